What follows belongs to an exercise in optimizing a design on an open flow for small area; a production flow would make more cautious choices.
Where RTL was checked, it was by simulation tests only, not by an equivalence proof against the original.
Order is by start time. A run may have started before the one above it ended, and the first run may already hold edits.
Not every run is shown, and edits may drop behaviour that the tests do not exercise.
For runs 1, 3 and 4, only the layout was checked, not whether the RTL still works.
Power is estimated from default activity; no workload was simulated.

**flow/config.mk**
```make
export PLATFORM = sky130hd
export DESIGN_NAME = tkbt
export DESIGN_NICKNAME = tkbt
export VERILOG_FILES = /design/flow/design.v
export SDC_FILE = /design/flow/constraint.sdc
export NUM_CORES = 4
export LEC_CHECK = 0
export CAP_MARGIN = 20
export CORE_MARGIN = 2
export CORE_UTILIZATION = 40
export PLACE_DENSITY = 0.6
export SLEW_MARGIN = 20
```
**flow/constraint.sdc**
```tcl
create_clock -name core_clock -period 50.0 [get_ports {clk}]
set_input_delay 10.0000 -clock core_clock [delete_from_list [all_inputs] [get_ports {clk}]]
set_output_delay 10.0000 -clock core_clock [all_outputs]
set_load 0.01 [all_outputs]
```
**flow/design.v**
```verilog
module tkbt (
    input  wire        clk,
    input  wire        rst,         
    input  wire        cmd_valid,
    input  wire [31:0] cmd_data,
    output wire [31:0] res,
    output wire        irq_off,
    input  wire        scl_i,
    input  wire        sda_i,
    input  wire        int_i,
    output reg         scl_oe,
    output reg         scl_o,
    output reg         sda_oe,
    output reg         sda_o,
    output reg         int_oe,
    output reg         int_o
);
    localparam [30:0] T_BIT       = 31'd100;       
    localparam [30:0] T_HALF      = 31'd50;        
    localparam [30:0] CYC_PER_US  = 31'd20;
    localparam [30:0] CYC_PER_MS  = 31'd20000;
    localparam [19:0] T_WAIT      = 20'd1000000;   
    localparam [7:0]  N_PRECISE   = 8'd200;        
    localparam [30:0] T_MODE_CLK  = 31'd60;        
    localparam [30:0] T_MODE_PLS  = 31'd200;       
    localparam [30:0] T_MODE_XTRA = 31'd600;       
    localparam [14:0] MODE_PATTERN = 15'h2AF8;
    localparam [1:0] C_OK = 2'd0, C_TIMEOUT = 2'd1, C_NAK = 2'd2, C_ILLEGAL = 2'd3;
    localparam [4:0] OP_ILLEGAL = 5'd0,  OP_SETLINE = 5'd1,  OP_GETLINE = 5'd2,
                     OP_WAITCLK = 5'd3,  OP_GDIR    = 5'd4,  OP_GSET    = 5'd5,
                     OP_GGET    = 5'd6,  OP_DBIT    = 5'd7,  OP_DHALF   = 5'd8,
                     OP_DUS     = 5'd9,  OP_DMS     = 5'd10, OP_START   = 5'd11,
                     OP_STOP    = 5'd12, OP_SEND    = 5'd13, OP_RECV    = 5'd14,
                     OP_MODE    = 5'd15, OP_MSEND   = 5'd16, OP_MRECV   = 5'd17;
    localparam [4:0] S_IDLE     = 5'd0,
                     S_DISPATCH = 5'd1,
                     S_DLY      = 5'd2,    
                     S_WCH_REL  = 5'd3,    
                     S_WCH      = 5'd4,    
                     S_TIMEOUT  = 5'd5,    
                     S_DONE_OK  = 5'd6,
                     S_START1   = 5'd7,    
                     S_START2   = 5'd8,    
                     S_STOP1    = 5'd9,    
                     S_STOP_REL = 5'd10,   
                     S_SB_BIT   = 5'd11,   
                     S_SB_LOW   = 5'd12,   
                     S_SB_NEXT  = 5'd13,
                     S_SB_ACK   = 5'd14,   
                     S_RB_START = 5'd15,   
                     S_RB_SAMP  = 5'd16,   
                     S_RB_NEXT  = 5'd17,
                     S_ATTFAIL  = 5'd18,   
                     S_ME_BIT   = 5'd19,   
                     S_ME_LOW   = 5'd20,   
                     S_ME_HIGH  = 5'd21,   
                     S_ME_NEXT  = 5'd22,
                     S_ME_ADV   = 5'd23,
                     S_ME_DONE  = 5'd24;
    localparam [1:0] PH_ADDR = 2'd0, PH_VAL = 2'd1, PH_RECV = 2'd2, PH_STOP = 2'd3;
    function [4:0] decode;
        input [31:0] w;
        begin
            decode = OP_ILLEGAL;
            case (w[31:24])
                8'h01: if (w[23:17] == 7'd0 && w[15:1] == 15'd0) decode = OP_SETLINE;
                8'h02: if (w[23:17] == 7'd0 && w[15:0] == 16'd0) decode = OP_GETLINE;
                8'h03: if (w[23:0] == 24'd0)                     decode = OP_WAITCLK;
                8'h04: if (w[23:18] == 6'd0 && w[15:1] == 15'd0 && w[17:16] != 2'd3) decode = OP_GDIR;
                8'h05: if (w[23:18] == 6'd0 && w[15:1] == 15'd0 && w[17:16] != 2'd3) decode = OP_GSET;
                8'h06: if (w[23:18] == 6'd0 && w[15:0] == 16'd0 && w[17:16] != 2'd3) decode = OP_GGET;
                8'h10: begin
                    if      (w[23:16] == 8'd0 && w[15:0] == 16'd0) decode = OP_DBIT;
                    else if (w[23:16] == 8'd1 && w[15:0] == 16'd0) decode = OP_DHALF;
                    else if (w[23:16] == 8'd2)                      decode = OP_DUS;
                    else if (w[23:16] == 8'd3)                      decode = OP_DMS;
                end
                8'h20: if (w[23:0] == 24'd0)                     decode = OP_START;
                8'h21: if (w[23:0] == 24'd0)                     decode = OP_STOP;
                8'h22: if (w[23:8] == 16'd0)                     decode = OP_SEND;
                8'h23: if (w[23:0] == 24'd0)                     decode = OP_RECV;
                8'h30: if (w[23:0] == 24'd0)                     decode = OP_MODE;
                8'h40: if (w[23:16] == 8'd0)                     decode = OP_MSEND;
                8'h41: if (w[23:16] == 8'd0 && w[7:0] == 8'd0)   decode = OP_MRECV;
                default: decode = OP_ILLEGAL;
            endcase
        end
    endfunction
    reg [4:0]  state;
    reg [31:0] cmd;           
    reg [4:0]  op;            
    reg        busy;
    reg        precise;
    reg        irq_off_r;
    reg [1:0]  res_code;
    reg        res_ack;
    reg        res_lvl;
    reg [7:0]  res_data;
    reg [1:0]  res_attempts;
    reg [30:0] dly_cnt;       
    reg [4:0]  dly_next;      
    reg [19:0] wait_cnt;      
    reg [7:0]  npoll;         
    reg [4:0]  wch_next;      
    reg [3:0]  bitidx;
    reg [7:0]  sbyte;         
    reg [7:0]  acc;           
    reg [1:0]  att;           
    reg [1:0]  phase;         
    reg        last_to;       
    wire [4:0] dec_op = decode(cmd);
    wire [1:0] line   = cmd[17:16];
    wire       v_bit  = cmd[0];
    wire [15:0] imm16 = cmd[15:0];
    wire int_level = int_oe ? int_o : int_i;
    assign irq_off = irq_off_r;
    assign res = {6'd0, res_attempts, res_data, 5'd0, irq_off_r, precise, busy,
                  2'd0, res_lvl, res_ack, 2'd0, res_code};
    always @(posedge clk) begin
        if (rst) begin
            state     <= S_IDLE;
            busy      <= 1'b0;
            precise   <= 1'b0;
            irq_off_r <= 1'b0;
            res_code  <= C_OK;
            scl_oe    <= 1'b0;
            scl_o     <= 1'b0;
            sda_oe    <= 1'b0;
            sda_o     <= 1'b0;
            int_oe    <= 1'b0;
            int_o     <= 1'b0;
        end else begin
            case (state)
            S_IDLE: begin
                if (cmd_valid) begin
                    cmd   <= cmd_data;
                    busy  <= 1'b1;
                    state <= S_DISPATCH;
                end
            end
            S_DISPATCH: begin
                op <= dec_op;
                case (dec_op)
                OP_SETLINE: begin
                    if (line[0]) begin
                        if (v_bit) sda_oe <= 1'b0;
                        else begin sda_o <= 1'b0; sda_oe <= 1'b1; end
                    end else begin
                        if (v_bit) scl_oe <= 1'b0;
                        else begin scl_o <= 1'b0; scl_oe <= 1'b1; end
                    end
                    res_code <= C_OK;
                    busy     <= 1'b0;
                    state    <= S_IDLE;
                end
                OP_GETLINE, OP_GGET: begin
                    case (line)
                        2'd0:    res_lvl <= scl_i;
                        2'd1:    res_lvl <= sda_i;
                        default: res_lvl <= int_level;
                    endcase
                    res_code <= C_OK;
                    busy     <= 1'b0;
                    state    <= S_IDLE;
                end
                OP_GDIR: begin
                    case (line)
                        2'd0:    scl_oe <= ~v_bit;
                        2'd1:    sda_oe <= ~v_bit;
                        default: int_oe <= ~v_bit;
                    endcase
                    res_code <= C_OK;
                    busy     <= 1'b0;
                    state    <= S_IDLE;
                end
                OP_GSET: begin
                    case (line)
                        2'd0:    scl_o <= v_bit;
                        2'd1:    sda_o <= v_bit;
                        default: int_o <= v_bit;
                    endcase
                    res_code <= C_OK;
                    busy     <= 1'b0;
                    state    <= S_IDLE;
                end
                OP_WAITCLK: begin
                    wch_next <= S_DONE_OK;
                    state    <= S_WCH_REL;
                end
                OP_DBIT, OP_DHALF, OP_DUS, OP_DMS: begin
                    case (dec_op)
                        OP_DBIT:  dly_cnt <= T_BIT;
                        OP_DHALF: dly_cnt <= T_HALF;
                        OP_DUS:   dly_cnt <= {15'd0, imm16} * CYC_PER_US;
                        default:  dly_cnt <= {15'd0, imm16} * CYC_PER_MS;
                    endcase
                    dly_next <= S_DONE_OK;
                    state    <= S_DLY;
                end
                OP_START: begin
                    state <= S_START1;
                end
                OP_STOP: begin
                    state <= S_STOP1;
                end
                OP_SEND: begin
                    sbyte  <= cmd[7:0];
                    bitidx <= 4'd7;
                    state  <= S_SB_BIT;
                end
                OP_RECV: begin
                    state <= S_RB_START;
                end
                OP_MODE: begin
                    irq_off_r <= 1'b1;
                    bitidx    <= 4'd14;
                    state     <= S_ME_BIT;
                end
                OP_MSEND, OP_MRECV: begin
                    att   <= 2'd1;
                    state <= S_START1;
                end
                default: begin
                    res_code <= C_ILLEGAL;
                    busy     <= 1'b0;
                    state    <= S_IDLE;
                end
                endcase
            end
            S_DLY: begin
                if (dly_cnt == 31'd0)
                    state <= dly_next;
                else
                    dly_cnt <= dly_cnt - 31'd1;
            end
            S_WCH_REL: begin
                scl_oe   <= 1'b0;
                wait_cnt <= 20'd0;
                npoll    <= 8'd0;
                state    <= S_WCH;
            end
            S_WCH: begin
                if (scl_i) begin
                    dly_cnt  <= T_BIT;
                    dly_next <= wch_next;
                    state    <= S_DLY;
                end else if (precise && (npoll + 8'd1 >= N_PRECISE)) begin
                    state <= S_TIMEOUT;
                end else if (wait_cnt > T_WAIT) begin
                    state <= S_TIMEOUT;
                end else begin
                    npoll    <= npoll + 8'd1;
                    wait_cnt <= wait_cnt + 20'd1;
                end
            end
            S_TIMEOUT: begin
                case (op)
                OP_MODE: begin
                    precise   <= 1'b0;
                    irq_off_r <= 1'b0;
                    res_code  <= C_TIMEOUT;
                    busy      <= 1'b0;
                    state     <= S_IDLE;
                end
                OP_MSEND, OP_MRECV: begin
                    if (phase == PH_ADDR || phase == PH_VAL) begin
                        last_to <= 1'b1;
                        state   <= S_ATTFAIL;
                    end else begin
                        res_attempts <= att;
                        res_code     <= C_TIMEOUT;
                        busy         <= 1'b0;
                        state        <= S_IDLE;
                    end
                end
                default: begin
                    res_code <= C_TIMEOUT;
                    busy     <= 1'b0;
                    state    <= S_IDLE;
                end
                endcase
            end
            S_DONE_OK: begin
                res_code <= C_OK;
                busy     <= 1'b0;
                state    <= S_IDLE;
            end
            S_START1: begin
                sda_o  <= 1'b0;
                sda_oe <= 1'b1;
                state  <= S_START2;
            end
            S_START2: begin
                scl_o  <= 1'b0;
                scl_oe <= 1'b1;
                if (op == OP_START) begin
                    res_code <= C_OK;
                    busy     <= 1'b0;
                    state    <= S_IDLE;
                end else begin
                    phase  <= PH_ADDR;
                    sbyte  <= cmd[15:8];
                    bitidx <= 4'd7;
                    state  <= S_SB_BIT;
                end
            end
            S_STOP1: begin
                sda_o    <= 1'b0;
                sda_oe   <= 1'b1;
                phase    <= PH_STOP;
                wch_next <= S_STOP_REL;
                state    <= S_WCH_REL;
            end
            S_STOP_REL: begin
                sda_oe   <= 1'b0;
                if (op == OP_MSEND)
                    res_attempts <= att;
                res_code <= C_OK;
                busy     <= 1'b0;
                state    <= S_IDLE;
            end
            S_SB_BIT: begin
                if (sbyte[bitidx[2:0]]) sda_oe <= 1'b0;
                else begin sda_o <= 1'b0; sda_oe <= 1'b1; end
                wch_next <= S_SB_LOW;
                state    <= S_WCH_REL;
            end
            S_SB_LOW: begin
                scl_o    <= 1'b0;
                scl_oe   <= 1'b1;
                dly_cnt  <= (bitidx == 4'd0) ? T_HALF : T_BIT;
                dly_next <= S_SB_NEXT;
                state    <= S_DLY;
            end
            S_SB_NEXT: begin
                if (bitidx == 4'd0) begin
                    sda_oe   <= 1'b0;
                    wch_next <= S_SB_ACK;
                    state    <= S_WCH_REL;
                end else begin
                    bitidx <= bitidx - 4'd1;
                    state  <= S_SB_BIT;
                end
            end
            S_SB_ACK: begin
                case (op)
                OP_SEND: begin
                    res_ack  <= ~sda_i;
                    res_code <= C_OK;
                    busy     <= 1'b0;
                    state    <= S_IDLE;
                end
                OP_MSEND: begin
                    if (sda_i) begin
                        last_to <= 1'b0;
                        state   <= S_ATTFAIL;
                    end else if (phase == PH_ADDR) begin
                        phase  <= PH_VAL;
                        sbyte  <= cmd[7:0];
                        bitidx <= 4'd7;
                        state  <= S_SB_BIT;
                    end else begin
                        state <= S_STOP1;
                    end
                end
                default: begin  
                    if (sda_i) begin
                        last_to <= 1'b0;
                        state   <= S_ATTFAIL;
                    end else begin
                        res_attempts <= att;
                        phase        <= PH_RECV;
                        state        <= S_RB_START;
                    end
                end
                endcase
            end
            S_RB_START: begin
                sda_oe   <= 1'b0;
                bitidx   <= 4'd7;
                wch_next <= S_RB_SAMP;
                state    <= S_WCH_REL;
            end
            S_RB_SAMP: begin
                acc      <= {acc[6:0], sda_i};
                scl_o    <= 1'b0;
                scl_oe   <= 1'b1;
                dly_cnt  <= (bitidx == 4'd0) ? T_HALF : T_BIT;
                dly_next <= S_RB_NEXT;
                state    <= S_DLY;
            end
            S_RB_NEXT: begin
                if (bitidx == 4'd0) begin
                    res_data <= acc;
                    if (op == OP_RECV) begin
                        res_code <= C_OK;
                        busy     <= 1'b0;
                        state    <= S_IDLE;
                    end else begin
                        state <= S_STOP1;
                    end
                end else begin
                    bitidx   <= bitidx - 4'd1;
                    wch_next <= S_RB_SAMP;
                    state    <= S_WCH_REL;
                end
            end
            S_ATTFAIL: begin
                if (att == 2'd3) begin
                    res_attempts <= att;
                    res_code     <= last_to ? C_TIMEOUT : C_NAK;
                    busy         <= 1'b0;
                    state        <= S_IDLE;
                end else begin
                    att   <= att + 2'd1;
                    state <= S_START1;
                end
            end
            S_ME_BIT: begin
                if (MODE_PATTERN[bitidx]) scl_oe <= 1'b0;
                else begin scl_o <= 1'b0; scl_oe <= 1'b1; end
                dly_cnt  <= T_MODE_CLK;
                dly_next <= S_ME_LOW;
                state    <= S_DLY;
            end
            S_ME_LOW: begin
                sda_o    <= 1'b0;
                sda_oe   <= 1'b1;
                dly_cnt  <= T_MODE_PLS;
                dly_next <= S_ME_HIGH;
                state    <= S_DLY;
            end
            S_ME_HIGH: begin
                sda_oe   <= 1'b0;
                dly_cnt  <= T_MODE_PLS;
                dly_next <= S_ME_NEXT;
                state    <= S_DLY;
            end
            S_ME_NEXT: begin
                if (bitidx == 4'd5) begin
                    dly_cnt  <= T_MODE_XTRA;
                    dly_next <= S_ME_ADV;
                    state    <= S_DLY;
                end else begin
                    state <= S_ME_ADV;
                end
            end
            S_ME_ADV: begin
                if (bitidx == 4'd0) begin
                    precise  <= 1'b1;
                    wch_next <= S_ME_DONE;
                    state    <= S_WCH_REL;
                end else begin
                    bitidx <= bitidx - 4'd1;
                    state  <= S_ME_BIT;
                end
            end
            S_ME_DONE: begin
                precise   <= 1'b0;
                irq_off_r <= 1'b0;
                res_code  <= C_OK;
                busy      <= 1'b0;
                state     <= S_IDLE;
            end
            default: state <= S_IDLE;
            endcase
        end
    end
endmodule
```
**flow/run.sh**
```bash
#!/bin/bash
# synth_recipe.tcl (not shown) runs the flow's synth.tcl, then flattens the netlist and writes it again
# the make line also repeats each setting of config.mk as NAME=value (left out here)
make -C /OpenROAD-flow-scripts/flow DESIGN_CONFIG=/design/flow/config.mk WORK_HOME=/design/flow/orfs CLKGATE_MAP_FILE= SYNTH_SCRIPT=/design/flow/synth_recipe.tcl finish
```
==> results.cfg, run 1 <==
[outcome]
outcome = complete, no violations

[floorplan]
die_area_um2 = 34500
rows = 66
io_pins = 77
core_area_um2 = 32500
die_x_um = 186
start_util = 0.406
die_height_um = 186

[critical_path]
critical_path_class = in -> reg
crit_family = compound AO/OA/AOI/OAI gates
cp_max_fo = 9
cp.required_ns = 50.07
worst_setup_path_end_kind = flop
path_cells = clkdlybuf4s50_1 > inv_1 > a31o_2 > nand3_1 > a31oi_1
worst-path-buf-inv = 2
max_stage_delay_ns = 0.69
cp.arrival_ns = 11.89
worst_path_max_delay_cell = a31oi_1
start_kind = input pin

[placed_design]
dp_hpwl_mm = 27.2
placed_area_um2 = 14200
portBuffers = 61
gp_congestion = 0.935

[clock_tree]
cts.repair.resized = 0
cts_buffers = 17
clock_latency_ns = 0.45
post_cts_buffers = 0
ctsHoldBuffers = 0
clk_path_buf_depth = 2
clock-root-buffer = clkbuf_16
clk_pin_slew_ns = 0.07
htreeDepth = 4
cts_tree = built
cts.sinks = 158

[job]
drv_cap = 0

[detailed_routing]
drtPass1Iterations = 6
postRouteAntennaNets = 0
drc = 0
first_iter_violations = 1025
viasPerCell = 5.79
drt-total-wl_mm = 35.9
wl_per_cell_um = 19.1
vias = 10887

[finish]
final_area_um2 = 14800
final_cell_mix = edfxtp_1, inv_1, ha_1
post-route-util = 0.455
n_antenna_cell = 0
ff_latch_area_um2 = 4580
drive_above_1_share = 0.0640
layout_commonest_cell = edfxtp_1
multi_input_area_um2 = 7830
n_fill_cell = 3116
fin_nets = 1620
area_growth_pct = 11.9

[hold_path]
hp-class = reg -> reg

[global_routing]
grt_pass1_wl_mm = 57.3
grt_antenna_before_repair = 1
grt-ovfl-total = 0
grt_pass1_vias = 10410
grtUsageTotal = 0.215
grt_max_degree = 44

[yosys]
synth_xor_xnor_area_share = 0.0550
synthFlopType = edfxtp_1
synthCells = 1387
async_reset_ff_frac = 0
synth_cell_type_count = 99
muxShareOfSynthArea = 0.00890
synth_compound_area_frac = 0.161
synth-seq-area-share = 0.347
synth_edf_count = 142
synth_top_area_share = 0.323
avgSynthCellArea_um2 = 9.53
synth-simple-area-share = 0.192
yosysTopAreaCell = edfxtp_1
synth_fa_ha_area_frac = 0.170
syn_area_um2 = 13200
yosys_register_bits = 158
yosysWarnings = 1
netlist_top_cells_area = edfxtp_1, ha_1, fa_1, inv_1, xnor2_1
synth_comb_area_leader = simple AND/OR/NAND/NOR gates

[pwr]
ir_drop_mv = 0.0527
cellPowerDensity_nw_per_um2 = 61.5
p_leak_nw = 5.70

[timing]
finClkSkew_ns = 0.0118
worst_hold_slack_ns = 0.460
fin_tns_setup_ns = 0
relSlewSlack = 0.264
period_minus_slack_ns = 11.82
hold_viol_final = 0
final-max-slew-violation-count = 0
rsz0062_at_grt = no
max_slew.worst_pin.slew_ns = 1.08
min_period_over_period = 0.236
fmaxAchievable_ghz = 0.0846
finalSetupViolations = 0
==> worst paths after layout <==
path / start / to / slack, ns / cells after the start
max reg2reg: cmd[7] / dly_cnt[29] / 44.80 / 17
min reg2reg: att[1] / res_attempts[1] / 0.46 / 0
max: sda_i / sbyte[5] / 38.18 / 5
min: att[1] / res_attempts[1] / 0.46 / 0
==> cells in the mapped netlist (6+ instances only) <==
cell	number
and3_1	20
xor2_1	38
nand2_1	99
a221o_1	6
xnor2_1	45
a21o_1	14
a31oi_1	20
a21oi_1	63
or3_1	12
and2_1	10
o31a_1	7
a211oi_1	13
nand3b_1	7
nor3b_1	7
o31ai_1	10
dfxtp_1	16
nor2b_1	17
nand2b_1	10
ha_1	122
nor2_1	99
o21ai_0	68
inv_1	127
edfxtp_1	142
or4_1	6
o21a_1	8
nor4_1	24
a32oi_1	7
nand3_1	35
nand4_1	17
fa_1	36
clkbuf_1	33
nor4b_1	9
nor3_1	47
o22ai_1	22
buf_2	13
buf_4	21
==> layer usage <==
layer / up-vias / track usage / share of wire
li1: 5162 / - / -
met3: 74 / 0.0385 / 0.068
met2: 417 / 0.339 / 0.45
met4: 0 / 0.0696 / 0.025
met1: 5234 / 0.298 / 0.46
met5: - / 0 / 0
==> power breakdown <==
group          internal, W  switching [W]
clock network    0.0000751      0.0000601
logic             0.000232       0.000323
registers         0.000193      0.0000260
==> registers in the layout, indices dropped and copies added (netlist names), 2 cells and up <==
name          count
acc               8
cmd              32
wait_cnt         20
sbyte             8
state             5
res_data          8
bitidx            4
phase             2
res_code          2
res_attempts      2
wch_next          4
dly_next          5
op                5
att               2
dly_cnt          31
npoll             8
==> stage by stage <==
| step | cells | worst slack, ns | power [W] |
|---|---|---|---|
| 6_report | 1879 | 38.18 | 0.000909 |
| 5_1_grt | 1879 | 38.05 | 0.000993 |
| 4_1_cts | 1879 | 38.19 | 0.000908 |
| 3_5_place_dp | 1847 | 37.73 | 0.000769 |
| 3_3_place_gp | 1847 | 37.76 | 0.000762 |
| 2_1_floorplan | 1401 | 36.91 | 0.000630 |
==> kinds of logic after synthesis <==
family | after synthesis
compound gates | 311
other cells | 1
buf+inv | 204
simple gates | 463
fa+ha+maj | 158
xor+xnor | 83
flops | 158
mux | 9
==> area by class of cell <==
class / count / share of cell area
Timing Repair Buffer: 77 / 0.0494
Multi-Input combinational cell: 1039 / 0.530
Clock inverter: 15 / 0.0116
Sequential cell: 158 / 0.310
Inverter: 131 / 0.0332
Clock buffer: 17 / 0.0288
Tap cell: 442 / 0.0374
==> run 2, diff against run 1 <==
==> flow/design.v (replaced) <==
module tkbt (
    input  wire        clk,
    input  wire        rst,         
    input  wire        cmd_valid,
    input  wire [31:0] cmd_data,
    output wire [31:0] res,
    output wire        irq_off,
    input  wire        scl_i,
    input  wire        sda_i,
    input  wire        int_i,
    output reg         scl_oe,
    output reg         scl_o,
    output reg         sda_oe,
    output reg         sda_o,
    output reg         int_oe,
    output reg         int_o
);
    localparam [14:0] MODE_PATTERN = 15'h2AF8;
    localparam [1:0] C_OK = 2'd0, C_TIMEOUT = 2'd1, C_NAK = 2'd2, C_ILLEGAL = 2'd3;
    localparam [3:0] OP_ILLEGAL = 4'd0,  OP_SETLINE = 4'd1,  OP_GET   = 4'd2,
                     OP_WAITCLK = 4'd3,  OP_GDIR    = 4'd4,  OP_GSET  = 4'd5,
                     OP_DHALF   = 4'd6,  OP_DUS     = 4'd7,  OP_DMS   = 4'd8,
                     OP_START   = 4'd9,  OP_STOP    = 4'd10, OP_SEND  = 4'd11,
                     OP_RECV    = 4'd12, OP_MODE    = 4'd13, OP_MSEND = 4'd14,
                     OP_MRECV   = 4'd15;
    localparam [4:0] M_IDLE     = 5'd0,
                     M_DISPATCH = 5'd1,
                     M_TIMEOUT  = 5'd2,
                     M_DONE_OK  = 5'd3,
                     M_START1   = 5'd4,
                     M_START2   = 5'd5,
                     M_STOP1    = 5'd6,
                     M_STOP_REL = 5'd7,
                     M_SB_BIT   = 5'd8,
                     M_SB_LOW   = 5'd9,
                     M_SB_NEXT  = 5'd10,
                     M_SB_ACK   = 5'd11,
                     M_RB_START = 5'd12,
                     M_RB_SAMP  = 5'd13,
                     M_RB_NEXT  = 5'd14,
                     M_ATTFAIL  = 5'd15,
                     M_ME_BIT   = 5'd16,
                     M_ME_LOW   = 5'd17,
                     M_ME_HIGH  = 5'd18,
                     M_ME_NEXT  = 5'd19,
                     M_ME_ADV   = 5'd20,
                     M_ME_DONE  = 5'd21,
                     M_TO_MODE  = 5'd22;
    localparam [1:0] S_EXEC = 2'd0, S_WREL = 2'd1, S_WPOLL = 2'd2, S_DLY = 2'd3;
    function [3:0] decode;
        input [31:0] w;
        begin
            decode = OP_ILLEGAL;
            case (w[31:24])
                8'h01: if (w[23:17] == 7'd0 && w[15:1] == 15'd0) decode = OP_SETLINE;
                8'h02: if (w[23:17] == 7'd0 && w[15:0] == 16'd0) decode = OP_GET;
                8'h03: if (w[23:0] == 24'd0)                     decode = OP_WAITCLK;
                8'h04: if (w[23:18] == 6'd0 && w[15:1] == 15'd0 && w[17:16] != 2'd3) decode = OP_GDIR;
                8'h05: if (w[23:18] == 6'd0 && w[15:1] == 15'd0 && w[17:16] != 2'd3) decode = OP_GSET;
                8'h06: if (w[23:18] == 6'd0 && w[15:0] == 16'd0 && w[17:16] != 2'd3) decode = OP_GET;
                8'h10: begin
                    if      (w[23:16] == 8'd0 && w[15:0] == 16'd0) decode = OP_DUS;    
                    else if (w[23:16] == 8'd1 && w[15:0] == 16'd0) decode = OP_DHALF;
                    else if (w[23:16] == 8'd2)                      decode = OP_DUS;
                    else if (w[23:16] == 8'd3)                      decode = OP_DMS;
                end
                8'h20: if (w[23:0] == 24'd0)                     decode = OP_START;
                8'h21: if (w[23:0] == 24'd0)                     decode = OP_STOP;
                8'h22: if (w[23:8] == 16'd0)                     decode = OP_SEND;
                8'h23: if (w[23:0] == 24'd0)                     decode = OP_RECV;
                8'h30: if (w[23:0] == 24'd0)                     decode = OP_MODE;
                8'h40: if (w[23:16] == 8'd0)                     decode = OP_MSEND;
                8'h41: if (w[23:16] == 8'd0 && w[7:0] == 8'd0)   decode = OP_MRECV;
                default: decode = OP_ILLEGAL;
            endcase
        end
    endfunction
    wire [3:0] dec_op = decode(cmd_data);
    wire dec_dbit = (cmd_data[31:16] == 16'h1000);
    wire [15:0] load_p = {cmd_data[15:10],
                          cmd_data[9:8] | (cmd_data[17:16] & {2{~cmd_data[28]}}),
                          cmd_data[7:3], cmd_data[2] | dec_dbit, cmd_data[1],
                          cmd_data[0] | dec_dbit};
    reg [4:0]  m;
    reg [1:0]  s;
    reg [3:0]  op;
    reg [15:0] p;
    reg [19:0] c;
    reg [3:0]  bitidx;
    reg        phase;        
    reg [1:0]  res_code;
    reg        res_ack;
    reg        res_lvl;
    reg [7:0]  res_data;
    reg [1:0]  att;          
    reg [1:0]  res_att;
    wire       busy    = (m != M_IDLE);
    wire       precise = (m == M_ME_DONE) || (m == M_TO_MODE);
    wire       irq_r   = (m >= M_ME_BIT);
    wire [1:0] line  = p[9:8];
    wire       v_bit = p[0];
    wire       int_level = int_oe ? int_o : int_i;
    assign irq_off = irq_r;
    assign res = {6'd0, res_att, res_data, 5'd0, irq_r, precise, busy,
                  2'd0, res_lvl, res_ack, 2'd0, res_code};
    reg [9:0] dlen;
    always @* begin
        case (m)
            M_DONE_OK:  dlen = (op == OP_DHALF) ? 10'd50 : 10'd100;
            M_SB_NEXT,
            M_RB_NEXT:  dlen = (bitidx[2:0] == 3'd0) ? 10'd50 : 10'd100;
            M_ME_LOW:   dlen = 10'd60;
            M_ME_HIGH,
            M_ME_NEXT:  dlen = 10'd200;
            M_ME_ADV:   dlen = 10'd600;
            M_ATTFAIL:  dlen = 10'd0;
            default:    dlen = 10'd100;
        endcase
    end
    wire c_hi0   = (c[19:10] == 10'd0);
    wire dly_fix = ((c[9:0] & dlen) == dlen);
    wire unit    = (m == M_DONE_OK) && (op == OP_DUS || op == OP_DMS);
    wire pre_end = (op == OP_DMS) ? ((c & 20'd19999) == 20'd19999)
                                  : ((c & 20'd19) == 20'd19);
    wire p_zero  = (p == 16'd0);
    wire dly_end = unit ? p_zero : dly_fix;
    wire to_hit  = ((c & 20'd1000001) == 20'd1000001) ||
                   ((m == M_ME_DONE) && ((c & 20'd199) == 20'd199));
    wire sb_bit  = phase ? p[bitidx[2:0]] : p[{1'b1, bitidx[2:0]}];
    always @(posedge clk) begin
        if (rst) begin
            m        <= M_IDLE;
            s        <= S_EXEC;
            res_code <= C_OK;
            scl_oe   <= 1'b0;
            scl_o    <= 1'b0;
            sda_oe   <= 1'b0;
            sda_o    <= 1'b0;
            int_oe   <= 1'b0;
            int_o    <= 1'b0;
        end else begin
            case (s)
            S_WREL: begin
                scl_oe <= 1'b0;
                c      <= 20'd0;
                s      <= S_WPOLL;
            end
            S_WPOLL: begin
                if (scl_i) begin
                    c <= 20'd0;
                    s <= S_DLY;
                end else if (to_hit) begin
                    c <= 20'd0;
                    res_code <= C_TIMEOUT;
                    if ((m == M_SB_LOW || m == M_SB_ACK) && (op == OP_MSEND || op == OP_MRECV)) begin
                        m <= M_ATTFAIL;
                        s <= S_DLY;
                    end else begin
                        m <= (m == M_ME_DONE) ? M_TO_MODE : M_TIMEOUT;
                        s <= S_EXEC;
                    end
                end else
                    c <= c + 20'd1;
            end
            S_DLY: begin
                if (dly_end) begin
                    c <= 20'd0;
                    s <= S_EXEC;
                end else if (unit && pre_end) begin
                    c <= 20'd0;
                    p <= p - 16'd1;
                end else
                    c <= c + 20'd1;
            end
            default: begin  
            c <= 20'd0;
            if ((op == OP_MSEND || op == OP_MRECV) &&
                (m == M_TIMEOUT || m == M_STOP_REL || (m == M_ATTFAIL && att == 2'd3) ||
                 (m == M_SB_ACK && !sda_i)))
                res_att <= att;
            case (m)
            M_IDLE: begin
                if (cmd_valid) begin
                    op <= dec_op;
                    p  <= load_p;
                    m  <= M_DISPATCH;
                end
            end
            M_DISPATCH: begin
                case (op)
                OP_SETLINE: begin
                    if (line[0]) begin
                        if (v_bit) sda_oe <= 1'b0;
                        else begin sda_o <= 1'b0; sda_oe <= 1'b1; end
                    end else begin
                        if (v_bit) scl_oe <= 1'b0;
                        else begin scl_o <= 1'b0; scl_oe <= 1'b1; end
                    end
                    res_code <= C_OK;
                    m        <= M_IDLE;
                end
                OP_GET: begin
                    case (line)
                        2'd0:    res_lvl <= scl_i;
                        2'd1:    res_lvl <= sda_i;
                        default: res_lvl <= int_level;
                    endcase
                    res_code <= C_OK;
                    m        <= M_IDLE;
                end
                OP_GDIR: begin
                    case (line)
                        2'd0:    scl_oe <= ~v_bit;
                        2'd1:    sda_oe <= ~v_bit;
                        default: int_oe <= ~v_bit;
                    endcase
                    res_code <= C_OK;
                    m        <= M_IDLE;
                end
                OP_GSET: begin
                    case (line)
                        2'd0:    scl_o <= v_bit;
                        2'd1:    sda_o <= v_bit;
                        default: int_o <= v_bit;
                    endcase
                    res_code <= C_OK;
                    m        <= M_IDLE;
                end
                OP_WAITCLK: begin
                    m <= M_DONE_OK;
                    s <= S_WREL;
                end
                OP_DHALF, OP_DUS, OP_DMS: begin
                    m <= M_DONE_OK;
                    s <= S_DLY;
                end
                OP_START: m <= M_START1;
                OP_MSEND, OP_MRECV: begin
                    att <= 2'd1;
                    m   <= M_START1;
                end
                OP_STOP: m <= M_STOP1;
                OP_SEND: begin
                    phase  <= 1'b1;
                    bitidx <= 4'd7;
                    m      <= M_SB_BIT;
                end
                OP_RECV: m <= M_RB_START;
                OP_MODE: begin
                    bitidx <= 4'd14;
                    m      <= M_ME_BIT;
                end
                default: begin
                    res_code <= C_ILLEGAL;
                    m        <= M_IDLE;
                end
                endcase
            end
            M_TIMEOUT, M_TO_MODE: m <= M_IDLE;
            M_DONE_OK, M_ME_DONE: begin
                res_code <= C_OK;
                m        <= M_IDLE;
            end
            M_START1: begin
                sda_o  <= 1'b0;
                sda_oe <= 1'b1;
                m      <= M_START2;
            end
            M_START2: begin
                scl_o  <= 1'b0;
                scl_oe <= 1'b1;
                if (op == OP_START) begin
                    res_code <= C_OK;
                    m        <= M_IDLE;
                end else begin
                    phase  <= 1'b0;
                    bitidx <= 4'd7;
                    m      <= M_SB_BIT;
                end
            end
            M_STOP1: begin
                sda_o  <= 1'b0;
                sda_oe <= 1'b1;
                m      <= M_STOP_REL;
                s      <= S_WREL;
            end
            M_STOP_REL: begin
                sda_oe   <= 1'b0;
                res_code <= C_OK;
                m        <= M_IDLE;
            end
            M_SB_BIT: begin
                if (sb_bit) sda_oe <= 1'b0;
                else begin sda_o <= 1'b0; sda_oe <= 1'b1; end
                m <= M_SB_LOW;
                s <= S_WREL;
            end
            M_SB_LOW, M_RB_SAMP: begin
                if (m == M_RB_SAMP) p[7:0] <= {p[6:0], sda_i};
                scl_o  <= 1'b0;
                scl_oe <= 1'b1;
                m      <= (m == M_RB_SAMP) ? M_RB_NEXT : M_SB_NEXT;
                s      <= S_DLY;
            end
            M_SB_NEXT: begin
                if (bitidx[2:0] == 3'd0) begin
                    sda_oe <= 1'b0;
                    m      <= M_SB_ACK;
                    s      <= S_WREL;
                end else begin
                    bitidx <= bitidx - 4'd1;
                    m      <= M_SB_BIT;
                end
            end
            M_SB_ACK: begin
                if (op == OP_SEND) begin
                    res_ack  <= ~sda_i;
                    res_code <= C_OK;
                    m        <= M_IDLE;
                end else if (sda_i) begin
                    res_code <= C_NAK;
                    m        <= M_ATTFAIL;
                end else if (op == OP_MRECV) begin
                    m <= M_RB_START;
                end else if (!phase) begin
                    phase  <= 1'b1;
                    bitidx <= 4'd7;
                    m      <= M_SB_BIT;
                end else begin
                    m <= M_STOP1;
                end
            end
            M_RB_START: begin
                sda_oe <= 1'b0;
                bitidx <= 4'd7;
                m      <= M_RB_SAMP;
                s      <= S_WREL;
            end
            M_RB_NEXT: begin
                if (bitidx[2:0] == 3'd0) begin
                    res_data <= p[7:0];
                    if (op == OP_RECV) begin
                        res_code <= C_OK;
                        m        <= M_IDLE;
                    end else
                        m <= M_STOP1;
                end else begin
                    bitidx <= bitidx - 4'd1;
                    m      <= M_RB_SAMP;
                    s      <= S_WREL;
                end
            end
            M_ATTFAIL: begin
                if (att == 2'd3)
                    m <= M_IDLE;
                else begin
                    att <= att + 2'd1;
                    m   <= M_START1;
                end
            end
            M_ME_BIT: begin
                if (MODE_PATTERN[bitidx]) scl_oe <= 1'b0;
                else begin scl_o <= 1'b0; scl_oe <= 1'b1; end
                m <= M_ME_LOW;
                s <= S_DLY;
            end
            M_ME_LOW: begin
                sda_o  <= 1'b0;
                sda_oe <= 1'b1;
                m      <= M_ME_HIGH;
                s      <= S_DLY;
            end
            M_ME_HIGH: begin
                sda_oe <= 1'b0;
                m      <= M_ME_NEXT;
                s      <= S_DLY;
            end
            M_ME_NEXT: begin
                m <= M_ME_ADV;
                if (bitidx == 4'd5) s <= S_DLY;
            end
            M_ME_ADV: begin
                if (bitidx == 4'd0) begin
                    m <= M_ME_DONE;
                    s <= S_WREL;
                end else begin
                    bitidx <= bitidx - 4'd1;
                    m      <= M_ME_BIT;
                end
            end
            default: m <= M_IDLE;
            endcase
            end
            endcase
        end
    end
endmodule
--- a/flow/config.mk
+++ b/flow/config.mk
@@ -6,4 +6,5 @@
 export NUM_CORES = 4
 export LEC_CHECK = 0
+export ABC_AREA = 1
 export CAP_MARGIN = 20
 export CORE_MARGIN = 2
==> results.cfg, run 2 <==
[clock_tree]
cts_buffers = 9
cts_tree = built
cts.repair.resized = 0
cts.sinks = 74
clock-root-buffer = clkbuf_16
clk_pin_slew_ns = 0.06
clock_latency_ns = 0.36
ctsHoldBuffers = 0
htreeDepth = 3
post_cts_buffers = 0
clk_path_buf_depth = 2

[critical_path]
critical_path_class = reg -> out
start_kind = flop
worst_path_max_delay_cell = clkdlybuf4s50_1
r2r_slack_ns = 46.82
crit_family = simple AND/OR/NAND/NOR gates
r2r_cells = 12
cp_max_fo = 11
worst_setup_path_end_kind = output pin
worst-path-buf-inv = 2
regToRegEndpoint = p[4]
cp.required_ns = 40.00
path_cells = nor2_2 > nand2_1 > nor2_1 > inv_1 > clkdlybuf4s50_1
cp.arrival_ns = 2.20
max_stage_delay_ns = 0.49
r2r-start = bitidx[0]

[detailed_routing]
first_iter_violations = 482
viasPerCell = 5.31
drtPass1Iterations = 6
postRouteAntennaNets = 0
vias = 5786
drc = 0
drt-total-wl_mm = 17.2
wl_per_cell_um = 15.8

[floorplan]
io_pins = 77
die_height_um = 125
start_util = 0.405
die_x_um = 125
core_area_um2 = 14400
rows = 44
die_area_um2 = 15500

[hold_path]
hp-class = reg -> reg
hold_depth = 0
hold_path.startpoint = att[1]
hold-path-endpoint = res_att[1]

[finish]
area_growth_pct = 16.8
top_register = c
n_fill_cell = 1507
largest_register_ff_count = 20
multi_input_area_um2 = 3120
final_cell_mix = nand2_1, nor2_1, inv_1
layout_commonest_cell = nand2_1
fin_nets = 949
post-route-util = 0.472
ff_latch_area_um2 = 2070
n_antenna_cell = 0
drive_above_1_share = 0.0497
largestRegisters = c x20, p x16, res_data x8
stdcell_count = 1089

[timing]
hold_viol_final = 0
rsz0062_at_grt = no
relSlewSlack = 0.296
min_period_over_period = 0.244
finClkSkew_ns = 0.00823
fin_tns_setup_ns = 0
max_slew.worst_pin.slew_ns = 1.05
final-max-slew-violation-count = 0
fmaxAchievable_ghz = 0.0820
period_minus_slack_ns = 12.20
finalSetupViolations = 0

[pwr]
cellPowerDensity_nw_per_um2 = 37.4
p_leak_nw = 2.82
total_power_w = 0.000254
ir_drop_mv = 0.0187

[yosys]
yosysWarnings = 1
synth_edf_count = 59
synthCells = 852
synth-seq-area-share = 0.356
async_reset_ff_frac = 0
avgSynthCellArea_um2 = 6.82
yosysTopAreaCell = edfxtp_1
synthTopCellsByCount = nand2_1, nor2_1, inv_1
synth_top_area_share = 0.305
synth_cell_type_count = 42
synthFlopType = edfxtp_1
yosys.cell_count.top_type = nand2_1
netlist_top_cells_area = edfxtp_1, nand2_1, nor2_1, inv_1, dfxtp_1
yosys_register_bits = 74
syn_area_um2 = 5810

[global_routing]
grtUsageTotal = 0.222
grt_pass1_wl_mm = 27.6
grt-ovfl-total = 0
grt_pass1_vias = 5382
grt_antenna_before_repair = 0
grt_max_degree = 30

[outcome]
outcome = complete, no violations

[placed_design]
numPlacedInstances = 1073
portBuffers = 61
dp_hpwl_mm = 13.5
gp_congestion = 0.958

[job]
drv_cap = 0
## run 2: per-stage QoR
stage          hold slack (ns)  setup WS [ns]  cell area [um^2]
5_1_grt                  0.483          37.73              6790
3_3_place_gp             0.455          37.72              6460
6_report                 0.465          37.80              6790
4_1_cts                  0.470          37.81              6790
3_5_place_dp             0.456          37.69              6460
2_1_floorplan            0.431          38.67              5870
## run 2: cell type report
type / instances / area share
timing repair buffer: 61 / 0.0899
multi-input combinational: 640 / 0.460
inverter: 114 / 0.0630
clock buffer: 9 / 0.0332
clock inverter: 7 / 0.0146
tap: 184 / 0.0339
sequential: 74 / 0.305
## run 2: per-layer routing
| metal | share of wire | vias up | global-route usage |
|---|---|---|---|
| met4 | 0.022 | 0 | 0.0753 |
| met5 | 0 | - | 0 |
| met1 | 0.46 | 2616 | 0.313 |
| met2 | 0.44 | 241 | 0.345 |
| met3 | 0.072 | 30 | 0.0404 |
| li1 | - | 2899 | - |
## run 2: cells by family (layout without fill, tap and decap cells)
family | after synthesis | in the layout | synth area share
and+or+nand+nor | 453 | 453 | 0.337
buffers and inverters | 152 | 191 | 0.115
other | 1 | 15 | 0.000645
DFF | 74 | 74 | 0.356
AOI/OAI and AO/OA | 136 | 136 | 0.130
xor gates and xnor gates | 25 | 25 | 0.0377
adders and majority gates | 11 | 11 | 0.0237
## run 2: worst reg2reg max path, delay by kind of cell, from the launching register on
family / cells / cell delay (ns)
AOI/OAI and AO/OA: 2 / 0.85
adders and majority gates: 1 / 0.18
buffers and inverters: 2 / 0.45
DFF: 1 / 0.60
and+or+nand+nor: 7 / 0.72
## run 2: how the worst max path moves through the flow
stage	start	to	slack, ns	depth (start not counted)
after floorplan	rst	att[0]	38.67	4
after global placement	rst	c[15]	37.72	2
after detailed placement	rst	c[18]	37.69	2
after CTS	m[1]	res[8]	37.81	5
after global routing	m[1]	res[8]	37.73	5
final	m[1]	res[8]	37.80	5
## run 2: report_power, final
| group | total [W] | leakage, nW | switching [W] | internal (W) |
|---|---|---|---|---|
| combinational | 0.0000945 | 1.99 | 0.0000628 | 0.0000316 |
| clock | 0.0000725 | 0.157 | 0.0000284 | 0.0000441 |
| sequential | 0.0000867 | 0.678 | 0.00000997 | 0.0000767 |
==> run 3, diff against run 2 <==
==> flow/design.v (replaced) <==
module tkbt (
    input  wire        clk,
    input  wire        rst,         
    input  wire        cmd_valid,
    input  wire [31:0] cmd_data,
    output wire [31:0] res,
    output wire        irq_off,
    input  wire        scl_i,
    input  wire        sda_i,
    input  wire        int_i,
    output reg         scl_oe,
    output reg         scl_o,
    output reg         sda_oe,
    output reg         sda_o,
    output reg         int_oe,
    output reg         int_o
);
    localparam [14:0] MODE_PATTERN = 15'h2AF8;
    localparam [1:0] C_OK = 2'd0, C_TIMEOUT = 2'd1, C_NAK = 2'd2, C_ILLEGAL = 2'd3;
    localparam [3:0] OP_ILLEGAL = 4'd0,  OP_SETLINE = 4'd1,  OP_GET   = 4'd2,
                     OP_WAITCLK = 4'd3,  OP_GDIR    = 4'd4,  OP_GSET  = 4'd5,
                     OP_DHALF   = 4'd6,  OP_DUS     = 4'd7,  OP_DMS   = 4'd8,
                     OP_START   = 4'd9,  OP_STOP    = 4'd10, OP_SEND  = 4'd11,
                     OP_RECV    = 4'd12, OP_MODE    = 4'd13, OP_MSEND = 4'd14,
                     OP_MRECV   = 4'd15;
    localparam [4:0] M_IDLE     = 5'd0,
                     M_DISPATCH = 5'd1,
                     M_TIMEOUT  = 5'd2,
                     M_DONE_OK  = 5'd3,
                     M_START1   = 5'd4,
                     M_START2   = 5'd5,
                     M_STOP1    = 5'd6,
                     M_STOP_REL = 5'd7,
                     M_SB_BIT   = 5'd8,
                     M_SB_LOW   = 5'd9,
                     M_SB_NEXT  = 5'd10,
                     M_SB_ACK   = 5'd11,
                     M_RB_START = 5'd12,
                     M_RB_SAMP  = 5'd13,
                     M_RB_NEXT  = 5'd14,
                     M_ATTFAIL  = 5'd15,
                     M_ME_BIT   = 5'd16,
                     M_ME_LOW   = 5'd17,
                     M_ME_HIGH  = 5'd18,
                     M_ME_LAST  = 5'd19,
                     M_ME_DONE  = 5'd20,
                     M_TO_MODE  = 5'd21;
    localparam [1:0] S_EXEC = 2'd0, S_WREL = 2'd1, S_WPOLL = 2'd2, S_DLY = 2'd3;
    function [3:0] decode;
        input [31:0] w;
        begin
            decode = OP_ILLEGAL;
            case (w[31:24])
                8'h01: if (w[23:17] == 7'd0 && w[15:1] == 15'd0) decode = OP_SETLINE;
                8'h02: if (w[23:17] == 7'd0 && w[15:0] == 16'd0) decode = OP_GET;
                8'h03: if (w[23:0] == 24'd0)                     decode = OP_WAITCLK;
                8'h04: if (w[23:18] == 6'd0 && w[15:1] == 15'd0 && w[17:16] != 2'd3) decode = OP_GDIR;
                8'h05: if (w[23:18] == 6'd0 && w[15:1] == 15'd0 && w[17:16] != 2'd3) decode = OP_GSET;
                8'h06: if (w[23:18] == 6'd0 && w[15:0] == 16'd0 && w[17:16] != 2'd3) decode = OP_GET;
                8'h10: begin
                    if      (w[23:16] == 8'd0 && w[15:0] == 16'd0) decode = OP_DUS;    
                    else if (w[23:16] == 8'd1 && w[15:0] == 16'd0) decode = OP_DHALF;
                    else if (w[23:16] == 8'd2)                      decode = OP_DUS;
                    else if (w[23:16] == 8'd3)                      decode = OP_DMS;
                end
                8'h20: if (w[23:0] == 24'd0)                     decode = OP_START;
                8'h21: if (w[23:0] == 24'd0)                     decode = OP_STOP;
                8'h22: if (w[23:8] == 16'd0)                     decode = OP_SEND;
                8'h23: if (w[23:0] == 24'd0)                     decode = OP_RECV;
                8'h30: if (w[23:0] == 24'd0)                     decode = OP_MODE;
                8'h40: if (w[23:16] == 8'd0)                     decode = OP_MSEND;
                8'h41: if (w[23:16] == 8'd0 && w[7:0] == 8'd0)   decode = OP_MRECV;
                default: decode = OP_ILLEGAL;
            endcase
        end
    endfunction
    wire [3:0] dec_op = decode(cmd_data);
    wire dec_dbit = (cmd_data[31:16] == 16'h1000);
    wire [15:0] load_p = {cmd_data[15:10],
                          cmd_data[9:8] | (cmd_data[17:16] & {2{~cmd_data[28]}}),
                          cmd_data[7:3], cmd_data[2] | dec_dbit, cmd_data[1],
                          cmd_data[0] | dec_dbit};
    reg [4:0]  m;
    reg [1:0]  s;
    reg [3:0]  op;
    reg [15:0] p;
    reg [19:0] c;
    reg [3:0]  bitidx;
    reg        phase;        
    reg [1:0]  res_code;
    reg        res_ack;
    reg        res_lvl;
    reg [7:0]  res_data;
    reg [1:0]  att;          
    reg [1:0]  res_att;
    wire       busy    = (m != M_IDLE);
    wire       precise = (m == M_ME_DONE) || (m == M_TO_MODE);
    wire       irq_r   = m[4];
    wire [1:0] line  = p[9:8];
    wire       v_bit = p[0];
    wire       int_level = int_oe ? int_o : int_i;
    assign irq_off = irq_r;
    assign res = {6'd0, res_att, res_data, 5'd0, irq_r, precise, busy,
                  2'd0, res_lvl, res_ack, 2'd0, res_code};
    wire ex      = (s == S_EXEC);
    wire in_wrel = (s == S_WREL);
    wire in_poll = (s == S_WPOLL);
    wire in_dly  = (s == S_DLY);
    wire x_idle  = ex & (m == M_IDLE);
    wire x_disp  = ex & (m == M_DISPATCH);
    wire x_to    = ex & ((m == M_TIMEOUT) | (m == M_TO_MODE));
    wire x_done  = ex & ((m == M_DONE_OK) | (m == M_ME_DONE));
    wire x_st1   = ex & (m == M_START1);
    wire x_st2   = ex & (m == M_START2);
    wire x_sp1   = ex & (m == M_STOP1);
    wire x_sprel = ex & (m == M_STOP_REL);
    wire x_sbbit = ex & (m == M_SB_BIT);
    wire x_sblow = ex & (m == M_SB_LOW);
    wire x_sbnxt = ex & (m == M_SB_NEXT);
    wire x_sback = ex & (m == M_SB_ACK);
    wire x_rbst  = ex & (m == M_RB_START);
    wire x_rbsmp = ex & (m == M_RB_SAMP);
    wire x_rbnxt = ex & (m == M_RB_NEXT);
    wire x_attf  = ex & (m == M_ATTFAIL);
    wire x_mebit = ex & (m == M_ME_BIT);
    wire x_melow = ex & (m == M_ME_LOW);
    wire x_mehi  = ex & (m == M_ME_HIGH);
    wire x_melst = ex & (m == M_ME_LAST);
    wire o_setl  = (op == OP_SETLINE);
    wire o_get   = (op == OP_GET);
    wire o_wait  = (op == OP_WAITCLK);
    wire o_gdir  = (op == OP_GDIR);
    wire o_gset  = (op == OP_GSET);
    wire o_dhalf = (op == OP_DHALF);
    wire o_dus   = (op == OP_DUS);
    wire o_dms   = (op == OP_DMS);
    wire o_start = (op == OP_START);
    wire o_stop  = (op == OP_STOP);
    wire o_send  = (op == OP_SEND);
    wire o_recv  = (op == OP_RECV);
    wire o_mode  = (op == OP_MODE);
    wire o_msend = (op == OP_MSEND);
    wire o_mrecv = (op == OP_MRECV);
    wire o_reg   = o_msend | o_mrecv;
    wire o_dly   = o_dhalf | o_dus | o_dms;
    wire o_ill   = (op == OP_ILLEGAL);
    wire last    = (bitidx[2:0] == 3'd0);
    reg [9:0] dlen;
    always @* begin
        case (m)
            M_DONE_OK:  dlen = o_dhalf ? 10'd50 : 10'd100;
            M_SB_NEXT,
            M_RB_NEXT:  dlen = last ? 10'd50 : 10'd100;
            M_ME_LOW:   dlen = 10'd60;
            M_ME_HIGH:  dlen = 10'd200;
            M_ME_BIT:   dlen = (bitidx == 4'd4) ? 10'd803 : 10'd202;
            M_ME_LAST:  dlen = 10'd201;
            M_ATTFAIL:  dlen = 10'd0;
            default:    dlen = 10'd100;
        endcase
    end
    wire dly_fix = ((c[9:0] & dlen) == dlen);
    wire unit    = (m == M_DONE_OK) & (o_dus | o_dms);
    wire pre_end = o_dms ? ((c & 20'd19999) == 20'd19999)
                         : ((c & 20'd19) == 20'd19);
    wire p_zero  = (p == 16'd0);
    wire dly_end = unit ? p_zero : dly_fix;
    wire to_hit  = ((c & 20'd1000001) == 20'd1000001) ||
                   ((m == M_ME_DONE) && ((c & 20'd199) == 20'd199));
    wire retry   = o_reg & ((m == M_SB_LOW) | (m == M_SB_ACK));
    wire poll_hi = in_poll & scl_i;
    wire poll_to = in_poll & ~scl_i & to_hit;
    wire dly_dn  = in_dly & dly_end;
    wire c_inc   = (in_poll & ~scl_i & ~to_hit) | (in_dly & ~dly_end & ~(unit & pre_end));
    wire p_dec   = in_dly & ~dly_end & unit & pre_end;
    wire sb_bit  = phase ? p[bitidx[2:0]] : p[{1'b1, bitidx[2:0]}];
    wire me_bit  = MODE_PATTERN[bitidx];
    wire d_line  = x_disp & (o_setl | o_gdir | o_gset);
    wire d_end   = x_disp & (o_setl | o_get | o_gdir | o_gset | o_ill);
    wire sda_drive = x_st1 | x_sp1 | x_melow | (x_sbbit & ~sb_bit) |
                     (x_disp & o_setl & line[0] & ~v_bit);
    wire sda_rel   = (x_sbbit & sb_bit) | (x_sbnxt & last) | x_rbst | x_sprel | x_mehi |
                     (x_disp & o_setl & line[0] & v_bit);
    wire scl_drive = x_st2 | x_sblow | x_rbsmp | (x_mebit & ~me_bit) |
                     (x_disp & o_setl & ~line[0] & ~v_bit);
    wire scl_rel   = in_wrel | (x_mebit & me_bit) |
                     (x_disp & o_setl & ~line[0] & v_bit);
    wire end_ok    = (x_disp & ~o_ill & d_end) | x_done | (x_st2 & o_start) | x_sprel |
                     (x_sback & o_send) | (x_rbnxt & last & o_recv);
    wire end_any   = end_ok | (x_disp & o_ill) | x_to | (x_attf & (att == 2'd3));
    always @(posedge clk) begin
        c <= c_inc ? c + 20'd1 : 20'd0;
        if (x_idle & cmd_valid)
            p <= load_p;
        else if (p_dec)
            p <= p - 16'd1;
        else if (x_rbsmp)
            p[7:0] <= {p[6:0], sda_i};
        if (x_idle & cmd_valid)
            op <= dec_op;
        if ((x_disp & o_send) | (x_st2 & ~o_start) | (x_sback & ~phase) | x_rbst)
            bitidx <= 4'd7;
        else if (x_disp & o_mode)
            bitidx <= 4'd14;
        else if ((x_sbnxt & ~last) | (x_rbnxt & ~last) | (x_mehi & (bitidx != 4'd0)))
            bitidx <= bitidx - 4'd1;
        if (x_disp & o_send)
            phase <= 1'b1;
        else if (x_st2)
            phase <= 1'b0;
        else if (x_sback)
            phase <= 1'b1;
        if (x_disp)
            att <= 2'd1;
        else if (x_attf)
            att <= att + 2'd1;
        if (rst) begin
            m        <= M_IDLE;
            s        <= S_EXEC;
            res_code <= C_OK;
            scl_oe   <= 1'b0;
            scl_o    <= 1'b0;
            sda_oe   <= 1'b0;
            sda_o    <= 1'b0;
            int_oe   <= 1'b0;
            int_o    <= 1'b0;
        end else begin
            if ((o_reg & (x_to | x_sprel | (x_attf & (att == 2'd3)))) | (o_mrecv & x_sback & ~sda_i))
                res_att <= att;
            if (x_sback & o_send)
                res_ack <= ~sda_i;
            if (x_disp & o_get)
                res_lvl <= (line == 2'd0) ? scl_i : (line == 2'd1) ? sda_i : int_level;
            if (x_rbnxt & last)
                res_data <= p[7:0];
            if (end_ok)
                res_code <= C_OK;
            else if (x_disp & o_ill)
                res_code <= C_ILLEGAL;
            else if (poll_to)
                res_code <= C_TIMEOUT;
            else if (x_sback & sda_i)
                res_code <= C_NAK;
            if (sda_drive | sda_rel)
                sda_oe <= sda_drive;
            else if (d_line & o_gdir & (line == 2'd1))
                sda_oe <= ~v_bit;
            if (sda_drive)
                sda_o <= 1'b0;
            else if (d_line & o_gset & (line == 2'd1))
                sda_o <= v_bit;
            if (scl_drive | scl_rel)
                scl_oe <= scl_drive;
            else if (d_line & o_gdir & (line == 2'd0))
                scl_oe <= ~v_bit;
            if (scl_drive)
                scl_o <= 1'b0;
            else if (d_line & o_gset & (line == 2'd0))
                scl_o <= v_bit;
            if (d_line & o_gdir & line[1])
                int_oe <= ~v_bit;
            if (d_line & o_gset & line[1])
                int_o <= v_bit;
            case (s)
                S_WREL:  s <= S_WPOLL;
                S_WPOLL: if (poll_hi | (poll_to & retry)) s <= S_DLY;
                         else if (poll_to) s <= S_EXEC;
                S_DLY:   if (dly_end) s <= S_EXEC;
                default: begin
                    if ((x_disp & o_wait) | x_sp1 | x_sbbit | (x_sbnxt & last) | x_rbst |
                        (x_rbnxt & ~last) | x_melst)
                        s <= S_WREL;
                    else if ((x_disp & o_dly) | x_sblow | x_rbsmp | x_mebit | x_melow | x_mehi)
                        s <= S_DLY;
                end
            endcase
            if (poll_to)
                m <= retry ? M_ATTFAIL : (m == M_ME_DONE) ? M_TO_MODE : M_TIMEOUT;
            else if (ex) begin
                if (end_any)
                    m <= M_IDLE;
                else case (m)
                    M_IDLE:     if (cmd_valid) m <= M_DISPATCH;
                    M_DISPATCH: begin
                        if (o_wait | o_dly) m <= M_DONE_OK;
                        else if (o_start | o_reg) m <= M_START1;
                        else if (o_stop) m <= M_STOP1;
                        else if (o_send) m <= M_SB_BIT;
                        else if (o_recv) m <= M_RB_START;
                        else m <= M_ME_BIT;
                    end
                    M_START1:   m <= M_START2;
                    M_START2:   m <= M_SB_BIT;
                    M_STOP1:    m <= M_STOP_REL;
                    M_SB_BIT:   m <= M_SB_LOW;
                    M_SB_LOW:   m <= M_SB_NEXT;
                    M_SB_NEXT:  m <= last ? M_SB_ACK : M_SB_BIT;
                    M_SB_ACK:   m <= sda_i ? M_ATTFAIL : o_mrecv ? M_RB_START :
                                     phase ? M_STOP1 : M_SB_BIT;
                    M_RB_START: m <= M_RB_SAMP;
                    M_RB_SAMP:  m <= M_RB_NEXT;
                    M_RB_NEXT:  m <= last ? M_STOP1 : M_RB_SAMP;
                    M_ATTFAIL:  m <= M_START1;
                    M_ME_BIT:   m <= M_ME_LOW;
                    M_ME_LOW:   m <= M_ME_HIGH;
                    M_ME_HIGH:  m <= (bitidx == 4'd0) ? M_ME_LAST : M_ME_BIT;
                    M_ME_LAST:  m <= M_ME_DONE;
                    default:    m <= M_IDLE;
                endcase
            end
        end
    end
endmodule
==> results.cfg, run 3 <==
[global_routing]
grt_antenna_before_repair = 0
grt_max_degree = 21
grt_pass1_wl_mm = 26.2
met3_usage = 0.0420
grtUsageTotal = 0.222
busiest_layer = met2
gr-usage-met2 = 0.339
grt_pass1_vias = 5302
globalRouteMet1Util = 0.304
grt-ovfl-total = 0

[placed_design]
numPlacedInstances = 1062
gp_congestion = 0.986
dp_hpwl_mm = 12.7
portBuffers = 61

[clock_tree]
clk_path_buf_depth = 2
cts_buffers = 9
htreeDepth = 3
ctsHoldBuffers = 0
post_cts_buffers = 0
cts_tree = built
clk_pin_slew_ns = 0.06
cts.repair.resized = 0
clock-root-buffer = clkbuf_16
cts.sinks = 74
clock_latency_ns = 0.35

[timing]
final-max-slew-violation-count = 0
max_slew.worst_pin.slew_ns = 1.03
finClkSkew_ns = 0.00951
min_period_over_period = 0.246
hold_viol_final = 0
finalSetupViolations = 0
fin_tns_setup_ns = 0
relSlewSlack = 0.311
fmaxAchievable_ghz = 0.0814
period_minus_slack_ns = 12.29
rsz0062_at_grt = no
worst_hold_slack_ns = 0.474

[critical_path]
cp.required_ns = 50.01
r2r_slack_ns = 46.50
cp.arrival_ns = 12.30
r2r_cells = 10
r2r-start = p[0]
regToRegEndpoint = p[6]
start_kind = input pin
cp_max_fo = 20
critical_path_class = in -> reg
critPathLaunch = cmd_valid
worst_setup_path_end_kind = flop
critPathCapture = p[6]

[pwr]
ir_drop_mv = 0.0218
cellPowerDensity_nw_per_um2 = 41.6
p_leak_nw = 2.83
total_power_w = 0.000276

[detailed_routing]
first_iter_violations = 463
wl_per_cell_um = 15.1
viasPerCell = 5.27
drc = 0
postRouteAntennaNets = 0
vias = 5682
drt-total-wl_mm = 16.3
drtPass1Iterations = 5

[yosys]
synth_edf_count = 32
yosysWarnings = 1
avgSynthCellArea_um2 = 6.77
yosys_register_bits = 74
muxShareOfSynthArea = 0
synthTopCellsByCount = nand2_1, inv_1, nor2_1
netlist_top_cells_area = edfxtp_1, dfxtp_1, nand2_1, inv_1, nor2_1
synth_xor_xnor_area_share = 0.0400
synth_fa_ha_area_frac = 0.0242
synth_compound_area_frac = 0.136
synth-seq-area-share = 0.317
yosys.cell_count.top_type = nand2_1
synth-simple-area-share = 0.361
syn_area_um2 = 5690
synth_top_area_share = 0.169
synth_comb_area_leader = simple AND/OR/NAND/NOR gates
synthCells = 840
synthFlopType = dfxtp_1
synth_cell_type_count = 50
yosysTopAreaCell = edfxtp_1
async_reset_ff_frac = 0

[finish]
largest_register_ff_count = 20
largestRegisters = c x20, p x16, res_data x8
stdcell_count = 1078
drive_above_1_share = 0.0690
top_register = c
layout_commonest_cell = nand2_1
final_cell_mix = nand2_1, inv_1, nor2_1
fin_nets = 942
area_growth_pct = 16.7
n_fill_cell = 1456
n_antenna_cell = 0

[floorplan]
die_x_um = 123
die_area_um2 = 15200
die_height_um = 123
core_area_um2 = 13900
rows = 43
io_pins = 77
start_util = 0.410

[outcome]
outcome = complete, no violations

[job]
drv_cap = 0

[hold_path]
hold_path.startpoint = att[1]
hp-class = reg -> reg
[run 3: power by group]
| part | total, W | internal [W] | leakage [nW] | switching, W |
|---|---|---|---|---|
| registers | 0.0000941 | 0.0000778 | 0.635 | 0.0000163 |
| logic | 0.000118 | 0.0000398 | 2.05 | 0.0000786 |
| clock network | 0.0000637 | 0.0000380 | 0.142 | 0.0000257 |
| total | 0.000276 | 0.000156 | 2.83 | 0.000121 |
[run 3: area by class of cell]
type                       instances  area (um^2)  area share
sequential                        74         1800       0.272
clock inverter                     7         60.1     0.00905
tap                              180          225      0.0339
clock buffer                       9          225      0.0339
inverter                         117          440      0.0664
timing repair buffer              63          633      0.0954
multi-input combinational        628         3250       0.490
[run 3: how the worst min path moves through the flow]
stage	depth (start not counted)	endpoint	slack, ns
floorplan	0	res_att[1]	0.43
global placement	0	res_att[1]	0.44
detailed placement	0	res_att[1]	0.46
CTS	0	res_att[1]	0.48
global route	2	int_oe	0.50
finish	0	res_att[1]	0.47
[run 3: cells by family after synthesis]
| family | count (synthesis) |
|---|---|
| AND/OR/NAND/NOR | 451 |
| buffers and inverters | 152 |
| AO/OA/AOI/OAI | 125 |
| flip-flops | 74 |
| XOR/XNOR | 26 |
| adder cells (fa/ha/maj) | 11 |
| other | 1 |
[run 3: critical path, cell delays in order]
cell             delay, ns
clkdlybuf4s50_1       0.47
inv_1                 0.07
nor3_4                0.16
buf_4                 0.29
clkinv_1              0.43
nand2_1               0.46
or2_1                 0.39
[run 3: layer usage]
layer | vias up | part of all wire
met1 | 2581 | 0.47
li1 | 2867 | -
met3 | 29 | 0.058
met2 | 203 | 0.44
met4 | 2 | 0.025
met5 | - | 0.0021
[run 3: stage by stage]
step	utilization	instance area, um^2	setup slack, ns
2_1_floorplan	-	5740	38.57
3_5_place_dp	0.457	6350	37.36
5_1_grt	0.478	6640	37.53
3_3_place_gp	0.456	6330	37.38
4_1_cts	0.478	6640	37.71
6_report	0.478	6640	37.71
==> run 4, diff against run 3 <==
--- a/flow/config.mk
+++ b/flow/config.mk
@@ -10,4 +10,7 @@
 export CORE_MARGIN = 2
 export CORE_UTILIZATION = 40
+export CTS_BUF_LIST = sky130_fd_sc_hd__clkbuf_8
+export CTS_CLUSTER_DIAMETER = 500
+export CTS_CLUSTER_SIZE = 100
 export PLACE_DENSITY = 0.6
 export SLEW_MARGIN = 20
==> results.cfg, run 4 <==
[placed_design]
gp_congestion = 0.986
dp_hpwl_mm = 12.7
portBuffers = 61
placed_area_um2 = 6350

[floorplan]
rows = 43
die_height_um = 123
die_x_um = 123
io_pins = 77
core_area_um2 = 13900
start_util = 0.410
die_area_um2 = 15200

[yosys]
synth_comb_area_leader = simple AND/OR/NAND/NOR gates
netlist_top_cells_area = edfxtp_1, dfxtp_1, nand2_1, inv_1, nor2_1
yosys.cell_count.top_type = nand2_1
synthFlopType = dfxtp_1
yosysTopAreaCell = edfxtp_1
async_reset_ff_frac = 0
synth_compound_area_frac = 0.136
synthCells = 840
yosys_register_bits = 74
synth_cell_type_count = 50
synth_xor_xnor_area_share = 0.0400
synth-seq-area-share = 0.317
synth_edf_count = 32
syn_area_um2 = 5690
synth-simple-area-share = 0.361
synth_top_area_share = 0.169
muxShareOfSynthArea = 0
avgSynthCellArea_um2 = 6.77
synthTopCellsByCount = nand2_1, inv_1, nor2_1
yosysWarnings = 1
synth_fa_ha_area_frac = 0.0242

[detailed_routing]
drt-total-wl_mm = 16.2
drtPass1Iterations = 5
wl_per_cell_um = 15.1
viasPerCell = 5.29
first_iter_violations = 476
drc = 0
vias = 5705
postRouteAntennaNets = 0

[clock_tree]
cts_buffers = 9
clock-root-buffer = clkbuf_8
htreeDepth = 3
cts.sinks = 74
clock_latency_ns = 0.38
cts.repair.resized = 0
post_cts_buffers = 0
clk_path_buf_depth = 2
clk_pin_slew_ns = 0.08
cts_tree = built
ctsHoldBuffers = 0

[finish]
layout_commonest_cell = nand2_1
drive_above_1_share = 0.0690
n_antenna_cell = 0
ff_latch_area_um2 = 1800
largestRegisters = c x20, p x16, res_data x8
largest_register_ff_count = 20
multi_input_area_um2 = 3250
top_register = c
area_growth_pct = 14.9
fin_nets = 942
final_cell_mix = nand2_1, inv_1, nor2_1
n_fill_cell = 1463
final_area_um2 = 6530

[timing]
rsz0062_at_grt = no
fin_tns_setup_ns = 0
relSlewSlack = 0.315
min_period_over_period = 0.245
period_minus_slack_ns = 12.26
max_slew.worst_pin.slew_ns = 1.03
hold_viol_final = 0
final-max-slew-violation-count = 0
finalSetupViolations = 0
finClkSkew_ns = 0.0151
fmaxAchievable_ghz = 0.0816

[pwr]
ir_drop_mv = 0.0167
p_leak_nw = 2.78
cellPowerDensity_nw_per_um2 = 39.5

[outcome]
outcome = complete, no violations

[critical_path]
cp.arrival_ns = 12.30
cp.required_ns = 50.04
start_kind = input pin
worst_setup_path_end_kind = flop
critical_path_class = in -> reg
cp_max_fo = 20

[global_routing]
grt_pass1_wl_mm = 26.1
grt_max_degree = 21
grt-ovfl-total = 0
grt_pass1_vias = 5310
grtUsageTotal = 0.221
grt_antenna_before_repair = 0

[hold_path]
hp-class = reg -> reg

[job]
drv_cap = 0
run 4: worst paths after layout:
check / slack, ns / depth (start not counted) / endpoint / startpoint
worst min-delay path: 0.48 / 0 / res_att[1] / att[1]
worst min register to register: 0.48 / 0 / res_att[1] / att[1]
worst max register to register: 46.48 / 10 / p[2] / p[0]
worst max-delay path: 37.74 / 7 / p[2] / cmd_valid
run 4: metal layers:
metal  vias to the layer above  part of all wire  GRT usage
met3                        42             0.057     0.0434
met5                         -                 0          0
met2                       207              0.44      0.335
met4                         0             0.028     0.0987
met1                      2591              0.47      0.304
li1                       2865                 -          -
run 4: logic make-up (layout without fill, tap and decap cells):
family | Yosys count | count (layout)
XOR/XNOR | 26 | 26
other | 1 | 15
AO/OA/AOI/OAI | 125 | 125
adder cells (fa/ha/maj) | 11 | 11
buffers and inverters | 152 | 196
AND/OR/NAND/NOR | 451 | 451
flip-flops | 74 | 74
run 4: area by class of cell:
cell class,instances,share of cell area
timing repair buffer,63,0.0969
clock buffer,9,0.0190
clock inverter,7,0.00919
inverter,117,0.0674
sequential,74,0.276
multi-input combinational,628,0.497
tap,180,0.0345
run 4: report_power, final:
part	switching, W	total (W)	internal, W
Clock	0.0000234	0.0000458	0.0000224
Sequential	0.0000162	0.0000939	0.0000777
Combinational	0.0000783	0.000118	0.0000398
run 4: stage by stage:
stage,util,hold WS [ns],worst slack [ns],std cells,total power (W)
CTS,0.471,0.481,37.75,1078,0.000258
finish,0.471,0.478,37.74,1078,0.000258
floorplan,-,0.429,38.57,854,0.000179
detailed placement,0.457,0.461,37.36,1062,0.000211
global route,0.471,0.506,37.58,1078,0.000279
global placement,0.456,0.441,37.38,1061,0.000211
run 4: critical path, cell delays in order:
cell	delay, ns
clkdlybuf4s50_1	0.47
inv_1	0.07
nor3_4	0.16
buf_4	0.28
clkinv_1	0.43
nand2_1	0.46
or2_1	0.39
==> run 5, diff against run 4 <==
--- a/flow/design.v
+++ b/flow/design.v
@@ -94,4 +94,6 @@
     reg [1:0]  att;          
     reg [1:0]  res_att;
+    reg        zc;           
+    reg        brw;          
     wire       busy    = (m != M_IDLE);
     wire       precise = (m == M_ME_DONE) || (m == M_TO_MODE);
@@ -164,6 +166,8 @@
     wire pre_end = o_dms ? ((c & 20'd19999) == 20'd19999)
                          : ((c & 20'd19) == 20'd19);
-    wire p_zero  = (p == 16'd0);
-    wire dly_end = unit ? p_zero : dly_fix;
+    wire win     = (c[14:4] == 11'd0);
+    wire first   = win & (c[3:0] == 4'd0);
+    wire eb      = first | brw;
+    wire dly_end = unit ? (first & zc) : dly_fix;
     wire to_hit  = ((c & 20'd1000001) == 20'd1000001) ||
                    ((m == M_ME_DONE) && ((c & 20'd199) == 20'd199));
@@ -173,5 +177,5 @@
     wire dly_dn  = in_dly & dly_end;
     wire c_inc   = (in_poll & ~scl_i & ~to_hit) | (in_dly & ~dly_end & ~(unit & pre_end));
-    wire p_dec   = in_dly & ~dly_end & unit & pre_end;
+    wire p_rot   = in_dly & ~dly_end & unit & win;
     wire sb_bit  = phase ? p[bitidx[2:0]] : p[{1'b1, bitidx[2:0]}];
     wire me_bit  = MODE_PATTERN[bitidx];
@@ -193,8 +197,12 @@
         if (x_idle & cmd_valid)
             p <= load_p;
-        else if (p_dec)
-            p <= p - 16'd1;
-        else if (x_rbsmp)
-            p[7:0] <= {p[6:0], sda_i};
+        else if (p_rot | x_rbsmp)
+            p <= {x_rbsmp ? sda_i : (p[0] ^ eb), p[15:1]};
+        if (x_idle & cmd_valid)
+            zc <= (load_p == 16'd0);
+        else if (p_rot)
+            zc <= first ? p[0] : (zc & ~p[0]);
+        if (p_rot)
+            brw <= eb & ~p[0];
         if (x_idle & cmd_valid)
             op <= dec_op;
@@ -233,5 +241,5 @@
                 res_lvl <= (line == 2'd0) ? scl_i : (line == 2'd1) ? sda_i : int_level;
             if (x_rbnxt & last)
-                res_data <= p[7:0];
+                res_data <= {p[8], p[9], p[10], p[11], p[12], p[13], p[14], p[15]};
             if (end_ok)
                 res_code <= C_OK;
--- a/flow/config.mk
+++ b/flow/config.mk
@@ -11,6 +11,4 @@
 export CORE_UTILIZATION = 40
 export CTS_BUF_LIST = sky130_fd_sc_hd__clkbuf_8
-export CTS_CLUSTER_DIAMETER = 500
-export CTS_CLUSTER_SIZE = 100
 export PLACE_DENSITY = 0.6
 export SLEW_MARGIN = 20
==> results.cfg, run 5 <==
[timing]
min_period_over_period = 0.244
relSlewSlack = 0.368
max_slew.worst_pin.slew_ns = 0.946
rsz0062_at_grt = no
fmaxAchievable_ghz = 0.0820
worst_hold_slack_ns = 0.463
hold_viol_final = 0
fin_tns_setup_ns = 0
final-max-slew-violation-count = 0
finalSetupViolations = 0
finClkSkew_ns = 0.0142
period_minus_slack_ns = 12.19

[critical_path]
worst_setup_path_end_kind = output pin
worst-path-buf-inv = 3
start_kind = flop
max_stage_delay_ns = 0.63
cp.required_ns = 40.00
path_cells = inv_2 > nand2_1 > nor2_1 > inv_1 > clkdlybuf4s50_1
worst_path_max_delay_cell = dfxtp_1
critical_path_class = reg -> out
cp_max_fo = 11
crit_family = buffers and inverters
cp.arrival_ns = 2.19

[yosys]
synth-seq-area-share = 0.349
syn_area_um2 = 5340
synth_edf_count = 34
avgSynthCellArea_um2 = 6.62
synth_top_area_share = 0.191
synthCells = 807
netlist_top_cells_area = edfxtp_1, dfxtp_1, nand2_1, nor2_1, inv_1
yosysWarnings = 1
async_reset_ff_frac = 0
yosys_register_bits = 76
yosysTopAreaCell = edfxtp_1
synthTopCellsByCount = nand2_1, nor2_1, inv_1
synthFlopType = dfxtp_1
synth_cell_type_count = 37
yosys.cell_count.top_type = nand2_1

[clock_tree]
clock-root-buffer = clkbuf_8
cts.sinks = 76
clock_latency_ns = 0.37
post_cts_buffers = 0
cts_tree = built
htreeDepth = 3
clk_path_buf_depth = 2
ctsHoldBuffers = 0
cts.repair.resized = 0
cts_buffers = 9
clk_pin_slew_ns = 0.08

[global_routing]
grtUsageTotal = 0.225
grt_pass1_vias = 5186
grt-ovfl-total = 0
grt_pass1_wl_mm = 25.4
grt_max_degree = 29
grt_antenna_before_repair = 0

[finish]
top_register = c
multi_input_area_um2 = 2860
layout_commonest_cell = nand2_1
final_cell_mix = nand2_1, nor2_1, inv_1
n_antenna_cell = 0
n_fill_cell = 1384
ff_latch_area_um2 = 1860
fin_nets = 910
largest_register_ff_count = 20
area_growth_pct = 15.8
drive_above_1_share = 0.0358
largestRegisters = c x20, p x16, res_data x8

[pwr]
total_power_w = 0.000249
p_leak_nw = 2.62
cellPowerDensity_nw_per_um2 = 40.3
ir_drop_mv = 0.0160

[detailed_routing]
drt-total-wl_mm = 15.5
drc = 0
viasPerCell = 5.17
first_iter_violations = 413
postRouteAntennaNets = 0
wl_per_cell_um = 14.9
vias = 5380
drtPass1Iterations = 5

[floorplan]
die_area_um2 = 14300
io_pins = 77
start_util = 0.406
core_area_um2 = 13100
die_height_um = 120
rows = 42
die_x_um = 120

[placed_design]
gp_congestion = 0.963
portBuffers = 61
dp_hpwl_mm = 12.5

[hold_path]
hp-class = reg -> reg

[job]
drv_cap = 0

[outcome]
outcome = complete, no violations
[run 5: changes by cell type after synthesis, moves of 6 or more]
cell      previous run  this run
a21boi_2             6         0
nand4_1             32        21
a21oi_2             12         1
nor2_1             109       127
xnor2_1             11         1
nand2_1            173       179
inv_1              110       116
[run 5: path summary, 6_finish.rpt]
check	to	cells after the start	slack (ns)	start
max	res[8]	5	37.81	m[4]
min	res_att[1]	0	0.46	att[1]
max reg2reg	p[0]	6	46.67	s[0]
min reg2reg	res_att[1]	0	0.46	att[1]
[run 5: cells by family (layout without fill, tap and decap cells)]
logic type | count (synthesis) | count (layout) | share of synthesized area
AOI/OAI and AO/OA | 100 | 100 | 0.102
adders and majority gates | 12 | 12 | 0.0281
xor gates and xnor gates | 15 | 15 | 0.0246
DFF | 76 | 76 | 0.349
and+or+nand+nor | 451 | 451 | 0.369
other | 1 | 15 | 0.000702
buffers and inverters | 152 | 196 | 0.127
[run 5: final cells by class]
class,count,share of cell area
multi-input combinational,593,0.462
inverter,118,0.0716
tap,176,0.0356
timing repair buffer,62,0.100
clock buffer,9,0.0200
sequential,76,0.301
clock inverter,7,0.00992
[run 5: power by group]
group	total [W]	leakage (nW)	switching, W	internal (W)
clock	0.0000453	0.0953	0.0000229	0.0000224
sequential	0.0000948	0.653	0.0000151	0.0000797
combinational	0.000109	1.88	0.0000725	0.0000363
total	0.000249	2.62	0.000110	0.000139
[run 5: routing by layer]
| layer | vias up | part of all wire | global-route usage |
|---|---|---|---|
| met5 | - | 0 | 0 |
| met4 | 0 | 0.036 | 0.100 |
| met3 | 41 | 0.055 | 0.0442 |
| met2 | 169 | 0.45 | 0.356 |
| met1 | 2467 | 0.46 | 0.299 |
| li1 | 2703 | - | - |
[run 5: stage by stage]
stage | cells | setup slack [ns] | instance area, um^2 | utilization
after floorplan | 821 | 38.65 | 5390 | -
after global placement | 1025 | 37.55 | 6000 | 0.457
after detailed placement | 1025 | 37.49 | 6000 | 0.457
after CTS | 1041 | 37.78 | 6180 | 0.471
after global routing | 1041 | 37.66 | 6180 | 0.471
final | 1041 | 37.81 | 6180 | 0.471

==> what the ideal ports hide <==
The results above use ideal ports. As a check the final layouts listed here were re-extracted and re-timed, cells and wires unchanged. Step 1 assumes that a clkbuf_16 drives the clock port and a buf_2 every other input. Step 2 adds t to the input delays and takes it off the output delays; t is the mean of the earliest and latest rising clock arrival at the registers after step 1. Input paths then give back, and output paths get back, about the clock's delay inside the block. a / b / c = ideal ports / drivers / drivers and shift; a / b = the first two.
run | t (ns) | slack for setup (ns) | worst setup path at the end | latest minus earliest clock arrival (ns)
run 1 | 0.494 | 38.180 / 38.208 / 37.714 | input to register | 0.013 / 0.012
run 2 | 0.396 | 37.803 / 37.761 / 37.671 | input to register | 0.009 / 0.008
run 3 | 0.388 | 37.708 / 37.726 / 37.339 | input to register | 0.009 / 0.009
run 4 | 0.405 | 37.745 / 37.757 / 37.352 | input to register | 0.015 / 0.015
run 5 | 0.399 | 37.812 / 37.775 / 37.535 | input to register | 0.014 / 0.014
After both steps every run listed still meets setup and hold. The setup slack of run 1, which loses most, moves by +0.028 ns with the drivers and by -0.466 ns with both steps.
